Source: an optimization exercise on an open RTL-to-GDS flow (aim: small area). Production flows keep margins and buffers that such runs may drop. At most, simulation tests tie the RTL to the original design; equivalence was not proved. Runs are listed by start time; runs that overlapped did not see each other's results, and the first one shown may already differ from the original design. The series may have gaps, and a smaller design here may also do less where the tests do not look. Function not checked in runs 1 to 3: the RTL went through the layout flow alone. Power figures rest on the tool's default switching activity, not on a simulated workload. The flow treats the clock pin as an ideal source, which a real chip does not have.

==> flow/design.v <==
module imps_core (
    input  wire        clk,
    input  wire        rst,
    input  wire [31:0] cfg_ninstr,
    input  wire [31:0] cfg_entry,
    input  wire [15:0] cfg_memsize,
    output wire        imem_req,
    output wire [31:0] imem_addr,
    input  wire        imem_ready,
    input  wire [31:0] imem_rdata,
    output wire        dmem_req,
    output wire        dmem_we,
    output wire [3:0]  dmem_be,
    output wire [15:0] dmem_addr,
    output wire [31:0] dmem_wdata,
    input  wire        dmem_ready,
    input  wire [31:0] dmem_rdata,
    output wire        sys_req,
    output wire [31:0] sys_num,
    output wire [31:0] sys_a0,
    output wire [31:0] sys_a1,
    output wire [31:0] sys_a2,
    input  wire        sys_ack,
    input  wire        sys_wr,
    input  wire [31:0] sys_ret,
    input  wire        sys_fault,
    input  wire [31:0] sys_fault_addr,
    output wire        ret_valid,
    output wire [31:0] ret_pc,
    output wire        ret_we,
    output wire [4:0]  ret_rd,
    output wire [31:0] ret_wdata,
    output reg  [1:0]  status,
    output reg  [2:0]  fault_code,
    output wire [31:0] fault_info,
    output wire [2:0]  fault_width,
    output wire [31:0] pc_out
);
    localparam [1:0] ST_RUN = 2'd0, ST_EXIT = 2'd1, ST_FAULT = 2'd2;
    localparam [2:0] F_ADDR = 3'd2, F_OVF = 3'd3, F_UNK = 3'd4,
                     F_SYS  = 3'd5, F_FETCH = 3'd6;
    localparam [4:0]
        S_CLR    = 5'd0,    
        S_PCINC  = 5'd1,    
        S_OVF    = 5'd2,    
        S_FETCH  = 5'd3,    
        S_DEC    = 5'd4,    
        S_ALIGN  = 5'd5,    
        S_EXEC   = 5'd6,    
        S_WB2    = 5'd7,    
        S_MULP   = 5'd8,    
        S_SDATA  = 5'd9,    
        S_SROT   = 5'd10,   
        S_MREQ   = 5'd11,   
        S_MDATA  = 5'd12,   
        S_LHOLD  = 5'd13,   
        S_LROT   = 5'd14,   
        S_LWB    = 5'd15,   
        S_SYSREQ = 5'd16,   
        S_SYSW   = 5'd17,   
        S_SYSWB  = 5'd18,   
        S_WAITPC = 5'd19,   
        S_HALT   = 5'd20;
    localparam [4:0]
        C_ADDU = 5'd0,  C_ADD  = 5'd1,  C_ADDIU = 5'd2,  C_ADDI = 5'd3,
        C_ORI  = 5'd4,  C_LUI  = 5'd5,  C_SLT   = 5'd6,  C_MUL  = 5'd7,
        C_CLZ  = 5'd8,  C_CLO  = 5'd9,  C_BEQ   = 5'd10, C_BNE  = 5'd11,
        C_SYS  = 5'd12, C_UNK  = 5'd13,
        C_LB   = 5'd16, C_LH   = 5'd17, C_LW    = 5'd18,
        C_SB   = 5'd20, C_SH   = 5'd21, C_SW    = 5'd22;
    reg  [4:0]  state;
    reg  [4:0]  ph;
    reg  [31:0] R;
    reg  [31:0] PC;
    reg  [15:0] A;
    reg  [4:0]  cls;
    reg  [4:0]  rs_r, rt_r, dst;
    reg  [31*32-1:0] rfv;    
    reg         c;           
    reg         bw;          
    reg         ge;          
    reg         bad;         
    reg         flag;        
    reg         sgn;         
    reg         syswr;
    reg  [5:0]  cnt;         
    reg  [3:0]  dl;          
    reg  [2:0]  ad;          
    reg  [2:0]  mc;          
    reg  [3:0]  dg, dn;      
    reg  [2:0]  capidx;
    wire p0   = (ph == 5'd0);
    wire p31  = (ph == 5'd31);
    wire lo16 = ~ph[4];
    wire k_mem   = cls[4];
    wire k_store = cls[4] & cls[2];
    wire k_load  = cls[4] & ~cls[2];
    wire w1      = k_mem & (cls[1:0] == 2'd0);
    wire w2      = k_mem & (cls[1:0] == 2'd1);
    wire w4      = k_mem & (cls[1:0] == 2'd2);
    wire k_simple = (cls == C_ADDU) | (cls == C_ADD) | (cls == C_ADDIU) |
                    (cls == C_ADDI) | (cls == C_ORI) | (cls == C_LUI);
    wire k_wb2   = (cls == C_SLT) | (cls == C_CLZ) | (cls == C_CLO);
    wire k_br    = (cls == C_BEQ) | (cls == C_BNE);
    wire k_ovfck = ((cls == C_ADD) | (cls == C_ADDI)) & (dst != 5'd0);
    wire k_useb  = (cls == C_ADDU) | (cls == C_ADD) | (cls == C_SLT);
    wire k_sub   = (cls == C_SLT);
    wire [31:0] q0;
    assign q0[0] = 1'b0;
    genvar gi;
    generate
        for (gi = 1; gi < 32; gi = gi + 1) begin : g_q0
            assign q0[gi] = rfv[32*(gi-1)];
        end
    endgenerate
    wire abit = q0[rs_r];
    wire bbit = q0[rt_r];
    wire [31:0] x2r = rfv[32*1 +: 32];
    wire [31:0] v31 = {x2r[0], x2r[31:1]};
    wire sys_exit  = (v31 == 32'd10);
    wire sys_valid = (v31 == 32'd1) || (v31 == 32'd4) || (v31 == 32'd11) ||
                     (v31 == 32'd12) || (v31 == 32'd13) || (v31 == 32'd14) ||
                     (v31 == 32'd15) || (v31 == 32'd16);
    wire ibit = lo16 ? R[0] : ((cls == C_ORI) ? 1'b0 : sgn);
    wire opb  = k_useb ? (bbit ^ k_sub) : ibit;
    wire cin  = p0 ? k_sub : c;
    wire sum  = abit ^ opb ^ cin;
    wire cout = (abit & opb) | (abit & cin) | (opb & cin);
    wire ovf_now  = (abit == opb) & (sum != abit);
    wire less_now = (abit != bbit) ? abit : sum;
    reg  res_exec;
    always @(*) begin
        case (cls)
            C_ORI:        res_exec = abit | ibit;
            C_LUI:        res_exec = lo16 ? 1'b0 : A[0];
            C_MUL:        res_exec = 1'b0;
            C_BEQ, C_BNE: res_exec = R[0];
            C_SYS:        res_exec = abit;
            default:      res_exec = sum;
        endcase
    end
    wire kbit    = (ph == 5'd16) | (ph == 5'd28);
    wire bw_in   = p0 ? 1'b0 : bw;
    wire off_bit = sum ^ kbit ^ bw_in;
    wire bw_nx   = (~sum & kbit) | (~(sum ^ kbit) & bw_in);
    wire xbit    = sum | (p0 & ~w1) | ((ph == 5'd1) & w4);
    wire sbit    = cfg_memsize[ph[3:0]];
    wire ge_in   = p0 ? 1'b1 : ge;
    wire ge_mem  = lo16 ? ((xbit != sbit) ? xbit : ge_in) : ge;
    wire bad_nx  = (p0 ? 1'b0 : bad) | (p0 & ~w1 & sum) | ((ph == 5'd1) & w4 & sum) |
                   (~lo16 & off_bit);
    wire memfault = bad_nx | bw_nx | ge_mem;
    wire dl3 = dl[3] & (ph[4:2] != 3'd0);
    wire ad0 = ad[0] & ~p0;
    wire ad1 = ad[1] & (ph[4:1] != 4'd0);
    wire ad2 = ad[2] & (ph > 5'd2);
    wire [3:0] mx = {3'd0, dl3} + {3'd0, dg[0] & abit} + {3'd0, dg[1] & ad0} +
                    {3'd0, dg[2] & ad1} + {3'd0, dg[3] & ad2} + {1'b0, p0 ? 3'd0 : mc};
    wire mres = mx[0];
    wire mul_last = (capidx == 3'd7);
    wire taken   = ((cls == C_BNE) & flag) | ((cls == C_BEQ) & ~flag);
    wire addend  = taken ? ibit : p0;
    wire pcin_c  = p0 ? 1'b0 : c;
    wire pcsum   = PC[0] ^ addend ^ pcin_c;
    wire pccout  = (PC[0] & addend) | (PC[0] & pcin_c) | (addend & pcin_c);
    wire pcbit   = (state == S_CLR) ? cfg_entry[ph] :
                   (state == S_OVF) ? PC[0] : pcsum;
    wire nbit    = cfg_ninstr[ph];
    wire ge_pc   = (pcbit != nbit) ? pcbit : ge_in;
    wire ld_in   = w4 | (w2 & lo16) | (w1 & (ph[4:3] == 2'd0));
    wire ldbit   = ld_in ? R[0] : sgn;
    wire [1:0] lane = w1 ? A[1:0] : w2 ? {A[1], 1'b0} : 2'd0;
    wire at_lane = (ph[2:0] == 3'd0) & (ph[4:3] == (2'd0 - lane));
    reg rin;
    always @(*) begin
        case (state)
            S_CLR, S_PCINC, S_OVF: rin = pcbit;
            S_EXEC:  rin = res_exec;
            S_WB2:   rin = cnt[0];
            S_MULP:  rin = mres;
            S_SDATA: rin = bbit;
            S_LWB:   rin = ldbit;
            default: rin = R[0];
        endcase
    end
    wire wen = ((state == S_EXEC) & k_simple) | (state == S_WB2) |
               ((state == S_MULP) & mul_last) | (state == S_LWB) |
               ((state == S_SYSWB) & syswr);
    wire clr = (state == S_CLR);
    wire hold4 = (state == S_SYSREQ) | (state == S_SYSW);
    integer i;
    always @(posedge clk) begin
        for (i = 1; i < 32; i = i + 1) begin
            if (!(hold4 && (i == 2 || i == 4 || i == 5 || i == 6)))
                rfv[32*(i-1) +: 32] <= {clr ? 1'b0 : (wen && dst == i) ? rin : rfv[32*(i-1)],
                                         rfv[32*(i-1)+1 +: 31]};
        end
    end
    wire r_shift = (state == S_CLR) | (state == S_PCINC) | (state == S_OVF) |
                   (state == S_EXEC) | (state == S_WB2) | (state == S_MULP) |
                   (state == S_SDATA) | (state == S_LWB) | (state == S_SYSWB) |
                   (state == S_LROT) | (state == S_FETCH) |
                   ((state == S_SROT) & ~at_lane) | ((state == S_LHOLD) & at_lane);
    always @(posedge clk) begin
        if (state == S_DEC)
            R <= imem_rdata;
        else if (state == S_MDATA)
            R <= dmem_rdata;
        else if (state == S_SYSREQ && sys_ack)
            R <= sys_fault ? sys_fault_addr : sys_ret;
        else if (r_shift)
            R <= {rin, R[31:1]};
    end
    wire pc_shift = (state == S_CLR) | (state == S_PCINC) | (state == S_OVF);
    always @(posedge clk)
        if (pc_shift)
            PC <= {pcbit, PC[31:1]};
    always @(posedge clk)
        if ((state == S_EXEC) && (lo16 || cls == C_LUI))
            A <= {sum, A[15:1]};
    wire [5:0] d_op = imem_rdata[31:26];
    wire [5:0] d_fn = imem_rdata[5:0];
    reg  [4:0] d_cls;
    always @(*) begin
        d_cls = C_UNK;
        case (d_op)
            6'h00: case (d_fn)
                       6'h20: d_cls = C_ADD;
                       6'h21: d_cls = C_ADDU;
                       6'h2A: d_cls = C_SLT;
                       6'h0C: d_cls = C_SYS;
                       default: d_cls = C_UNK;
                   endcase
            6'h1C: case (d_fn)
                       6'h02: d_cls = C_MUL;
                       6'h20: d_cls = C_CLZ;
                       6'h21: d_cls = C_CLO;
                       default: d_cls = C_UNK;
                   endcase
            6'h08: d_cls = C_ADDI;
            6'h09: d_cls = C_ADDIU;
            6'h0D: d_cls = C_ORI;
            6'h0F: d_cls = C_LUI;
            6'h04: d_cls = C_BEQ;
            6'h05: d_cls = C_BNE;
            6'h20: d_cls = C_LB;
            6'h21: d_cls = C_LH;
            6'h23: d_cls = C_LW;
            6'h28: d_cls = C_SB;
            6'h29: d_cls = C_SH;
            6'h2B: d_cls = C_SW;
            default: d_cls = C_UNK;
        endcase
    end
    wire d_rtype = (d_op == 6'h00) | (d_op == 6'h1C);
    always @(posedge clk) begin
        if (rst) begin
            ph     <= 5'd0;
            state  <= S_CLR;
            status <= ST_RUN;
        end else begin
            ph <= ph + 5'd1;
            case (state)
                S_CLR, S_PCINC: begin
                    c  <= pccout;
                    ge <= ge_pc;
                    if (ph == 5'd15) sgn <= R[0];
                    if (p31) begin
                        if (ge_pc) begin
                            state      <= S_HALT;
                            status     <= ST_FAULT;
                            fault_code <= F_FETCH;
                        end else
                            state <= S_FETCH;
                    end
                end
                S_OVF: begin
                    if (p31) begin
                        state      <= S_HALT;
                        status     <= ST_FAULT;
                        fault_code <= F_OVF;
                    end
                end
                S_FETCH: begin
                    if (imem_ready) state <= S_DEC;
                end
                S_DEC: begin
                    cls    <= d_cls;
                    rs_r   <= (d_cls == C_SYS) ? 5'd2 : (d_cls == C_LUI) ? 5'd0 : imem_rdata[25:21];
                    rt_r   <= imem_rdata[20:16];
                    dst    <= (d_cls == C_SYS) ? 5'd2 : d_rtype ? imem_rdata[15:11] : imem_rdata[20:16];
                    capidx <= 3'd7;
                    if (d_cls == C_UNK) begin
                        state      <= S_HALT;
                        status     <= ST_FAULT;
                        fault_code <= F_UNK;
                    end else
                        state <= S_ALIGN;
                end
                S_ALIGN: begin
                    if (p31) begin
                        if (cls == C_SYS) begin
                            if (sys_exit) begin
                                state  <= S_HALT;
                                status <= ST_EXIT;
                            end else if (sys_valid)
                                state <= S_SYSREQ;
                            else
                                state <= S_EXEC;
                        end else
                            state <= S_EXEC;
                    end
                end
                S_EXEC: begin
                    c <= cout;
                    if (ph == 5'd15) sgn <= R[0];
                    if (k_br)
                        flag <= (p0 ? 1'b0 : flag) | (abit ^ bbit);
                    bw  <= bw_nx;
                    ge  <= ge_mem;
                    bad <= bad_nx;
                    if ((cls == C_CLZ || cls == C_CLO) && (abit ^ (cls == C_CLO)))
                        cnt <= {1'b0, ~ph};
                    else if (p0)
                        cnt <= 6'd32;
                    if (p31 && cls == C_SLT)
                        cnt <= {5'd0, less_now};
                    ad <= {ad[1:0], abit};
                    if (ph[4:2] == capidx) dn <= {bbit, dn[3:1]};
                    if (p31) begin
                        dg     <= (ph[4:2] == capidx) ? {bbit, dn[3:1]} : dn;
                        capidx <= capidx - 3'd1;
                    end
                    if (p31) begin
                        if (k_simple)
                            state <= (k_ovfck && ovf_now) ? S_OVF : S_PCINC;
                        else if (k_wb2)
                            state <= S_WB2;
                        else if (k_br)
                            state <= S_PCINC;
                        else if (cls == C_MUL)
                            state <= S_MULP;
                        else if (k_mem) begin
                            if (memfault) begin
                                state      <= S_HALT;
                                status     <= ST_FAULT;
                                fault_code <= F_ADDR;
                            end else
                                state <= k_store ? S_SDATA : S_MREQ;
                        end else begin
                            state      <= S_HALT;
                            status     <= ST_FAULT;
                            fault_code <= F_SYS;
                        end
                    end
                end
                S_WB2: begin
                    cnt <= {1'b0, cnt[5:1]};
                    if (p31) state <= S_PCINC;
                end
                S_MULP: begin
                    mc <= mx[3:1];
                    ad <= {ad[1:0], abit};
                    dl <= {dl[2:0], R[0]};
                    if (ph[4:2] == capidx) dn <= {bbit, dn[3:1]};
                    if (p31) begin
                        dg     <= (ph[4:2] == capidx) ? {bbit, dn[3:1]} : dn;
                        capidx <= capidx - 3'd1;
                        if (mul_last) state <= S_PCINC;
                    end
                end
                S_SDATA: begin
                    if (p31) state <= S_SROT;
                end
                S_SROT: begin
                    if (at_lane) state <= S_MREQ;
                end
                S_MREQ: begin
                    if (dmem_ready) state <= k_store ? S_WAITPC : S_MDATA;
                end
                S_MDATA: state <= S_LHOLD;
                S_LHOLD: begin
                    if (at_lane) state <= S_LROT;
                end
                S_LROT: begin
                    if (p31) state <= S_LWB;
                end
                S_LWB: begin
                    if (w1 ? (ph == 5'd7) : (ph == 5'd15)) sgn <= R[0];
                    if (p31) state <= S_PCINC;
                end
                S_SYSREQ: begin
                    if (sys_ack) begin
                        syswr <= sys_wr;
                        if (sys_fault) begin
                            state      <= S_HALT;
                            status     <= ST_FAULT;
                            fault_code <= F_ADDR;
                        end else
                            state <= S_SYSW;
                    end
                end
                S_SYSW: begin
                    if (p31) state <= S_SYSWB;
                end
                S_SYSWB: begin
                    if (p31) state <= S_PCINC;
                end
                S_WAITPC: begin
                    if (p31) state <= S_PCINC;
                end
                default: ;
            endcase
        end
    end
    assign imem_req   = (state == S_FETCH);
    assign imem_addr  = PC;
    assign dmem_req   = (state == S_MREQ);
    assign dmem_we    = k_store;
    assign dmem_addr  = A;
    assign dmem_wdata = R;
    assign dmem_be    = w4 ? 4'b1111 :
                        w2 ? (A[1] ? 4'b1100 : 4'b0011) :
                        (4'b0001 << A[1:0]);
    assign sys_req    = (state == S_SYSREQ);
    assign sys_num    = rfv[32*1 +: 32];
    assign sys_a0     = rfv[32*3 +: 32];
    assign sys_a1     = rfv[32*4 +: 32];
    assign sys_a2     = rfv[32*5 +: 32];
    assign ret_valid  = (state == S_PCINC) & p0;
    assign ret_pc     = PC;
    assign ret_we     = (k_simple | k_wb2 | (cls == C_MUL) | k_load | ((cls == C_SYS) & syswr)) &
                        (dst != 5'd0);
    assign ret_rd     = dst;
    assign ret_wdata  = R;
    assign fault_info  = R;
    assign fault_width = (w2 ? 3'd2 : w4 ? 3'd4 : 3'd1);
    assign pc_out      = PC;
endmodule
==> flow/run.sh <==
#!/bin/bash
# synth_recipe.tcl (not shown) runs the flow's synth.tcl, then flattens the netlist and writes it again
# the make line also repeats each setting of config.mk as NAME=value (left out here)
make -C /OpenROAD-flow-scripts/flow DESIGN_CONFIG=/design/flow/config.mk WORK_HOME=/design/flow/orfs CLKGATE_MAP_FILE= SYNTH_SCRIPT=/design/flow/synth_recipe.tcl finish
==> flow/config.mk <==
export PLATFORM = sky130hd
export DESIGN_NAME = imps_core
export DESIGN_NICKNAME = imps_core
export VERILOG_FILES = /design/flow/design.v
export SDC_FILE = /design/flow/constraint.sdc
export NUM_CORES = 4
export LEC_CHECK = 0
export CAP_MARGIN = 20
export CORE_MARGIN = 2
export CORE_UTILIZATION = 40
export PLACE_DENSITY = 0.6
export SLEW_MARGIN = 20
==> flow/constraint.sdc <==
create_clock -name core_clock -period 13.0 [get_ports {clk}]
set_input_delay 2.6000 -clock core_clock [delete_from_list [all_inputs] [get_ports {clk}]]
set_output_delay 2.6000 -clock core_clock [all_outputs]
set_load 0.01 [all_outputs]
==> results of run 1 <==
## flip-flops by register name, summed over array words and instances (netlist names), 5 cells and up
register  cells
rs_r          5
A            16
dst           5
PC           32
rfv         992
rt_r          5
ph            5
R            32
cls           5
state         5
cnt           6
## layout make-up
cell class / count / area, um^2
Fill cell: 6998 / 41200
Sequential cell: 1141 / 25500
Timing Repair Buffer: 598 / 5920
Multi-Input combinational cell: 845 / 5870
Clock buffer: 136 / 3010
Tap cell: 1080 / 1350
Clock inverter: 60 / 631
Inverter: 30 / 113
Antenna cell: 1 / 2.50
## critical path, delay by kind of cell, from the launching register on
family / cells / cell delay, ns
buf+inv: 1 / 0.16
flops: 1 / 0.72
simple gates: 4 / 0.49
compound gates: 8 / 1.84
fa+ha+maj: 2 / 1.42
mux: 2 / 1.06
## cells in the final DEF, fill, tap and decap left out, types with 25 or more instances in the layout
cell	instances
a21oi_1	109
a211oi_1	39
nand3_1	26
dfxtp_1	874
a311oi_1	31
o21ai_0	46
clkbuf_16	111
nor2_1	108
clkdlybuf4s50_1	572
mux2i_1	117
buf_4	25
edfxtp_1	265
nand2_1	81
inv_1	30
## power breakdown
part / leakage [uW] / total, uW / internal [uW] / switching [uW]
registers: 0.00979 / 4540 / 4160 / 378
logic: 0.00446 / 2100 / 1100 / 1000
clock network: 0.00182 / 3120 / 1800 / 1320
## through the flow
stage / cells / cell area, um^2 / setup slack (ns)
finish: 3891 / 42400 / 7.17
floorplan: 2354 / 33700 / 8.32
CTS: 3890 / 42400 / 7.26
global route: 3890 / 42400 / 6.97
detailed placement: 3694 / 38700 / 7.16
global placement: 3694 / 38700 / 7.21
## worst paths after layout
| kind | startpoint | endpoint | cells past startpoint |
|---|---|---|---|
| min reg2reg | rfv[318]$_DFF_P_ | rfv[317]$_DFF_P_ | 0 |
| min | rfv[318]$_DFF_P_ | rfv[317]$_DFF_P_ | 0 |
| max reg2reg | rt_r[1]$_DFFE_PP_ | state[2]$_SDFFE_PP0P_ | 17 |
| max | rt_r[1]$_DFFE_PP_ | state[2]$_SDFFE_PP0P_ | 17 |
## logic make-up (layout without fill, tap and decap cells)
group	count (synthesis)	count (layout)	share of synthesized area
AOI/OAI and AO/OA	306	306	0.0601
other	0	1	0
and+or+nand+nor	371	371	0.0548
muxes	134	134	0.0454
buffers and inverters	368	824	0.0711
xor gates and xnor gates	13	13	0.00338
DFF	1141	1141	0.756
adders and majority gates	21	21	0.00902
## per-layer routing
metal,vias up,track usage
li1,8694,-
met1,9063,0.244
met2,679,0.285
met3,119,0.0357
met4,0,0.0482
met5,-,0
==> qor.csv, run 1 <==
stage,metric,value,unit
logic_synthesis,post-synthesis cell count,2354,
finish,share of cells above drive strength 1,0.0883,
critical_path,Worst Setup End Kind,flip-flop,
logic_synthesis,ys async rst share,0,
detailed_routing,WL per Instance,20.2,um
run_status,status,"complete, no violations",
logic_synthesis,part of the Yosys area used for sequential elements,0.756,
detailed_routing,met1 wire length,35600,um
global_routing,grt ovf,0,
detailed_routing,DR vias/cell,4.77,
global_routing,initial antenna violation count,0,
logic_synthesis,cell taking the most area after synthesis,dfxtp_1,
logic_synthesis,number of flops mapped to enable cells by yosys,265,
logic_synthesis,Mapped Area,33700,um^2
clocking,"Reg clk slew, reported paths",0.07,ns
critical_path,"Slowest-stage cell, CP",fa_1,
power,Leakage,0.0161,uW
floorplan,DIE AREA,86600,um^2
timing,Least-Margin Pin Slew,1.07,ns
placement,# port buffers,573,
logic_synthesis,Synth area leaders,"dfxtp_1, edfxtp_1, buf_4",
logic_synthesis,top post-synthesis cells by count,"dfxtp_1, edfxtp_1, buf_4, mux2i_1",
clocking,CTS Root Cell,clkbuf_16,
logic_synthesis,YS warnings,1,
clocking,post-CTS sizing,0,
timing,clk_skew,0.0436,ns
global_routing,global-route wire length before repair,117000,um
global_routing,GR Util All Layers,0.177,
clocking,clock tree sinks,1141,
global_routing,vias in the first global route,18400,
detailed_routing,Vias,18600,
clocking,H-tree depth,3,
logic_synthesis,Yosys cell types,82,
floorplan,Rows,106,
detailed_routing,DRT Pass-1 Iters,5,
floorplan,die width,294,um
critical_path,WS Path Type,flip-flop to flip-flop,
logic_synthesis,synthesized flop and latch total,1141,
logic_synthesis,syn nets,2588,
clocking,Post-CTS Repair Setup Buffers,0,
detailed_routing,DR WL met3,5070,um
finish,Layout Utilization,0.507,
detailed_routing,Detailed Route WL,78400,um
logic_synthesis,Synth top area share,0.520,
detailed_routing,ANT nets after route,0,
floorplan,Core Area,83600,um^2
timing,Slew headroom,0.276,
detailed_routing,Max Used Layer,met4,
critical_path,CP Cell Sequence,mux4_2 -> mux4_2 -> nand2_1 -> o21ai_1 -> nor4_1 -> a21oi_1 -> nor2_1 -> a211oi_1 -> fa_1 -> inv_1 -> fa_1 -> nand2b_1 -> a221o_1 -> a211oi_1 -> a41o_1 -> o21ai_0 -> a22o_1,
detailed_routing,met2 wire length,36000,um
timing,final setup TNS,0,ns
timing,Peak Freq,172,MHz
placement,DP Wirelength,55300,um
clocking,hold buffers post-CTS,0,
timing,Slew Limit Fails,0,
timing,"Period Utilization, post-route",0.448,
power,Max IR drop VDD,0.000130,V
timing,Tmin final,5.83,ns
logic_synthesis,Mean Syn Cell Area,14.3,um^2
floorplan,Initial Utilization,0.403,
finish,nets,2956,
power,Pwr Density,230,nW/um^2
floorplan,I/O pins,574,
placement,GP Congestion,0.890,
critical_path,startpoint types,flip-flop,
timing,Final Hold Fails,0,
critical_path,crit-path max cell delay,0.86,ns
worst_hold_path,Hold Crit Class,flip-flop to flip-flop,
floorplan,Die Ht,294,um
timing,smallest hold slack,0.298,ns
critical_path,crit path DAT,6.35,ns
finish,P&R area growth vs syn,25.7,%
run,MaxCap Viol Count,0,
timing,RSZ-0062 raised after global routing,false,
logic_synthesis,top-count cell post-synth,dfxtp_1,
clocking,Clock Latency Late Sink,0.66,ns
critical_path,CP Max Fanout,10,
clocking,total CTS buffers,106,
clocking,Max clock buf depth,3,
timing,final setup violation count,0,
critical_path,Required @ worst endpoint,13.52,ns
power,total power,9760,uW
detailed_routing,drt initial violations,1168,
global_routing,largest net degree at the start of global routing,86,
detailed_routing,DRC viols,0,
logic_synthesis,Post-synth top flop,dfxtp_1,
critical_path,R2R Setup Slk,7.17,ns
clocking,TritonCTS clock tree,done,
==> inputs of run 2 (changes only) <==
--- a/flow/config.mk
+++ b/flow/config.mk
@@ -9,4 +9,7 @@
 export CORE_MARGIN = 2
 export CORE_UTILIZATION = 40
+export CTS_BUF_LIST = sky130_fd_sc_hd__clkbuf_16
+export CTS_CLUSTER_DIAMETER = 100
+export CTS_CLUSTER_SIZE = 30
 export PLACE_DENSITY = 0.6
 export SLEW_MARGIN = 20
==> qor.csv, run 2 <==
stage,metric,value,unit
run_status,status,"complete, no violations",
critical_path,reg2reg end,state[2]$_SDFFE_PP0P_,
critical_path,cells on worst reg2reg path,17,
logic_synthesis,top-count cell post-synth,dfxtp_1,
placement,DP Wirelength,55300,um
power,Logic pwr share,0.250,
clocking,TritonCTS clock tree,done,
finish,Largest register FFs,992,
critical_path,WS Path Type,flip-flop to flip-flop,
floorplan,DIE AREA,86600,um^2
logic_synthesis,Post-synth top flop,dfxtp_1,
timing,final setup TNS,0,ns
logic_synthesis,post-synthesis cell count,2354,
logic_synthesis,Synth area leaders,"dfxtp_1, edfxtp_1, buf_4",
worst_hold_path,Hold Crit Class,flip-flop to flip-flop,
critical_path,Worst Setup End Kind,flip-flop,
timing,Slew headroom,0.241,
run,MaxCap Viol Count,0,
power,Seq pwr share,0.538,
power,Pwr Density,209,nW/um^2
global_routing,largest net degree at the start of global routing,86,
critical_path,crit path DAT,6.31,ns
timing,final setup violation count,0,
timing,Slew Limit Fails,0,
logic_synthesis,part of the Yosys area used for sequential elements,0.756,
logic_synthesis,synthesized flop and latch total,1141,
clocking,post-CTS sizing,0,
global_routing,initial antenna violation count,0,
critical_path,Required @ worst endpoint,13.51,ns
power,Pint,5970,uW
finish,share of cells above drive strength 1,0.0479,
floorplan,Rows,106,
finish,Fill cells,7225,
power,Sw Share,0.290,
finish,# diodes,0,
clocking,"Reg clk slew, reported paths",0.11,ns
placement,GP Congestion,0.890,
critical_path,startpoint types,flip-flop,
floorplan,Die Ht,294,um
timing,RSZ-0062 raised after global routing,false,
power,Max IR drop VDD,0.000138,V
logic_synthesis,number of flops mapped to enable cells by yosys,265,
power,Clock power frac,0.212,
logic_synthesis,Mean Syn Cell Area,14.3,um^2
finish,biggest regs,"rfv x992, PC x32, R x32",
clocking,Clock Latency Late Sink,0.62,ns
detailed_routing,drt initial violations,1125,
detailed_routing,DR vias/cell,4.78,
detailed_routing,DRT Pass-1 Iters,6,
finish,Biggest register,rfv,
finish,Finished Layout Cells,3771,
clocking,total CTS buffers,48,
placement,# port buffers,573,
detailed_routing,WL per Instance,20.3,um
clocking,clock tree sinks,1141,
detailed_routing,ANT nets after route,0,
floorplan,I/O pins,574,
clocking,CTS Root Cell,clkbuf_16,
finish,P&R area growth vs syn,19.3,%
detailed_routing,DRC viols,0,
finish,"most common cell after layout, fill and taps aside",dfxtp_1,
logic_synthesis,Yosys cell types,82,
worst_hold_path,worst hold start,rfv[500]$_DFF_P_,
floorplan,die width,294,um
critical_path,R2R Setup Slk,7.20,ns
clocking,Max clock buf depth,3,
logic_synthesis,syn nets,2588,
logic_synthesis,top post-synthesis cells by count,"dfxtp_1, edfxtp_1, buf_4, mux2i_1",
timing,Tmin final,5.80,ns
power,Leakage,0.0150,uW
timing,clk_skew,0.0299,ns
worst_hold_path,Hold Path Stages,0,
critical_path,CP Max Fanout,10,
power,total power,8420,uW
finish,Layout Utilization,0.481,
global_routing,GR Util All Layers,0.173,
logic_synthesis,ys async rst share,0,
finish,nets,2898,
timing,Least-Margin Pin Slew,1.12,ns
logic_synthesis,cell taking the most area after synthesis,dfxtp_1,
global_routing,global-route wire length before repair,114000,um
clocking,H-tree depth,2,
logic_synthesis,YS warnings,1,
detailed_routing,Vias,18000,
clocking,Post-CTS Repair Setup Buffers,0,
floorplan,Initial Utilization,0.403,
timing,Peak Freq,172,MHz
floorplan,Core Area,83600,um^2
logic_synthesis,Synth top area share,0.520,
finish,most frequent cells in the layout,"dfxtp_1, clkdlybuf4s50_1, edfxtp_1, mux2i_1, a21oi_1",
global_routing,grt ovf,0,
detailed_routing,Detailed Route WL,76700,um
placement,placed cells,3694,
placement,Setup WS pre-CTS,7.16,ns
logic_synthesis,Mapped Area,33700,um^2
power,sw power,2440,uW
worst_hold_path,"Endpoint, Worst Hold",rfv[499]$_DFF_P_,
timing,"Worst Setup Slack, final",7.20,ns
timing,Final Hold Fails,0,
timing,"Period Utilization, post-route",0.446,
global_routing,vias in the first global route,17700,
clocking,hold buffers post-CTS,0,
critical_path,FF-to-FF Start,rt_r[1]$_DFFE_PP_,
run 2: cell types whose count changed in the layout (fill, tap and decap cells not counted), moves of 6 or more:
cell       delta
clkbuf_8     -14
clkinv_4      -9
clkinv_2     -18
clkbuf_16    -62
clkbuf_1     -11
bufinv_16     -7
inv_4         -6
inv_1        +16
run 2: worst max path at each step:
| stage | startpoint | to | cells after the start |
|---|---|---|---|
| 3_3_place_gp | imem_rdata[2] | rs_r[2]$_SDFFCE_PP0P_ | 8 |
| 3_5_place_dp | imem_rdata[27] | fault_code[2]$_DFFE_PP_ | 8 |
| 5_1_grt | rt_r[1]$_DFFE_PP_ | fault_code[2]$_DFFE_PP_ | 17 |
| 4_1_cts | rt_r[1]$_DFFE_PP_ | fault_code[2]$_DFFE_PP_ | 17 |
| 2_1_floorplan | rst | cls[0]$_DFFE_PP_ | 2 |
| 6_report | rt_r[1]$_DFFE_PP_ | state[2]$_SDFFE_PP0P_ | 17 |
run 2: cell type report:
cell class	count	area [um^2]	share of cell area
clock inverters	28	251	0.00625
inverters	30	113	0.00280
multi-input cells	845	5870	0.146
repair buffers	598	5920	0.147
flip-flops and latches	1141	25500	0.634
well taps	1080	1350	0.0336
clock buffers	49	1230	0.0305
run 2: through the flow:
step / hold WS [ns] / instance area, um^2
after floorplan: 0.310 / 33700
after global placement: 0.310 / 38700
after detailed placement: 0.312 / 38700
after CTS: 0.315 / 40200
after global routing: 0.322 / 40200
final: 0.319 / 40200
run 2: cells by family after synthesis:
logic type	Yosys count	synth area share
flops	1141	0.756
simple gates	371	0.0548
buf+inv	368	0.0711
compound gates	306	0.0601
mux	134	0.0454
fa+ha+maj	21	0.00902
xor+xnor	13	0.00338
run 2: critical path, cell delays in order, from the launching register on:
cell	delay [ns]
edfxtp_1	0.72
mux4_2	0.58
mux4_2	0.47
nand2_1	0.07
o21ai_1	0.21
nor4_1	0.24
a21oi_1	0.07
nor2_1	0.12
a211oi_1	0.09
fa_1	0.85
inv_1	0.16
fa_1	0.56
nand2b_1	0.06
a221o_1	0.36
a211oi_1	0.53
a41o_1	0.23
o21ai_0	0.10
a22o_1	0.24
run 2: routing by layer:
layer | up-vias | track usage | part of all wire
li1 | 8499 | - | -
met1 | 8838 | 0.242 | 0.46
met2 | 604 | 0.282 | 0.46
met3 | 85 | 0.0276 | 0.058
met4 | 0 | 0.0404 | 0.019
met5 | - | 0 | 0
run 2: power groups by stage:
stage / logic (uW) / registers (uW) / clock network (uW)
2_1_floorplan: 1280 / 4470 / 0
3_3_place_gp: 2110 / 4600 / 0
3_5_place_dp: 2110 / 4610 / 0
4_1_cts: 2110 / 4540 / 1850
5_1_grt: 2220 / 4580 / 1970
6_report: 2100 / 4530 / 1790
==> inputs of run 3 (changes only) <==
--- a/flow/config.mk
+++ b/flow/config.mk
@@ -9,7 +9,7 @@
 export CORE_MARGIN = 2
 export CORE_UTILIZATION = 40
-export CTS_BUF_LIST = sky130_fd_sc_hd__clkbuf_16
-export CTS_CLUSTER_DIAMETER = 100
-export CTS_CLUSTER_SIZE = 30
+export CTS_BUF_LIST = sky130_fd_sc_hd__clkbuf_8
+export CTS_CLUSTER_DIAMETER = 40
+export CTS_CLUSTER_SIZE = 12
 export PLACE_DENSITY = 0.6
 export SLEW_MARGIN = 20
==> qor.csv, run 3 <==
stage,metric,value,unit
timing,Least-Margin Pin Slew,1.08,ns
timing,Slew Limit Fails,0,
detailed_routing,Detailed Route WL,78700,um
detailed_routing,WL per Instance,20.1,um
finish,biggest regs,"rfv x992, PC x32, R x32",
clocking,TritonCTS clock tree,done,
logic_synthesis,top-count cell post-synth,dfxtp_1,
timing,smallest hold slack,0.294,ns
logic_synthesis,Simple-Gate Fraction of Synth Area,0.0548,
placement,# port buffers,573,
logic_synthesis,number of flops mapped to enable cells by yosys,265,
critical_path,startpoint types,flip-flop,
critical_path,CP Cell Sequence,mux4_2 -> mux4_2 -> nand2_1 -> o21ai_1 -> nor4_1 -> a21oi_1 -> nor2_1 -> a211oi_1 -> fa_1 -> inv_1 -> fa_1 -> nand2b_1 -> a221o_1 -> a211oi_1 -> a41o_1 -> o21ai_0 -> a22o_1,
logic_synthesis,Yosys cell types,82,
critical_path,crit-path max cell delay,0.85,ns
logic_synthesis,top post-synthesis cells by count,"dfxtp_1, edfxtp_1, buf_4, mux2i_1",
worst_hold_path,worst hold start,rfv[13]$_DFF_P_,
timing,Final Hold Fails,0,
logic_synthesis,Compound-Gate Fraction of Synth Area,0.0601,
worst_hold_path,Hold Path Stages,0,
critical_path,Required @ worst endpoint,13.65,ns
critical_path,R2R Setup Slk,7.19,ns
logic_synthesis,Synth top area share,0.520,
critical_path,Worst Setup End Kind,flip-flop,
clocking,clock tree sinks,1141,
critical_path,crit path DAT,6.46,ns
critical_path,WS Path Type,flip-flop to flip-flop,
clocking,CTS Root Cell,clkbuf_8,
timing,RSZ-0062 raised after global routing,false,
global_routing,grt ovf,0,
detailed_routing,DR vias/cell,4.78,
logic_synthesis,Mean Syn Cell Area,14.3,um^2
power,sw power,2670,uW
critical_path,FF-to-FF Start,rt_r[1]$_DFFE_PP_,
logic_synthesis,ys async rst share,0,
clocking,post-CTS sizing,0,
worst_hold_path,"Endpoint, Worst Hold",rfv[12]$_DFF_P_,
detailed_routing,DRT Pass-1 Iters,5,
global_routing,largest net degree at the start of global routing,86,
logic_synthesis,synthesized flop and latch total,1141,
global_routing,vias in the first global route,18700,
run,MaxCap Viol Count,0,
logic_synthesis,post-synthesis xor/xnor area fraction,0.00338,
clocking,Post-CTS Repair Setup Buffers,0,
logic_synthesis,YS warnings,1,
timing,final setup violation count,0,
logic_synthesis,syn nets,2588,
logic_synthesis,cell taking the most area after synthesis,dfxtp_1,
critical_path,CP top delay family,compound AO/OA/AOI/OAI gates,
global_routing,initial antenna violation count,0,
finish,most frequent cells in the layout,"dfxtp_1, clkdlybuf4s50_1, edfxtp_1, clkbuf_8, mux2i_1",
critical_path,cells on worst reg2reg path,17,
power,Seq pwr share,0.497,
power,total power,9130,uW
logic_synthesis,Post-synth top flop,dfxtp_1,
power,Sw Share,0.292,
timing,Peak Freq,172,MHz
power,Logic pwr share,0.231,
global_routing,GR Util All Layers,0.179,
critical_path,CP bufs+invs,1,
timing,clk_skew,0.0380,ns
finish,"most common cell after layout, fill and taps aside",dfxtp_1,
power,Max IR drop VDD,0.000120,V
timing,Slew headroom,0.269,
logic_synthesis,Mapped Area,33700,um^2
timing,"Period Utilization, post-route",0.447,
logic_synthesis,Synth area leaders,"dfxtp_1, edfxtp_1, buf_4",
finish,# diodes,0,
floorplan,I/O pins,574,
detailed_routing,DRC viols,0,
logic_synthesis,post-synthesis cell count,2354,
placement,GP Congestion,0.890,
detailed_routing,ANT nets after route,0,
logic_synthesis,main combinational cell family by area after synthesis,buffers and inverters,
logic_synthesis,adder-cell share of the synthesized area,0.00902,
clocking,Clock Latency Late Sink,0.79,ns
clocking,hold buffers post-CTS,0,
worst_hold_path,Hold Crit Class,flip-flop to flip-flop,
floorplan,Initial Utilization,0.403,
logic_synthesis,part of the Yosys area used for sequential elements,0.756,
finish,Biggest register,rfv,
finish,Largest register FFs,992,
detailed_routing,Vias,18700,
finish,Finished Layout Cells,3918,
clocking,"Reg clk slew, reported paths",0.07,ns
global_routing,global-route wire length before repair,117000,um
clocking,Max clock buf depth,3,
power,Pwr Density,220,nW/um^2
floorplan,Rows,106,
floorplan,DIE AREA,86600,um^2
floorplan,die width,294,um
floorplan,Die Ht,294,um
clocking,total CTS buffers,140,
finish,nets,2990,
placement,placed cells,3694,
critical_path,"Slowest-stage cell, CP",fa_1,
timing,Tmin final,5.81,ns
finish,P&R area growth vs syn,23.1,%
critical_path,reg2reg end,state[2]$_SDFFE_PP0P_,
floorplan,Core Area,83600,um^2
timing,final setup TNS,0,ns
clocking,H-tree depth,4,
logic_synthesis,mux contribution to synthesized area,0.0454,
detailed_routing,drt initial violations,1199,
finish,share of cells above drive strength 1,0.0948,
power,Leakage,0.0157,uW
run_status,status,"complete, no violations",
critical_path,CP Max Fanout,10,
power,Clock power frac,0.272,
placement,DP Wirelength,55300,um
power,Pint,6460,uW
==> run 3: changes by cell type in the layout (fill, tap and decap cells not counted), sizes merged <==
cell,delta
inv,+19
clkbuf,+96
clkinv,+19
clkinvlp,+7
bufinv,+6
==> run 3: how the worst max path moves through the flow <==
| stage | from | endpoint | depth (start not counted) | slack (ns) |
|---|---|---|---|---|
| 2_1_floorplan | rst | cls[0]$_DFFE_PP_ | 2 | 8.32 |
| 3_3_place_gp | imem_rdata[2] | rs_r[2]$_SDFFCE_PP0P_ | 8 | 7.21 |
| 3_5_place_dp | imem_rdata[27] | fault_code[2]$_DFFE_PP_ | 8 | 7.16 |
| 4_1_cts | ph[0]$_SDFF_PP0_ | ret_valid | 6 | 7.13 |
| 5_1_grt | rt_r[1]$_DFFE_PP_ | fault_code[2]$_DFFE_PP_ | 17 | 6.97 |
| 6_report | rt_r[1]$_DFFE_PP_ | state[2]$_SDFFE_PP0P_ | 17 | 7.19 |
==> run 3: power by group through the flow <==
stage | Clock [uW] | Sequential [uW] | Combinational [uW]
after detailed placement | 0 | 4610 | 2110
final | 2490 | 4540 | 2110
after global placement | 0 | 4600 | 2110
after global routing | 2730 | 4580 | 2220
after floorplan | 0 | 4470 | 1280
after CTS | 2580 | 4540 | 2110
==> run 3: metal layers <==
metal,wire (um),global-route usage
met3,5330,0.0410
met1,35500,0.241
met4,1640,0.0595
met2,36300,0.285
met5,0,0
==> run 3: layout make-up <==
cell class                 count  area [um^2]
multi-input combinational    845         5870
clock buffer                 145         2000
tap                         1080         1350
timing repair buffer         598         5920
clock inverter                79          756
sequential                  1141        25500
fill                        7132        42100
inverter                      30          113
==> run 3: cells by family (layout without fill, tap and decap cells) <==
kind of cell / after synthesis / count (layout)
xor+xnor: 13 / 13
buf+inv: 368 / 852
fa+ha+maj: 21 / 21
simple gates: 371 / 371
flops: 1141 / 1141
mux: 134 / 134
compound gates: 306 / 306
==> run 3: worst register-to-register path: cells and delay by family, from the launching register on <==
family          cells  cell delay (ns)
simple gates        4             0.49
flops               1             0.71
mux                 2             1.06
compound gates      8             1.87
buf+inv             1             0.16
fa+ha+maj           2             1.41
==> run 3: stage by stage <==
stage / instance area, um^2 / setup slack (ns) / util
detailed placement: 38700 / 7.16 / 0.464
finish: 41500 / 7.19 / 0.497
CTS: 41500 / 7.13 / 0.497
global placement: 38700 / 7.21 / 0.464
floorplan: 33700 / 8.32 / -
global route: 41500 / 6.97 / 0.497
==> inputs of run 4 (changes only) <==
--- a/flow/design.v
+++ b/flow/design.v
@@ -41,25 +41,29 @@
                      F_SYS  = 3'd5, F_FETCH = 3'd6;
     localparam [4:0]
-        S_CLR    = 5'd0,    
-        S_PCINC  = 5'd1,    
-        S_OVF    = 5'd2,    
-        S_FETCH  = 5'd3,    
-        S_DEC    = 5'd4,    
-        S_ALIGN  = 5'd5,    
-        S_EXEC   = 5'd6,    
-        S_WB2    = 5'd7,    
-        S_MULP   = 5'd8,    
-        S_SDATA  = 5'd9,    
-        S_SROT   = 5'd10,   
-        S_MREQ   = 5'd11,   
-        S_MDATA  = 5'd12,   
-        S_LHOLD  = 5'd13,   
-        S_LROT   = 5'd14,   
-        S_LWB    = 5'd15,   
-        S_SYSREQ = 5'd16,   
-        S_SYSW   = 5'd17,   
-        S_SYSWB  = 5'd18,   
-        S_WAITPC = 5'd19,   
-        S_HALT   = 5'd20;
+        S_EXEC   = 5'b10000,   
+        S_WB2    = 5'b10001,   
+        S_MULP   = 5'b10010,   
+        S_SDATA  = 5'b10011,   
+        S_LWB    = 5'b10100,   
+        S_LROT   = 5'b10101,   
+        S_FETCH  = 5'b10110,   
+        S_WAITPC = 5'b10111,   
+        S_CLR    = 5'b11000,   
+        S_PCINC  = 5'b11001,   
+        S_OVF    = 5'b11010,   
+        S_HALT   = 5'b00000,
+        S_DEC    = 5'b00001,   
+        S_ALIGN  = 5'b00010,   
+        S_SROT   = 5'b00011,   
+        S_MREQ   = 5'b00100,   
+        S_MDATA  = 5'b00101,   
+        S_LHOLD  = 5'b00110,   
+        S_SYSREQ = 5'b01000,   
+        S_SYSW   = 5'b01001;   
+    wire st_pcp   = state[4] & state[3];                   
+    wire st_clr   = st_pcp & ~state[1] & ~state[0];
+    wire st_pcinc = st_pcp & state[0];
+    wire st_ovf   = st_pcp & state[1];
+    wire st_exec  = (state == S_EXEC);
     localparam [4:0]
         C_ADDU = 5'd0,  C_ADD  = 5'd1,  C_ADDIU = 5'd2,  C_ADDI = 5'd3,
@@ -85,5 +89,4 @@
     reg         syswr;
     reg  [5:0]  cnt;         
-    reg  [3:0]  dl;          
     reg  [2:0]  ad;          
     reg  [2:0]  mc;          
@@ -151,5 +154,5 @@
                    (~lo16 & off_bit);
     wire memfault = bad_nx | bw_nx | ge_mem;
-    wire dl3 = dl[3] & (ph[4:2] != 3'd0);
+    wire dl3 = A[12] & (ph[4:2] != 3'd0);
     wire ad0 = ad[0] & ~p0;
     wire ad1 = ad[1] & (ph[4:1] != 4'd0);
@@ -164,6 +167,5 @@
     wire pcsum   = PC[0] ^ addend ^ pcin_c;
     wire pccout  = (PC[0] & addend) | (PC[0] & pcin_c) | (addend & pcin_c);
-    wire pcbit   = (state == S_CLR) ? cfg_entry[ph] :
-                   (state == S_OVF) ? PC[0] : pcsum;
+    wire pcbit   = st_clr ? cfg_entry[ph] : st_ovf ? PC[0] : pcsum;
     wire nbit    = cfg_ninstr[ph];
     wire ge_pc   = (pcbit != nbit) ? pcbit : ge_in;
@@ -172,8 +174,9 @@
     wire [1:0] lane = w1 ? A[1:0] : w2 ? {A[1], 1'b0} : 2'd0;
     wire at_lane = (ph[2:0] == 3'd0) & (ph[4:3] == (2'd0 - lane));
+    wire lane0n  = (lane != 2'd0);
     reg rin;
     always @(*) begin
         case (state)
-            S_CLR, S_PCINC, S_OVF: rin = pcbit;
+            S_OVF:   rin = PC[0];
             S_EXEC:  rin = res_exec;
             S_WB2:   rin = cnt[0];
@@ -184,22 +187,23 @@
         endcase
     end
-    wire wen = ((state == S_EXEC) & k_simple) | (state == S_WB2) |
+    wire wen = (st_exec & k_simple) | (state == S_WB2) |
                ((state == S_MULP) & mul_last) | (state == S_LWB) |
-               ((state == S_SYSWB) & syswr);
-    wire clr = (state == S_CLR);
-    wire hold4 = (state == S_SYSREQ) | (state == S_SYSW);
+               (st_pcinc & (cls == C_SYS) & syswr);
+    wire clr = st_clr;
+    wire hold4 = ~state[4] & state[3];
+    wire [3:0] dhi  = clr ? 4'hF : (4'b0001 << dst[4:3]);
+    wire [7:0] dlo  = clr ? 8'hFF : (8'b00000001 << dst[2:0]);
+    wire       wact = wen | clr;
+    wire       wbit = rin & ~clr;
     integer i;
     always @(posedge clk) begin
         for (i = 1; i < 32; i = i + 1) begin
-            if (!(hold4 && (i == 2 || i == 4 || i == 5 || i == 6)))
-                rfv[32*(i-1) +: 32] <= {clr ? 1'b0 : (wen && dst == i) ? rin : rfv[32*(i-1)],
+            if (!(hold4 && (i == 4 || i == 5 || i == 6)))
+                rfv[32*(i-1) +: 32] <= {(wact & dhi[i >> 3] & dlo[i & 7]) ? wbit : rfv[32*(i-1)],
                                          rfv[32*(i-1)+1 +: 31]};
         end
     end
-    wire r_shift = (state == S_CLR) | (state == S_PCINC) | (state == S_OVF) |
-                   (state == S_EXEC) | (state == S_WB2) | (state == S_MULP) |
-                   (state == S_SDATA) | (state == S_LWB) | (state == S_SYSWB) |
-                   (state == S_LROT) | (state == S_FETCH) |
-                   ((state == S_SROT) & ~at_lane) | ((state == S_LHOLD) & at_lane);
+    wire r_shift = state[4] |
+                   ((state == S_SROT) & ~at_lane) | ((state == S_LHOLD) & at_lane & lane0n);
     always @(posedge clk) begin
         if (state == S_DEC)
@@ -212,10 +216,12 @@
             R <= {rin, R[31:1]};
     end
-    wire pc_shift = (state == S_CLR) | (state == S_PCINC) | (state == S_OVF);
+    wire pc_shift = st_pcp;
     always @(posedge clk)
         if (pc_shift)
             PC <= {pcbit, PC[31:1]};
     always @(posedge clk)
-        if ((state == S_EXEC) && (lo16 || cls == C_LUI))
+        if (state == S_MULP)
+            A <= {R[0], A[15:1]};
+        else if ((state == S_EXEC) && (lo16 || cls == C_LUI))
             A <= {sum, A[15:1]};
     wire [5:0] d_op = imem_rdata[31:26];
@@ -268,6 +274,5 @@
                     if (p31) begin
                         if (ge_pc) begin
-                            state      <= S_HALT;
-                            status     <= ST_FAULT;
+                            state      <= S_OVF;
                             fault_code <= F_FETCH;
                         end else
@@ -277,7 +282,6 @@
                 S_OVF: begin
                     if (p31) begin
-                        state      <= S_HALT;
-                        status     <= ST_FAULT;
-                        fault_code <= F_OVF;
+                        state  <= S_HALT;
+                        status <= ST_FAULT;
                     end
                 end
@@ -299,16 +303,5 @@
                 end
                 S_ALIGN: begin
-                    if (p31) begin
-                        if (cls == C_SYS) begin
-                            if (sys_exit) begin
-                                state  <= S_HALT;
-                                status <= ST_EXIT;
-                            end else if (sys_valid)
-                                state <= S_SYSREQ;
-                            else
-                                state <= S_EXEC;
-                        end else
-                            state <= S_EXEC;
-                    end
+                    if (p31) state <= S_EXEC;
                 end
                 S_EXEC: begin
@@ -333,7 +326,8 @@
                     end
                     if (p31) begin
-                        if (k_simple)
-                            state <= (k_ovfck && ovf_now) ? S_OVF : S_PCINC;
-                        else if (k_wb2)
+                        if (k_simple) begin
+                            state      <= (k_ovfck && ovf_now) ? S_OVF : S_PCINC;
+                            fault_code <= F_OVF;
+                        end else if (k_wb2)
                             state <= S_WB2;
                         else if (k_br)
@@ -348,4 +342,9 @@
                             end else
                                 state <= k_store ? S_SDATA : S_MREQ;
+                        end else if (sys_exit) begin
+                            state  <= S_HALT;
+                            status <= ST_EXIT;
+                        end else if (sys_valid) begin
+                            state <= S_SYSREQ;
                         end else begin
                             state      <= S_HALT;
@@ -362,5 +361,4 @@
                     mc <= mx[3:1];
                     ad <= {ad[1:0], abit};
-                    dl <= {dl[2:0], R[0]};
                     if (ph[4:2] == capidx) dn <= {bbit, dn[3:1]};
                     if (p31) begin
@@ -381,5 +379,5 @@
                 S_MDATA: state <= S_LHOLD;
                 S_LHOLD: begin
-                    if (at_lane) state <= S_LROT;
+                    if (lane0n ? at_lane : p31) state <= lane0n ? S_LROT : S_LWB;
                 end
                 S_LROT: begin
@@ -402,7 +400,4 @@
                 end
                 S_SYSW: begin
-                    if (p31) state <= S_SYSWB;
-                end
-                S_SYSWB: begin
                     if (p31) state <= S_PCINC;
                 end
@@ -424,9 +419,9 @@
                         (4'b0001 << A[1:0]);
     assign sys_req    = (state == S_SYSREQ);
-    assign sys_num    = rfv[32*1 +: 32];
+    assign sys_num    = R;
     assign sys_a0     = rfv[32*3 +: 32];
     assign sys_a1     = rfv[32*4 +: 32];
     assign sys_a2     = rfv[32*5 +: 32];
-    assign ret_valid  = (state == S_PCINC) & p0;
+    assign ret_valid  = st_pcinc & p0;
     assign ret_pc     = PC;
     assign ret_we     = (k_simple | k_wb2 | (cls == C_MUL) | k_load | ((cls == C_SYS) & syswr)) &
==> flow/flow/run.sh (new file) <==
#!/bin/bash
# Layout flow: the standard ORFS flow (standard.sh: unchanged synthesis,
# floorplan, power grid, placement, CTS, routing) with two layout choices:
#  - the buffers buffer_ports puts on every input and output port are the
#    platform's smallest buffer cell instead of the default choice;
set -euo pipefail
export BUFFER_PORTS_ARGS="-buffer_cell sky130_fd_sc_hd__buf_1"
export CTS_ARGS="-sink_clustering_enable -repair_clock_nets -sink_clustering_size 30 -sink_clustering_max_diameter 100 -buf_list sky130_fd_sc_hd__clkbuf_16 -dont_use_dummy_load"
bash standard.sh > standard_flow.log 2>&1
==> flow/standard.sh (new file) <==
#!/bin/bash
# synth_recipe.tcl (not shown) runs the flow's synth.tcl, then flattens the netlist and writes it again
# the make line also repeats each setting of config.mk as NAME=value (left out here)
make -C /OpenROAD-flow-scripts/flow DESIGN_CONFIG=/design/flow/config.mk WORK_HOME=/design/flow/orfs CLKGATE_MAP_FILE= SYNTH_SCRIPT=/design/flow/synth_recipe.tcl "${@:-finish}"
--- a/flow/config.mk
+++ b/flow/config.mk
@@ -9,7 +9,7 @@
 export CORE_MARGIN = 2
 export CORE_UTILIZATION = 40
-export CTS_BUF_LIST = sky130_fd_sc_hd__clkbuf_8
-export CTS_CLUSTER_DIAMETER = 40
-export CTS_CLUSTER_SIZE = 12
+export CTS_BUF_LIST = sky130_fd_sc_hd__clkbuf_16
+export CTS_CLUSTER_DIAMETER = 100
+export CTS_CLUSTER_SIZE = 30
 export PLACE_DENSITY = 0.6
 export SLEW_MARGIN = 20
removed: flow/run.sh
==> qor.csv, run 4 <==
stage,metric,value,unit
logic_synthesis,cell taking the most area after synthesis,dfxtp_1,
power,Pwr Density,252,nW/um^2
timing,Final Hold Fails,0,
finish,Biggest register,rfv,
detailed_routing,Detailed Route WL,85200,um
detailed_routing,met1 wire length,38500,um
global_routing,grt ovf,0,
logic_synthesis,Post-synth top flop,dfxtp_1,
placement,GP Congestion,0.924,
timing,RSZ-0062 raised after global routing,false,
placement,DP Wirelength,63200,um
finish,most frequent cells in the layout,"dfxtp_1, buf_1, edfxtp_1, nand2_1, nor2_1",
detailed_routing,DR vias/cell,4.93,
timing,Slew headroom,0.297,
timing,smallest hold slack,0.273,ns
logic_synthesis,top post-synthesis cells by count,"dfxtp_1, buf_4, edfxtp_1, nand2_1, nor2_1",
critical_path,CP Max Fanout,12,
finish,P&R area growth vs syn,7.86,%
clocking,Clock Latency Late Sink,0.62,ns
timing,Least-Margin Pin Slew,1.05,ns
detailed_routing,DR WL met3,4600,um
detailed_routing,met2 wire length,39200,um
logic_synthesis,ys async rst share,0,
global_routing,vias in the first global route,17300,
clocking,TritonCTS clock tree,done,
placement,Setup WS pre-CTS,7.54,ns
logic_synthesis,syn nets,2581,
logic_synthesis,Mapped Area,33300,um^2
clocking,total CTS buffers,45,
power,Leakage,0.0133,uW
finish,biggest regs,"rfv x992, PC x32, R x32",
floorplan,DIE AREA,85500,um^2
floorplan,die width,292,um
clocking,"Reg clk slew, reported paths",0.11,ns
detailed_routing,DRC viols,0,
clocking,hold buffers post-CTS,0,
timing,final setup violation count,0,
placement,# port buffers,573,
finish,share of cells above drive strength 1,0.0511,
detailed_routing,ANT nets after route,0,
critical_path,Required @ worst endpoint,10.40,ns
worst_hold_path,Hold Crit Class,flip-flop to flip-flop,
clocking,Max clock buf depth,3,
clocking,post-CTS sizing,0,
finish,post-layout instance area,35900,um^2
timing,final setup TNS,0,ns
clocking,CTS Root Cell,clkbuf_16,
logic_synthesis,YS warnings,1,
detailed_routing,WL per Instance,22.9,um
floorplan,Initial Utilization,0.405,
logic_synthesis,part of the Yosys area used for sequential elements,0.753,
logic_synthesis,Mean Syn Cell Area,14.2,um^2
timing,"Worst Setup Slack, final",7.44,ns
floorplan,Rows,105,
finish,Fill cells,7545,
placement,Placed Area,34700,um^2
timing,clk_skew,0.0537,ns
finish,Largest register FFs,992,
run,MaxCap Viol Count,0,
floorplan,Core Area,82200,um^2
finish,nets,2880,
logic_synthesis,synthesized flop and latch total,1137,
finish,"most common cell after layout, fill and taps aside",dfxtp_1,
logic_synthesis,post-synthesis cell count,2346,
logic_synthesis,number of flops mapped to enable cells by yosys,229,
run_status,status,"complete, no violations",
timing,"Period Utilization, post-route",0.428,
floorplan,I/O pins,574,
global_routing,largest net degree at the start of global routing,91,
floorplan,Die Ht,292,um
clocking,clock tree sinks,1137,
critical_path,startpoint types,flip-flop,
critical_path,crit path DAT,2.96,ns
power,Max IR drop VDD,0.000128,V
clocking,Post-CTS Repair Setup Buffers,0,
detailed_routing,DRT Pass-1 Iters,5,
timing,Peak Freq,180,MHz
logic_synthesis,top-count cell post-synth,dfxtp_1,
global_routing,global-route wire length before repair,121000,um
logic_synthesis,Synth area leaders,"dfxtp_1, edfxtp_1, buf_4",
critical_path,WS Path Type,flip-flop to primary output,
timing,Slew Limit Fails,0,
critical_path,Worst Setup End Kind,primary output,
detailed_routing,Max Used Layer,met5,
logic_synthesis,Synth top area share,0.546,
timing,Tmin final,5.56,ns
global_routing,GR Util All Layers,0.191,
logic_synthesis,Yosys cell types,74,
clocking,H-tree depth,2,
detailed_routing,Vias,18300,
global_routing,initial antenna violation count,9,
detailed_routing,drt initial violations,1401,
run 4: layout make-up:
| cell class | count | area (um^2) | share of cell area |
|---|---|---|---|
| antenna | 10 | 25.0 | 0.000697 |
| clock buffer | 45 | 1130 | 0.0314 |
| inverter | 43 | 161 | 0.00450 |
| multi-input combinational | 819 | 5820 | 0.162 |
| sequential | 1137 | 25100 | 0.698 |
| tap | 1070 | 1340 | 0.0373 |
| timing repair buffer | 599 | 2360 | 0.0659 |
run 4: path summary, 6_finish.rpt:
kind / endpoint / cells past startpoint / start / slack (ns)
setup / recovery: dmem_be[2] / 5 / cls[0]$_DFFE_PP_ / 7.44
setup reg to reg: rfv[191]$_DFFE_PN_ / 17 / rs_r[1]$_SDFFCE_PP1P_ / 7.53
hold reg to reg: rfv[731]$_DFF_P_ / 0 / rfv[732]$_DFF_P_ / 0.27
hold / removal: rfv[731]$_DFF_P_ / 0 / rfv[732]$_DFF_P_ / 0.27
run 4: power breakdown:
| part | internal (uW) | switching (uW) | total, uW | leakage (uW) |
|---|---|---|---|---|
| logic | 558 | 1290 | 1850 | 0.00299 |
| registers | 4960 | 623 | 5590 | 0.00974 |
| clock network | 625 | 968 | 1590 | 0.000555 |
| total | 6150 | 2880 | 9030 | 0.0133 |
run 4: layer usage:
layer | vias up | track usage
li1 | 8420 | -
met3 | 142 | 0.0322
met1 | 9149 | 0.265
met4 | 2 | 0.0644
met5 | - | 0
met2 | 627 | 0.303
run 4: critical path, stage by stage (launching register included):
cell      delay (ns)
edfxtp_1        0.82
inv_1           0.29
nor3b_1         0.77
nor2b_1         0.12
o21ai_0         0.18
buf_1           0.17
run 4: kinds of logic (layout without fill, tap and decap cells):
family	count (synthesis)	in the layout	share of synthesized area
fa+ha+maj	22	22	0.00948
compound gates	325	325	0.0662
other cells	0	10	0
flops	1137	1137	0.753
mux	98	98	0.0398
xor+xnor	14	14	0.00369
simple gates	360	360	0.0535
buf+inv	390	687	0.0743
run 4: per-stage QoR:
step / power (uW) / std cells / util
detailed placement: 7520 / 3668 / 0.422
global placement: 7480 / 3667 / 0.422
finish: 9030 / 3723 / 0.436
floorplan: 6950 / 2346 / -
global route: 9450 / 3715 / 0.436
CTS: 9110 / 3713 / 0.436
==> inputs of run 5 (changes only) <==
--- a/flow/flow/run.sh
+++ b/flow/flow/run.sh
@@ -6,4 +6,4 @@
 set -euo pipefail
 export BUFFER_PORTS_ARGS="-buffer_cell sky130_fd_sc_hd__buf_1"
-export CTS_ARGS="-sink_clustering_enable -repair_clock_nets -sink_clustering_size 30 -sink_clustering_max_diameter 100 -buf_list sky130_fd_sc_hd__clkbuf_16 -dont_use_dummy_load"
+export CTS_ARGS="-sink_clustering_enable -repair_clock_nets -sink_clustering_size 36 -sink_clustering_max_diameter 80 -buf_list sky130_fd_sc_hd__clkbuf_16 -dont_use_dummy_load"
 bash standard.sh > standard_flow.log 2>&1
--- a/flow/config.mk
+++ b/flow/config.mk
@@ -8,8 +8,8 @@
 export CAP_MARGIN = 20
 export CORE_MARGIN = 2
-export CORE_UTILIZATION = 40
+export CORE_UTILIZATION = 65
 export CTS_BUF_LIST = sky130_fd_sc_hd__clkbuf_16
 export CTS_CLUSTER_DIAMETER = 100
 export CTS_CLUSTER_SIZE = 30
-export PLACE_DENSITY = 0.6
+export PLACE_DENSITY = 0.8
 export SLEW_MARGIN = 20
==> qor.csv, run 5 <==
stage,metric,value,unit
critical_path,Required @ worst endpoint,13.35,ns
detailed_routing,drt initial violations,1917,
floorplan,Die Ht,230,um
logic_synthesis,Post-synth top flop,dfxtp_1,
detailed_routing,Detailed Route WL,76900,um
clocking,total CTS buffers,41,
timing,Slew Limit Fails,0,
clocking,CTS Root Cell,clkbuf_16,
timing,Tmin final,5.37,ns
timing,final setup TNS,0,ns
floorplan,DIE AREA,53000,um^2
run_status,status,"complete, no violations",
clocking,TritonCTS clock tree,done,
logic_synthesis,cell taking the most area after synthesis,dfxtp_1,
timing,Least-Margin Pin Slew,1.07,ns
critical_path,CP Max Fanout,32,
placement,# port buffers,573,
worst_hold_path,Hold Crit Class,flip-flop to flip-flop,
global_routing,largest net degree at the start of global routing,86,
finish,share of cells above drive strength 1,0.0496,
logic_synthesis,post-synthesis cell count,2346,
logic_synthesis,top post-synthesis cells by count,"dfxtp_1, buf_4, edfxtp_1, nand2_1, nor2_1",
clocking,H-tree depth,2,
detailed_routing,WL per Instance,23.2,um
finish,nets,2876,
timing,Slew headroom,0.289,
logic_synthesis,Yosys cell types,74,
finish,Finished Layout Cells,3315,
timing,"Period Utilization, post-route",0.413,
timing,clk_skew,0.0720,ns
timing,Final Hold Fails,0,
timing,final setup violation count,0,
floorplan,die width,230,um
power,Leakage,0.0132,uW
placement,DP Wirelength,55100,um
finish,"most common cell after layout, fill and taps aside",dfxtp_1,
logic_synthesis,top-count cell post-synth,dfxtp_1,
finish,biggest regs,"rfv x992, PC x32, R x32",
logic_synthesis,Mean Syn Cell Area,14.2,um^2
logic_synthesis,ys async rst share,0,
critical_path,crit path DAT,5.72,ns
logic_synthesis,Synth area leaders,"dfxtp_1, edfxtp_1, buf_4",
critical_path,startpoint types,flip-flop,
logic_synthesis,part of the Yosys area used for sequential elements,0.753,
placement,placed cells,3270,
global_routing,GR Util All Layers,0.282,
logic_synthesis,number of flops mapped to enable cells by yosys,229,
floorplan,I/O pins,574,
clocking,Max clock buf depth,3,
clocking,post-CTS sizing,0,
detailed_routing,Vias,18400,
finish,Fill cells,3393,
global_routing,initial antenna violation count,6,
critical_path,crit-path max cell delay,0.67,ns
detailed_routing,DRC viols,0,
detailed_routing,ANT nets after route,0,
clocking,clock tree sinks,1137,
timing,RSZ-0062 raised after global routing,false,
detailed_routing,DRT Pass-1 Iters,6,
clocking,"Reg clk slew, reported paths",0.12,ns
clocking,hold buffers post-CTS,0,
critical_path,"Slowest-stage cell, CP",edfxtp_1,
run,MaxCap Viol Count,0,
finish,Largest register FFs,992,
global_routing,grt ovf,0,
clocking,Clock Latency Late Sink,0.62,ns
global_routing,vias in the first global route,17800,
logic_synthesis,Synth top area share,0.546,
critical_path,R2R Setup Slk,7.63,ns
logic_synthesis,syn nets,2581,
floorplan,Initial Utilization,0.661,
placement,GP Congestion,0.986,
floorplan,Rows,82,
critical_path,CP Cell Sequence,mux4_1 -> and4b_1 -> a41oi_1 -> and4_1 -> inv_1 -> nand2_1 -> fa_1 -> fa_1 -> inv_1 -> ha_1 -> nand3b_1 -> a21oi_1 -> a311oi_1 -> o311ai_0 -> o31ai_4 -> buf_4 -> o41ai_1,
finish,Biggest register,rfv,
global_routing,global-route wire length before repair,111000,um
detailed_routing,DR vias/cell,5.56,
finish,P&R area growth vs syn,5.95,%
power,Max IR drop VDD,0.000191,V
critical_path,Worst Setup End Kind,flip-flop,
power,Pwr Density,254,nW/um^2
critical_path,WS Path Type,flip-flop to flip-flop,
logic_synthesis,YS warnings,1,
floorplan,Core Area,50400,um^2
clocking,Post-CTS Repair Setup Buffers,0,
timing,Peak Freq,186,MHz
finish,most frequent cells in the layout,"dfxtp_1, buf_1, edfxtp_1, nand2_1, nor2_1",
logic_synthesis,Mapped Area,33300,um^2
logic_synthesis,synthesized flop and latch total,1137,
run 5: changes by cell type in the layout (fill, tap and decap cells not counted), sizes merged:
cell | before | now
diode | 10 | 4
clkbuf | 46 | 42
run 5: where the power goes:
group	switching [uW]	total (uW)	internal, uW
combinational	1240	1800	554
clock	958	1530	574
sequential	648	5610	4960
total	2850	8940	6090
run 5: cell type report:
| type | count | area, um^2 | share of cell area |
|---|---|---|---|
| flip-flops and latches | 1137 | 25100 | 0.711 |
| multi-input cells | 819 | 5810 | 0.165 |
| repair buffers | 599 | 2350 | 0.0666 |
| clock buffers | 41 | 1030 | 0.0291 |
| well taps | 672 | 841 | 0.0239 |
| inverters | 43 | 161 | 0.00458 |
| diodes | 4 | 10.0 | 0.000284 |
run 5: worst paths after layout:
path	startpoint	to	cells past startpoint
max	rs_r[1]$_SDFFCE_PP1P_	rfv[159]$_DFFE_PN_	17
min	rfv[309]$_DFF_P_	rfv[308]$_DFF_P_	0
max reg2reg	rs_r[1]$_SDFFCE_PP1P_	rfv[159]$_DFFE_PN_	17
min reg2reg	rfv[309]$_DFF_P_	rfv[308]$_DFF_P_	0
run 5: critical path: cells and delay by family, from the launching register on:
family / cells / cell delay [ns]
AO/OA/AOI/OAI: 6 / 1.20
adder cells (fa/ha/maj): 3 / 1.20
buffers and inverters: 3 / 0.62
flip-flops: 1 / 0.67
multiplexers: 1 / 0.63
AND/OR/NAND/NOR: 4 / 0.81
run 5: metrics by stage:
stage | instance area (um^2) | total power (uW) | hold WS [ns] | utilization | worst slack [ns]
after floorplan | 33300 | 6950 | 0.310 | - | 7.07
after global placement | 34200 | 7320 | 0.310 | 0.679 | 7.84
after detailed placement | 34200 | 7430 | 0.312 | 0.679 | 7.64
after CTS | 35200 | 8960 | 0.277 | 0.699 | 7.65
after global routing | 35200 | 9310 | 0.265 | 0.700 | 7.27
final | 35300 | 8940 | 0.279 | 0.700 | 7.63
run 5: cell families after synthesis:
family	share of synthesized area
flops	0.753
compound gates	0.0662
buf+inv	0.0743
mux	0.0398
xor+xnor	0.00369
fa+ha+maj	0.00948
simple gates	0.0535
run 5: per-layer routing:
metal  wire length (um)  track usage
met1              31500        0.388
met2              36400        0.453
met3               7090       0.0677
met4               1930       0.0754
met5                 13            0
==> inputs of run 6 (changes only) <==
--- a/flow/flow/run.sh
+++ b/flow/flow/run.sh
@@ -6,4 +6,4 @@
 set -euo pipefail
 export BUFFER_PORTS_ARGS="-buffer_cell sky130_fd_sc_hd__buf_1"
-export CTS_ARGS="-sink_clustering_enable -repair_clock_nets -sink_clustering_size 36 -sink_clustering_max_diameter 80 -buf_list sky130_fd_sc_hd__clkbuf_16 -dont_use_dummy_load"
+export CTS_ARGS="-sink_clustering_enable -repair_clock_nets -sink_clustering_size 30 -sink_clustering_max_diameter 100 -buf_list sky130_fd_sc_hd__clkbuf_16 -dont_use_dummy_load"
 bash standard.sh > standard_flow.log 2>&1
==> qor.csv, run 6 <==
stage,metric,value,unit
clocking,Max clock buf depth,3,
floorplan,DIE AREA,53000,um^2
finish,Biggest register,rfv,
placement,# port buffers,573,
logic_synthesis,adder-cell share of the synthesized area,0.00948,
logic_synthesis,main combinational cell family by area after synthesis,buffers and inverters,
logic_synthesis,number of flops mapped to enable cells by yosys,229,
finish,"most common cell after layout, fill and taps aside",dfxtp_1,
clocking,H-tree depth,2,
logic_synthesis,post-synthesis xor/xnor area fraction,0.00369,
logic_synthesis,ys async rst share,0,
clocking,Post-CTS Repair Setup Buffers,0,
timing,smallest hold slack,0.313,ns
floorplan,Die Ht,230,um
logic_synthesis,Synth top area share,0.546,
critical_path,CP Max Fanout,32,
logic_synthesis,syn nets,2581,
global_routing,grt peak-use layer,met2,
global_routing,met3 Use GR,0.0656,
detailed_routing,Detailed Route WL,76700,um
clocking,clock tree sinks,1137,
logic_synthesis,Mapped Area,33300,um^2
timing,Peak Freq,185,MHz
placement,DP Wirelength,55100,um
run_status,status,"complete, no violations",
detailed_routing,DR vias/cell,5.57,
detailed_routing,WL per Instance,23.1,um
logic_synthesis,mux contribution to synthesized area,0.0398,
detailed_routing,ANT nets after route,0,
logic_synthesis,Compound-Gate Fraction of Synth Area,0.0662,
timing,Tmin final,5.39,ns
logic_synthesis,YS warnings,1,
finish,P&R area growth vs syn,6.16,%
floorplan,Core Area,50400,um^2
critical_path,Worst Setup End Kind,flip-flop,
worst_hold_path,Hold Crit Class,flip-flop to flip-flop,
run,MaxCap Viol Count,0,
floorplan,I/O pins,574,
clocking,TritonCTS clock tree,done,
logic_synthesis,part of the Yosys area used for sequential elements,0.753,
finish,share of cells above drive strength 1,0.0507,
timing,Least-Margin Pin Slew,1.08,ns
global_routing,grt ovf,0,
detailed_routing,DRT Pass-1 Iters,5,
power,Leakage,0.0133,uW
placement,GP Congestion,0.986,
logic_synthesis,Post-synth top flop,dfxtp_1,
finish,biggest regs,"rfv x992, PC x32, R x32",
power,Max IR drop VDD,0.000160,V
timing,Final Hold Fails,0,
finish,Fill cells,3376,
critical_path,Required @ worst endpoint,13.32,ns
detailed_routing,Vias,18500,
timing,clk_skew,0.0511,ns
clocking,total CTS buffers,44,
clocking,CTS Root Cell,clkbuf_16,
global_routing,initial antenna violation count,5,
global_routing,met2 GRT Util,0.452,
timing,Slew headroom,0.273,
clocking,Clock Latency Late Sink,0.61,ns
global_routing,largest net degree at the start of global routing,86,
clocking,hold buffers post-CTS,0,
logic_synthesis,post-synthesis cell count,2346,
clocking,post-CTS sizing,0,
critical_path,crit path DAT,5.71,ns
detailed_routing,drt initial violations,1779,
floorplan,Rows,82,
logic_synthesis,cell taking the most area after synthesis,dfxtp_1,
finish,nets,2879,
floorplan,die width,230,um
global_routing,GR Util All Layers,0.282,
finish,Layout Utilization,0.701,
finish,most frequent cells in the layout,"dfxtp_1, buf_1, edfxtp_1, nand2_1, nor2_1",
logic_synthesis,Yosys cell types,74,
global_routing,Global Route met1 Usage,0.394,
timing,RSZ-0062 raised after global routing,false,
global_routing,vias in the first global route,17900,
finish,Largest register FFs,992,
logic_synthesis,Simple-Gate Fraction of Synth Area,0.0535,
critical_path,WS Path Type,flip-flop to flip-flop,
timing,Slew Limit Fails,0,
critical_path,startpoint types,flip-flop,
clocking,"Reg clk slew, reported paths",0.11,ns
power,Pwr Density,254,nW/um^2
timing,final setup TNS,0,ns
logic_synthesis,top-count cell post-synth,dfxtp_1,
logic_synthesis,top post-synthesis cells by count,"dfxtp_1, buf_4, edfxtp_1, nand2_1, nor2_1",
timing,"Period Utilization, post-route",0.415,
floorplan,Initial Utilization,0.661,
timing,final setup violation count,0,
logic_synthesis,synthesized flop and latch total,1137,
logic_synthesis,Mean Syn Cell Area,14.2,um^2
logic_synthesis,Synth area leaders,"dfxtp_1, edfxtp_1, buf_4",
global_routing,global-route wire length before repair,112000,um
detailed_routing,DRC viols,0,
run 6: cell counts after synthesis:
Identical to the previous run, type by type.
run 6: metrics by stage:
step	cells	setup slack [ns]	cell area (um^2)	total power, uW
2_1_floorplan	2346	7.07	33300	6950
3_3_place_gp	3270	7.84	34200	7320
3_5_place_dp	3270	7.64	34200	7430
4_1_cts	3314	7.61	35300	9000
5_1_grt	3315	7.27	35300	9370
6_report	3316	7.61	35300	8980
run 6: report_power, final:
group / internal (uW) / total, uW / switching [uW]
Clock: 613 / 1570 / 961
Sequential: 4970 / 5610 / 647
Combinational: 554 / 1800 / 1240
Total: 6130 / 8980 / 2850
run 6: layout make-up:
| class | count | area (um^2) | share of cell area |
|---|---|---|---|
| inverter | 43 | 161 | 0.00457 |
| antenna | 2 | 5.00 | 0.000142 |
| clock buffer | 44 | 1100 | 0.0312 |
| sequential | 1137 | 25100 | 0.709 |
| tap | 672 | 841 | 0.0238 |
| multi-input combinational | 819 | 5810 | 0.165 |
| timing repair buffer | 599 | 2350 | 0.0665 |
run 6: critical path: stages, from the launching register on:
cell and delay (ns):
edfxtp_1 0.67, mux4_1 0.62, and4b_1 0.20, a41oi_1 0.15, and4_1 0.39, inv_1 0.18
nand2_1 0.13, fa_1 0.44, fa_1 0.49, inv_1 0.05, ha_1 0.27, nand3b_1 0.09
a21oi_1 0.07, a311oi_1 0.22, o311ai_0 0.26, o31ai_4 0.32, buf_4 0.40, o41ai_1 0.15
run 6: cells by family (layout without fill, tap and decap cells):
| logic type | count (synthesis) | in the layout |
|---|---|---|
| mux | 98 | 98 |
| fa+ha+maj | 22 | 22 |
| simple gates | 360 | 360 |
| xor+xnor | 14 | 14 |
| buf+inv | 390 | 686 |
| other cells | 0 | 2 |
| flops | 1137 | 1137 |
| compound gates | 325 | 325 |
run 6: final timing paths:
path / from / end / slack [ns] / depth (start not counted)
max: rs_r[1]$_SDFFCE_PP1P_ / rfv[159]$_DFFE_PN_ / 7.61 / 17
min: rfv[892]$_DFF_P_ / rfv[891]$_DFF_P_ / 0.31 / 0
max reg2reg: rs_r[1]$_SDFFCE_PP1P_ / rfv[159]$_DFFE_PN_ / 7.61 / 17
min reg2reg: rfv[892]$_DFF_P_ / rfv[891]$_DFF_P_ / 0.31 / 0
run 6: layer usage:
layer  wire length, um  share of wire
met3              6570          0.086
met2             36400           0.47
met1             32100           0.42
met5                 9        0.00012
met4              1680          0.022
==> inputs of run 7 (changes only) <==
--- a/flow/design.v
+++ b/flow/design.v
@@ -31,6 +31,6 @@
     output wire [4:0]  ret_rd,
     output wire [31:0] ret_wdata,
-    output reg  [1:0]  status,
-    output reg  [2:0]  fault_code,
+    output wire [1:0]  status,
+    output wire [2:0]  fault_code,
     output wire [31:0] fault_info,
     output wire [2:0]  fault_width,
@@ -52,5 +52,5 @@
         S_PCINC  = 5'b11001,   
         S_OVF    = 5'b11010,   
-        S_HALT   = 5'b00000,
+        S_OVF6   = 5'b11011,   
         S_DEC    = 5'b00001,   
         S_ALIGN  = 5'b00010,   
@@ -60,8 +60,14 @@
         S_LHOLD  = 5'b00110,   
         S_SYSREQ = 5'b01000,   
-        S_SYSW   = 5'b01001;   
+        S_SYSW   = 5'b01001,   
+        S_HALT2  = 5'b01010,
+        S_HALT3  = 5'b01011,
+        S_HALT4  = 5'b01100,
+        S_HALT5  = 5'b01101,
+        S_HALT6  = 5'b01110,
+        S_HALTX  = 5'b01111;
     wire st_pcp   = state[4] & state[3];                   
     wire st_clr   = st_pcp & ~state[1] & ~state[0];
-    wire st_pcinc = st_pcp & state[0];
+    wire st_pcinc = st_pcp & ~state[1] & state[0];
     wire st_ovf   = st_pcp & state[1];
     wire st_exec  = (state == S_EXEC);
@@ -178,5 +184,5 @@
     always @(*) begin
         case (state)
-            S_OVF:   rin = PC[0];
+            S_OVF, S_OVF6: rin = PC[0];
             S_EXEC:  rin = res_exec;
             S_WB2:   rin = cnt[0];
@@ -264,5 +270,4 @@
             ph     <= 5'd0;
             state  <= S_CLR;
-            status <= ST_RUN;
         end else begin
             ph <= ph + 5'd1;
@@ -274,6 +279,5 @@
                     if (p31) begin
                         if (ge_pc) begin
-                            state      <= S_OVF;
-                            fault_code <= F_FETCH;
+                            state <= S_OVF6;
                         end else
                             state <= S_FETCH;
@@ -281,8 +285,8 @@
                 end
                 S_OVF: begin
-                    if (p31) begin
-                        state  <= S_HALT;
-                        status <= ST_FAULT;
-                    end
+                    if (p31) state <= S_HALT3;
+                end
+                S_OVF6: begin
+                    if (p31) state <= S_HALT6;
                 end
                 S_FETCH: begin
@@ -296,7 +300,5 @@
                     capidx <= 3'd7;
                     if (d_cls == C_UNK) begin
-                        state      <= S_HALT;
-                        status     <= ST_FAULT;
-                        fault_code <= F_UNK;
+                        state <= S_HALT4;
                     end else
                         state <= S_ALIGN;
@@ -327,6 +329,5 @@
                     if (p31) begin
                         if (k_simple) begin
-                            state      <= (k_ovfck && ovf_now) ? S_OVF : S_PCINC;
-                            fault_code <= F_OVF;
+                            state <= (k_ovfck && ovf_now) ? S_OVF : S_PCINC;
                         end else if (k_wb2)
                             state <= S_WB2;
@@ -337,18 +338,13 @@
                         else if (k_mem) begin
                             if (memfault) begin
-                                state      <= S_HALT;
-                                status     <= ST_FAULT;
-                                fault_code <= F_ADDR;
+                                state <= S_HALT2;
                             end else
                                 state <= k_store ? S_SDATA : S_MREQ;
                         end else if (sys_exit) begin
-                            state  <= S_HALT;
-                            status <= ST_EXIT;
+                            state <= S_HALTX;
                         end else if (sys_valid) begin
                             state <= S_SYSREQ;
                         end else begin
-                            state      <= S_HALT;
-                            status     <= ST_FAULT;
-                            fault_code <= F_SYS;
+                            state <= S_HALT5;
                         end
                     end
@@ -392,7 +388,5 @@
                         syswr <= sys_wr;
                         if (sys_fault) begin
-                            state      <= S_HALT;
-                            status     <= ST_FAULT;
-                            fault_code <= F_ADDR;
+                            state <= S_HALT2;
                         end else
                             state <= S_SYSW;
@@ -424,4 +418,7 @@
     assign sys_a2     = rfv[32*5 +: 32];
     assign ret_valid  = st_pcinc & p0;
+    wire halted = ~state[4] & state[3] & (state[2] | state[1]);
+    assign status     = halted ? ((state[2:0] == 3'd7) ? ST_EXIT : ST_FAULT) : ST_RUN;
+    assign fault_code = state[2:0];
     assign ret_pc     = PC;
     assign ret_we     = (k_simple | k_wb2 | (cls == C_MUL) | k_load | ((cls == C_SYS) & syswr)) &
--- a/flow/config.mk
+++ b/flow/config.mk
@@ -6,10 +6,10 @@
 export NUM_CORES = 4
 export LEC_CHECK = 0
-export CAP_MARGIN = 20
+export CAP_MARGIN = 0
 export CORE_MARGIN = 2
-export CORE_UTILIZATION = 65
+export CORE_UTILIZATION = 40
 export CTS_BUF_LIST = sky130_fd_sc_hd__clkbuf_16
 export CTS_CLUSTER_DIAMETER = 100
 export CTS_CLUSTER_SIZE = 30
-export PLACE_DENSITY = 0.8
-export SLEW_MARGIN = 20
+export PLACE_DENSITY = 0.6
+export SLEW_MARGIN = 0
==> qor.csv, run 7 <==
stage,metric,value,unit
logic_synthesis,ys async rst share,0,
clocking,total CTS buffers,46,
timing,"Period Utilization, post-route",0.423,
detailed_routing,DRC viols,0,
timing,Slew headroom,0.244,
global_routing,global-route wire length before repair,107000,um
power,Pint,5920,uW
critical_path,Required @ worst endpoint,10.40,ns
floorplan,Core Area,82100,um^2
clocking,"Reg clk slew, reported paths",0.11,ns
floorplan,Die Ht,292,um
finish,"most common cell after layout, fill and taps aside",dfxtp_1,
logic_synthesis,syn nets,2554,
logic_synthesis,cell taking the most area after synthesis,dfxtp_1,
finish,Finished Layout Cells,3704,
logic_synthesis,top-count cell post-synth,dfxtp_1,
floorplan,DIE AREA,85400,um^2
floorplan,I/O pins,574,
critical_path,crit-path max cell delay,0.82,ns
timing,RSZ-0062 raised after global routing,false,
timing,Least-Margin Pin Slew,1.13,ns
timing,Peak Freq,182,MHz
run_status,status,"complete, no violations",
critical_path,CP bufs+invs,3,
power,Logic pwr share,0.205,
finish,nets,2861,
timing,Tmin final,5.50,ns
logic_synthesis,YS warnings,1,
power,Sw Share,0.305,
finish,post-layout instance area,35800,um^2
logic_synthesis,Mapped Area,33200,um^2
critical_path,WS Path Type,flip-flop to primary output,
logic_synthesis,Yosys cell types,85,
detailed_routing,WL per Instance,19.5,um
timing,"Worst Setup Slack, final",7.50,ns
detailed_routing,drt initial violations,1257,
timing,final setup TNS,0,ns
timing,Slew Limit Fails,0,
critical_path,"Slowest-stage cell, CP",or4b_2,
floorplan,Initial Utilization,0.405,
power,Seq pwr share,0.607,
floorplan,die width,292,um
detailed_routing,DR vias/cell,4.76,
timing,Final Hold Fails,0,
finish,Fill cells,7420,
global_routing,grt ovf,0,
global_routing,GR Util All Layers,0.164,
critical_path,CP Cell Sequence,buf_4 -> inv_1 -> ha_1 -> or4b_2 -> nor3_1 -> buf_1,
timing,final setup violation count,0,
finish,Biggest register,rfv,
finish,share of cells above drive strength 1,0.0568,
clocking,post-CTS sizing,0,
finish,multi-input logic area,5890,um^2
run,MaxCap Viol Count,0,
global_routing,largest net degree at the start of global routing,91,
logic_synthesis,part of the Yosys area used for sequential elements,0.750,
clocking,TritonCTS clock tree,done,
clocking,CTS Root Cell,clkbuf_16,
power,Clock power frac,0.187,
finish,Storage cell area,24900,um^2
timing,smallest hold slack,0.267,ns
critical_path,crit path DAT,2.90,ns
logic_synthesis,synthesized flop and latch total,1132,
global_routing,vias in the first global route,16900,
finish,most frequent cells in the layout,"dfxtp_1, buf_1, edfxtp_1, nor2_1, nand2_1",
floorplan,Rows,105,
detailed_routing,Vias,17600,
placement,placed cells,3648,
power,sw power,2600,uW
finish,Largest register FFs,992,
placement,GP Congestion,0.978,
clocking,Clock Latency Late Sink,0.63,ns
finish,biggest regs,"rfv x992, PC x32, R x32",
placement,Setup WS pre-CTS,7.60,ns
placement,Placed Area,34600,um^2
detailed_routing,DRT Pass-1 Iters,5,
clocking,hold buffers post-CTS,0,
clocking,clock tree sinks,1132,
critical_path,Worst Setup End Kind,primary output,
global_routing,initial antenna violation count,10,
detailed_routing,Detailed Route WL,72300,um
detailed_routing,ANT nets after route,0,
logic_synthesis,Synth top area share,0.546,
timing,clk_skew,0.0979,ns
power,Pwr Density,238,nW/um^2
logic_synthesis,Mean Syn Cell Area,14.3,um^2
logic_synthesis,post-synthesis cell count,2319,
critical_path,startpoint types,flip-flop,
finish,P&R area growth vs syn,7.69,%
worst_hold_path,Hold Crit Class,flip-flop to flip-flop,
placement,# port buffers,573,
critical_path,CP Max Fanout,37,
clocking,Max clock buf depth,3,
clocking,H-tree depth,2,
critical_path,CP top delay family,simple AND/OR/NAND/NOR gates,
logic_synthesis,Post-synth top flop,dfxtp_1,
logic_synthesis,Synth area leaders,"dfxtp_1, edfxtp_1, buf_4",
placement,DP Wirelength,52500,um
logic_synthesis,number of flops mapped to enable cells by yosys,226,
logic_synthesis,top post-synthesis cells by count,"dfxtp_1, buf_4, edfxtp_1, nor2_1, nand2_1",
clocking,Post-CTS Repair Setup Buffers,0,
power,Max IR drop VDD,0.000133,V
power,Leakage,0.0134,uW
run 7: cell types whose count changed in the layout (fill, tap and decap cells not counted), sizes merged, moves of 8 or more:
cell and change:
a211oi +23, a22oi -12, and2 +9, diode +8, mux2 +33, nand2 -17
nor2 +18, nor2b +9, nor3 +9, o21ai -26, o31ai -8, o41ai -30
run 7: cell type report:
type                            count  area share
Antenna cell                       10    0.000700
Timing Repair Buffer              594      0.0646
Clock buffer                       46      0.0322
Multi-Input combinational cell    815       0.165
Tap cell                         1070      0.0374
Inverter                           37     0.00388
Sequential cell                  1132       0.697
run 7: path summary, 6_finish.rpt:
kind | from | slack [ns] | end | cells past startpoint
setup / recovery | ph[1]$_SDFF_PP0_ | 7.50 | ret_valid | 6
hold / removal | rfv[488]$_DFF_P_ | 0.27 | rfv[487]$_DFF_P_ | 0
setup reg to reg | rs_r[1]$_SDFFCE_PP1P_ | 7.67 | rfv[127]$_DFFE_PN_ | 15
hold reg to reg | rfv[488]$_DFF_P_ | 0.27 | rfv[487]$_DFF_P_ | 0
run 7: power by group through the flow:
| stage | Clock (uW) | Combinational (uW) | Sequential (uW) |
|---|---|---|---|
| 2_1_floorplan | 0 | 1580 | 5060 |
| 6_report | 1600 | 1750 | 5180 |
| 4_1_cts | 1660 | 1760 | 5190 |
| 5_1_grt | 1780 | 1890 | 5280 |
| 3_5_place_dp | 0 | 1760 | 5250 |
| 3_3_place_gp | 0 | 1760 | 5230 |
run 7: stage by stage:
stage	util	total power (uW)
after CTS	0.435	8610
after global routing	0.436	8960
final	0.436	8520
after floorplan	-	6640
after global placement	0.421	6990
after detailed placement	0.421	7000
run 7: routing by layer:
layer  global-route usage  up-vias  wire, um
li1                     -     8261         -
met1                0.234     8571     33600
met2                0.247      682     31400
met3               0.0296      118      4560
met4               0.0642        0      2770
met5                    0        -         0
run 7: logic make-up after synthesis:
| family | count (synthesis) | synth area share |
|---|---|---|
| adders and majority gates | 22 | 0.00953 |
| muxes | 125 | 0.0512 |
| and+or+nand+nor | 376 | 0.0568 |
| xor gates and xnor gates | 16 | 0.00422 |
| AOI/OAI and AO/OA | 276 | 0.0548 |
| buffers and inverters | 372 | 0.0732 |
| DFF | 1132 | 0.750 |
==> inputs of run 8 (changes only) <==
--- a/flow/config.mk
+++ b/flow/config.mk
@@ -6,5 +6,5 @@
 export NUM_CORES = 4
 export LEC_CHECK = 0
-export CAP_MARGIN = 0
+export CAP_MARGIN = 20
 export CORE_MARGIN = 2
 export CORE_UTILIZATION = 40
@@ -13,3 +13,3 @@
 export CTS_CLUSTER_SIZE = 30
 export PLACE_DENSITY = 0.6
-export SLEW_MARGIN = 0
+export SLEW_MARGIN = 20
==> qor.csv, run 8 <==
stage,metric,value,unit
floorplan,Core Area,82100,um^2
critical_path,Setup crit start,ph[1]$_SDFF_PP0_,
clocking,TritonCTS clock tree,done,
clocking,H-tree depth,2,
clocking,Clock Latency Late Sink,0.63,ns
power,Sw Share,0.305,
power,Pint,5930,uW
detailed_routing,WL per Instance,19.5,um
detailed_routing,Vias,17700,
clocking,clock tree sinks,1132,
critical_path,critical path endpoint,ret_valid,
finish,Largest register FFs,992,
floorplan,Initial Utilization,0.405,
run_status,status,"complete, no violations",
timing,"Period Utilization, post-route",0.423,
logic_synthesis,Synth area leaders,"dfxtp_1, edfxtp_1, buf_4",
finish,nets,2862,
power,Max IR drop VDD,0.000133,V
critical_path,WS Path Type,flip-flop to primary output,
timing,Slew headroom,0.290,
logic_synthesis,YS warnings,1,
logic_synthesis,Synth top area share,0.546,
placement,GP Congestion,0.978,
critical_path,CP Max Fanout,37,
detailed_routing,drt initial violations,1176,
critical_path,"Slowest-stage cell, CP",or4b_2,
logic_synthesis,post-synthesis cell count,2319,
finish,most frequent cells in the layout,"dfxtp_1, buf_1, edfxtp_1, nor2_1, nand2_1",
clocking,"Reg clk slew, reported paths",0.11,ns
global_routing,GR Util All Layers,0.164,
timing,smallest hold slack,0.269,ns
finish,share of cells above drive strength 1,0.0571,
power,Pwr Density,238,nW/um^2
critical_path,cells on worst reg2reg path,16,
finish,P&R area growth vs syn,7.73,%
floorplan,I/O pins,574,
timing,Peak Freq,182,MHz
timing,Tmin final,5.50,ns
critical_path,reg2reg end,rfv[127]$_DFFE_PN_,
floorplan,DIE AREA,85400,um^2
detailed_routing,ANT nets after route,0,
floorplan,Rows,105,
global_routing,initial antenna violation count,10,
clocking,post-CTS sizing,0,
clocking,Max clock buf depth,3,
finish,"most common cell after layout, fill and taps aside",dfxtp_1,
power,Leakage,0.0134,uW
power,Seq pwr share,0.607,
timing,Final Hold Fails,0,
placement,# port buffers,573,
logic_synthesis,ys async rst share,0,
finish,post-layout instance area,35800,um^2
global_routing,vias in the first global route,16900,
run,MaxCap Viol Count,0,
timing,clk_skew,0.0979,ns
critical_path,Worst Setup End Kind,primary output,
critical_path,startpoint types,flip-flop,
critical_path,CP top delay family,simple AND/OR/NAND/NOR gates,
detailed_routing,DRC viols,0,
critical_path,CP Cell Sequence,buf_4 -> inv_1 -> ha_1 -> or4b_2 -> nor3_1 -> buf_1,
placement,Setup WS pre-CTS,7.60,ns
power,Clock power frac,0.187,
critical_path,crit-path max cell delay,0.82,ns
finish,Biggest register,rfv,
worst_hold_path,Hold Crit Class,flip-flop to flip-flop,
logic_synthesis,cell taking the most area after synthesis,dfxtp_1,
detailed_routing,DRT Pass-1 Iters,6,
finish,Layout Utilization,0.436,
critical_path,Required @ worst endpoint,10.40,ns
logic_synthesis,synthesized flop and latch total,1132,
critical_path,crit path DAT,2.90,ns
clocking,total CTS buffers,46,
power,sw power,2600,uW
critical_path,CP bufs+invs,3,
finish,biggest regs,"rfv x992, PC x32, R x32",
logic_synthesis,Mean Syn Cell Area,14.3,um^2
clocking,CTS Root Cell,clkbuf_16,
logic_synthesis,number of flops mapped to enable cells by yosys,226,
detailed_routing,DR vias/cell,4.78,
global_routing,grt ovf,0,
placement,Placed Area,34600,um^2
timing,final setup TNS,0,ns
logic_synthesis,top post-synthesis cells by count,"dfxtp_1, buf_4, edfxtp_1, nor2_1, nand2_1",
detailed_routing,Detailed Route WL,72300,um
timing,Slew Limit Fails,0,
logic_synthesis,Mapped Area,33200,um^2
floorplan,Die Ht,292,um
timing,final setup violation count,0,
timing,Least-Margin Pin Slew,1.06,ns
placement,DP Wirelength,52500,um
global_routing,largest net degree at the start of global routing,91,
global_routing,global-route wire length before repair,107000,um
clocking,hold buffers post-CTS,0,
floorplan,die width,292,um
logic_synthesis,syn nets,2554,
logic_synthesis,Yosys cell types,85,
logic_synthesis,Post-synth top flop,dfxtp_1,
timing,"Worst Setup Slack, final",7.50,ns
critical_path,FF-to-FF Start,rs_r[1]$_SDFFCE_PP1P_,
timing,RSZ-0062 raised after global routing,false,
power,Logic pwr share,0.206,
critical_path,R2R Setup Slk,7.67,ns
logic_synthesis,part of the Yosys area used for sequential elements,0.750,
critical_path,WP depth,6,
logic_synthesis,top-count cell post-synth,dfxtp_1,
clocking,Post-CTS Repair Setup Buffers,0,
-- run 8: cell counts after synthesis --
No cell type changed its count.
-- run 8: cells by family after synthesis --
kind of cell             share of synthesized area
flip-flops                                   0.750
AND/OR/NAND/NOR                             0.0568
buffers and inverters                       0.0732
AO/OA/AOI/OAI                               0.0548
multiplexers                                0.0512
adder cells (fa/ha/maj)                    0.00953
XOR/XNOR                                   0.00422
-- run 8: worst min path at each step --
stage / from / end / depth (start not counted)
detailed placement: rfv[333]$_DFF_P_ / rfv[332]$_DFF_P_ / 0
finish: rfv[488]$_DFF_P_ / rfv[487]$_DFF_P_ / 0
global placement: rfv[958]$_DFF_P_ / rfv[957]$_DFF_P_ / 0
CTS: rfv[488]$_DFF_P_ / rfv[487]$_DFF_P_ / 0
floorplan: rfv[1]$_DFF_P_ / rfv[0]$_DFF_P_ / 0
global route: rfv[488]$_DFF_P_ / rfv[487]$_DFF_P_ / 0
-- run 8: routing by layer --
metal / global-route usage / wire [um]
met3: 0.0296 / 4720
met1: 0.234 / 33400
met2: 0.247 / 31500
met5: 0 / 0
met4: 0.0642 / 2680
-- run 8: final cells by class --
type                       instances  area, um^2
clock buffer                      46        1150
timing repair buffer             595        2320
antenna                            9        22.5
sequential                      1132       24900
multi-input combinational        815        5890
fill                            7421       46300
inverter                          37         139
tap                             1070        1340
-- run 8: through the flow --
step / power [uW] / cells
global route: 8960 / 3703
finish: 8530 / 3704
detailed placement: 7000 / 3648
CTS: 8610 / 3694
floorplan: 6640 / 2319
global placement: 6990 / 3648
-- run 8: power groups by stage --
stage,registers [uW],clock network [uW],logic (uW)
after CTS,5190,1660,1760
after floorplan,5060,0,1580
after global placement,5230,0,1760
after detailed placement,5250,0,1760
after global routing,5280,1780,1900
final,5180,1590,1760
==> inputs of run 9 (changes only) <==
--- a/flow/config.mk
+++ b/flow/config.mk
@@ -12,4 +12,6 @@
 export CTS_CLUSTER_DIAMETER = 100
 export CTS_CLUSTER_SIZE = 30
+export GPL_ROUTABILITY_DRIVEN = 0
+export GPL_TIMING_DRIVEN = 0
 export PLACE_DENSITY = 0.6
 export SLEW_MARGIN = 20
==> qor.csv, run 9 <==
stage,metric,value,unit
detailed_routing,WL per Instance,18.8,um
timing,final setup violation count,0,
placement,placed cells,3961,
clocking,Clock Latency Late Sink,0.63,ns
worst_hold_path,worst hold start,rfv[426]$_DFF_P_,
worst_hold_path,Hold Crit Class,flip-flop to flip-flop,
critical_path,Required @ worst endpoint,10.40,ns
timing,Least-Margin Pin Slew,1.12,ns
critical_path,CP Max Fanout,51,
clocking,total CTS buffers,46,
floorplan,DIE AREA,85400,um^2
power,Leakage,0.0147,uW
logic_synthesis,Synth area leaders,"dfxtp_1, edfxtp_1, buf_4",
detailed_routing,DR vias/cell,4.80,
logic_synthesis,Post-synth top flop,dfxtp_1,
logic_synthesis,cell taking the most area after synthesis,dfxtp_1,
power,Max IR drop VDD,0.000119,V
floorplan,Rows,105,
finish,nets,3174,
run,MaxCap Viol Count,0,
critical_path,WP depth,6,
finish,most frequent cells in the layout,"dfxtp_1, buf_1, buf_4, edfxtp_1, nor2_1",
detailed_routing,DRC viols,0,
detailed_routing,ANT nets after route,0,
timing,Tmin final,6.43,ns
global_routing,vias in the first global route,18600,
detailed_routing,DRT Pass-1 Iters,5,
global_routing,GR Util All Layers,0.172,
global_routing,global-route wire length before repair,113000,um
clocking,Max clock buf depth,3,
detailed_routing,Detailed Route WL,75400,um
floorplan,Core Area,82100,um^2
critical_path,CP bufs+invs,4,
finish,share of cells above drive strength 1,0.139,
finish,"most common cell after layout, fill and taps aside",dfxtp_1,
critical_path,WS Path Type,flip-flop to primary output,
logic_synthesis,syn nets,2554,
floorplan,Die Ht,292,um
critical_path,"Slowest-stage cell, CP",nor3_1,
global_routing,grt ovf,0,
logic_synthesis,post-synthesis cell count,2319,
critical_path,CP top delay family,buffers and inverters,
clocking,hold buffers post-CTS,0,
timing,Peak Freq,155,MHz
clocking,CTS Root Cell,clkbuf_16,
logic_synthesis,top post-synthesis cells by count,"dfxtp_1, buf_4, edfxtp_1, nor2_1, nand2_1",
logic_synthesis,part of the Yosys area used for sequential elements,0.750,
clocking,post-CTS sizing,0,
critical_path,crit-path max cell delay,0.56,ns
clocking,"Reg clk slew, reported paths",0.10,ns
timing,Slew Limit Fails,0,
clocking,H-tree depth,2,
timing,smallest hold slack,0.267,ns
critical_path,FF-to-FF Start,ph[1]$_SDFF_PP0_,
global_routing,initial antenna violation count,11,
logic_synthesis,synthesized flop and latch total,1132,
logic_synthesis,number of flops mapped to enable cells by yosys,226,
logic_synthesis,top-count cell post-synth,dfxtp_1,
power,total power,9140,uW
floorplan,I/O pins,574,
floorplan,die width,292,um
placement,DP Wirelength,55900,um
timing,Slew headroom,0.250,
finish,Largest register FFs,992,
worst_hold_path,"Endpoint, Worst Hold",rfv[425]$_DFF_P_,
floorplan,Initial Utilization,0.405,
finish,P&R area growth vs syn,14.1,%
critical_path,cells on worst reg2reg path,20,
critical_path,Crit path top cell by count,clkbuf_1,
run_status,status,"complete, no violations",
timing,"Period Utilization, post-route",0.495,
logic_synthesis,Mean Syn Cell Area,14.3,um^2
placement,# port buffers,567,
critical_path,R2R Setup Slk,6.75,ns
logic_synthesis,Mapped Area,33200,um^2
clocking,TritonCTS clock tree,done,
finish,Finished Layout Cells,4011,
critical_path,crit path DAT,3.83,ns
critical_path,CP Cell Sequence,clkbuf_1 -> clkbuf_1 -> clkbuf_1 -> nand2_4 -> nor3_1 -> buf_1,
timing,Final Hold Fails,0,
clocking,Post-CTS Repair Setup Buffers,0,
logic_synthesis,Synth top area share,0.546,
timing,final setup TNS,0,ns
timing,clk_skew,0.0827,ns
clocking,clock tree sinks,1132,
critical_path,startpoint types,flip-flop,
detailed_routing,Vias,19200,
detailed_routing,drt initial violations,1717,
logic_synthesis,YS warnings,1,
global_routing,largest net degree at the start of global routing,52,
logic_synthesis,ys async rst share,0,
logic_synthesis,Yosys cell types,85,
finish,biggest regs,"rfv x992, PC x32, R x32",
finish,Biggest register,rfv,
power,Pwr Density,241,nW/um^2
critical_path,reg2reg end,state[0]$_SDFFE_PP0P_,
timing,RSZ-0062 raised after global routing,false,
worst_hold_path,Hold Path Stages,0,
critical_path,Worst Setup End Kind,primary output,
==> run 9: changes by cell type in the layout (fill, tap and decap cells not counted), moves of 2 or more <==
| cell | previous run | this run |
|---|---|---|
| buf_4 | 21 | 267 |
| clkbuf_1 | 0 | 55 |
| buf_6 | 0 | 5 |
| diode_2 | 9 | 4 |
| buf_1 | 572 | 570 |
| buf_2 | 0 | 8 |
==> run 9: area by class of cell <==
class	instances	area (um^2)
fillers	7287	44200
flip-flops and latches	1132	24900
multi-input cells	815	5880
plain buffers	335	2290
repair buffers	572	2180
well taps	1070	1340
clock buffers	46	1150
inverters	37	139
diodes	4	10.0
==> run 9: worst register-to-register path, cell delays in order (launching register included) <==
cell      delay (ns)
dfxtp_1         0.33
buf_2           0.20
buf_4           0.21
buf_4           0.19
buf_4           0.21
inv_1           0.11
ha_1            0.29
or4b_2          0.68
clkbuf_1        0.32
nand2_1         0.21
o21ai_0         0.14
fa_1            0.76
inv_1           0.24
fa_1            0.54
nand2b_1        0.06
a22oi_1         0.18
nand3b_1        0.12
nor4_2          0.46
a21boi_0        0.22
o311a_1         0.37
a221oi_1        0.32
==> run 9: logic make-up after synthesis <==
| group | share of synthesized area |
|---|---|
| DFF | 0.750 |
| buffers and inverters | 0.0732 |
| muxes | 0.0512 |
| xor gates and xnor gates | 0.00422 |
| adders and majority gates | 0.00953 |
| and+or+nand+nor | 0.0568 |
| AOI/OAI and AO/OA | 0.0548 |
==> run 9: routing by layer <==
metal	vias up	wire length [um]	track usage
li1	8886	-	-
met1	9188	33500	0.236
met2	952	32300	0.261
met3	208	5790	0.0328
met4	0	3770	0.0818
met5	-	0	0
==> run 9: worst max path at each step <==
stage	start	to	slack, ns
6_report	state[3]$_SDFFE_PP1P_	status[0]	6.57
3_3_place_gp	state[3]$_SDFFE_PP1P_	status[1]	4.82
5_1_grt	ph[1]$_SDFF_PP0_	state[0]$_SDFFE_PP0P_	6.44
3_5_place_dp	ph[1]$_SDFF_PP0_	state[0]$_SDFFE_PP0P_	6.83
2_1_floorplan	state[3]$_SDFFE_PP1P_	status[1]	6.49
4_1_cts	state[3]$_SDFFE_PP1P_	status[0]	6.72
==> run 9: where the power goes <==
part / switching (uW) / internal [uW]
Sequential: 507 / 4670
Clock: 958 / 638
Combinational: 1270 / 1100
Total: 2740 / 6410
==> run 9: per-stage QoR <==
stage | setup WS, ns | area (um^2) | util
floorplan | 6.49 | 33200 | -
CTS | 6.72 | 37900 | 0.462
detailed placement | 6.83 | 36800 | 0.448
global placement | 4.82 | 36700 | 0.447
finish | 6.57 | 37900 | 0.462
global route | 6.44 | 37900 | 0.462

-- what the ideal ports hide --
The results above use ideal ports. As a check the final layouts listed here were re-extracted and re-timed, cells and wires unchanged. Step 1 sets driving cells, clkbuf_16 on the clock port and buf_2 on the other inputs (assumed; they add their load-dependent delay and slew). Step 2 times the ports against the registers' clock, not the clock port: input delays grow and output delays shrink by t, the midpoint of the rising clock arrivals with the driver on. Slacks: no drivers / after step 1 / after step 2; pairs: no drivers / after step 1.
run	shift t [ns]	setup slack, ns	worst setup path after step 2	cell pins on the clock port's net
run 1	0.697	7.175 / 7.175 / 7.108	input to register	1
run 2	0.667	7.196 / 7.196 / 7.128	input to register	1
run 3	0.826	7.190 / 7.190 / 7.088	input to register	1
run 4	0.658	7.439 / 7.376 / 7.528	register to register	1
run 5	0.629	7.632 / 7.632 / 7.587	input to register	1
run 6	0.629	7.607 / 7.580 / 7.563	input to register	1
run 7	0.652	7.504 / 7.436 / 7.666	register to register	1
run 8	0.652	7.503 / 7.435 / 7.667	register to register	1
run 9	0.649	6.568 / 6.505 / 6.749	register to register	1
After both steps setup and hold are still met in every run listed. The setup slack of run 3, which loses most, moves by 0.000 ns with the drivers and by -0.102 ns with both steps.
